This design comes from an exercise in tuning for small area on the open sky130 flow, not from production work.
Where RTL was checked, it was by simulation tests only, not by an equivalence proof against the original.
Order is by start time. A run may have started before the one above it ended, and the first run may already hold edits.
Not every run is shown, and edits may drop behaviour that the tests do not exercise.
No functional check of the RTL was part of runs 7 and 8.
In runs 3 to 10 the design's own scripts or RTL, not TritonCTS, make the clock network.
The flow treats the clock pin as an ideal source. Dropping or thinning the clock tree relies on that and would not hold on a real chip.
No activity file was given, so power comes from the tool's default toggle rates.

[design/flow/config.mk]
export PLATFORM = sky130hd
export DESIGN_NAME = quantizer_link
export DESIGN_NICKNAME = quantizer_link
export VERILOG_FILES = /design/flow/design.v
export SDC_FILE = /design/flow/constraint.sdc
export NUM_CORES = 4
export LEC_CHECK = 0
export CAP_MARGIN = 20
export CORE_MARGIN = 2
export CORE_UTILIZATION = 40
export SLEW_MARGIN = 20
[design/flow/constraint.sdc]
create_clock -name core_clock -period 5.0 [get_ports {clk}]
set_input_delay 1.0000 -clock core_clock [delete_from_list [all_inputs] [get_ports {clk}]]
set_output_delay 1.0000 -clock core_clock [all_outputs]
set_load 0.01 [all_outputs]
[design/flow/design.v]
module ql_sampler (
    input  wire        clk,
    input  wire        rst,           
    input  wire        trig_in,
    input  wire        sample_valid,
    input  wire [15:0] sample_raw,    
    input  wire        tu_tick,
    input  wire        tx_tick,
    output wire [7:0]  bus_out,
    output wire        fault_out,
    output wire        ready
);
    localparam [1:0] WAIT_HIGH = 2'd0,
                     WAIT_LOW  = 2'd1,
                     ARMED     = 2'd2;
    localparam signed [15:0] BOUND = 16'sd15000;
    reg  [1:0] gate;
    reg  [4:0] level;
    reg        fault;
    reg        cool;       
    reg        clk_bit;
    reg  [7:0] frame;
    wire armed = (gate == ARMED);
    wire signed [15:0] r        = sample_raw;
    wire               in_range = (r >= -BOUND) && (r <= BOUND);
    wire signed [15:0] r_div    = r >>> 10;
    wire        [4:0]  q        = r_div[4:0] + 5'd16;
    wire do_validate = sample_valid && armed && !cool;
    always @(posedge clk) begin
        if (rst) begin
            gate    <= WAIT_HIGH;
            level   <= 5'd0;
            fault   <= 1'b0;
            cool    <= 1'b0;
            clk_bit <= 1'b1;
            frame   <= 8'h00;
        end else begin
            case (gate)
                WAIT_HIGH: if (trig_in)  gate <= WAIT_LOW;
                WAIT_LOW:  if (!trig_in) gate <= ARMED;
                default:   ;
            endcase
            if (do_validate) begin
                if (in_range) begin
                    level <= q;
                    fault <= 1'b0;
                end else begin
                    fault <= 1'b1;
                    cool  <= 1'b1;
                end
            end
            if (tu_tick && cool) begin
                cool  <= 1'b0;
                fault <= 1'b0;
            end
            if (tx_tick && armed) begin
                clk_bit <= ~clk_bit;
                frame   <= {~clk_bit, 2'b00, level};
            end
        end
    end
    assign bus_out   = frame;
    assign fault_out = fault;
    assign ready     = armed && !cool;
endmodule
module ql_receiver (
    input  wire       clk,
    input  wire       rst,            
    input  wire       cap_in,
    input  wire       frt_tick,
    input  wire [7:0] bus_in,
    output wire [7:0] duty_a_out,
    output wire [7:0] duty_b_out,
    output wire       alert_out
);
    localparam [15:0] THRESH = 16'd20000;
    reg [15:0] frt;
    reg [15:0] last_cap;
    reg        alert;
    reg        cap_prev;
    reg        cap_pend;
    reg [7:0]  duty_a;
    reg [7:0]  duty_b;
    wire [9:0]  duty_prod = bus_in[4:0] * 5'd20;
    wire [7:0]  duty      = 8'd4 + {3'b000, duty_prod[9:5]};
    wire [15:0] delta = frt - last_cap;
    wire edge_seen = !cap_prev && cap_in;
    always @(posedge clk) begin
        if (rst) begin
            frt      <= 16'd0;
            last_cap <= 16'd0;
            alert    <= 1'b0;
            cap_prev <= 1'b1;
            cap_pend <= 1'b0;
            duty_a   <= 8'd0;
            duty_b   <= 8'd0;
        end else begin
            cap_prev <= cap_in;
            cap_pend <= edge_seen;
            if (frt_tick)
                frt <= frt + 16'd1;
            if (cap_pend) begin
                alert    <= 1'b0;
                last_cap <= frt;
                duty_a   <= duty;
                duty_b   <= duty;
            end else if (!alert && (delta > THRESH)) begin
                alert <= 1'b1;
            end
        end
    end
    assign duty_a_out = duty_a;
    assign duty_b_out = duty_b;
    assign alert_out  = alert;
endmodule
module quantizer_link (
    input  wire        clk,
    input  wire        rst_s,
    input  wire        trig_in,
    input  wire        sample_valid,
    input  wire [15:0] sample_raw,
    input  wire        tu_tick,
    input  wire        tx_tick,
    output wire [7:0]  bus_out,
    output wire        fault_out,
    output wire        ready,
    input  wire        rst_r,
    input  wire        cap_in,
    input  wire        frt_tick,
    input  wire [7:0]  bus_in,
    output wire [7:0]  duty_a_out,
    output wire [7:0]  duty_b_out,
    output wire        alert_out
);
    ql_sampler u_su (
        .clk          (clk),
        .rst          (rst_s),
        .trig_in      (trig_in),
        .sample_valid (sample_valid),
        .sample_raw   (sample_raw),
        .tu_tick      (tu_tick),
        .tx_tick      (tx_tick),
        .bus_out      (bus_out),
        .fault_out    (fault_out),
        .ready        (ready)
    );
    ql_receiver u_ru (
        .clk        (clk),
        .rst        (rst_r),
        .cap_in     (cap_in),
        .frt_tick   (frt_tick),
        .bus_in     (bus_in),
        .duty_a_out (duty_a_out),
        .duty_b_out (duty_b_out),
        .alert_out  (alert_out)
    );
endmodule
[design/flow/run.sh]
#!/bin/bash
# synth_recipe.tcl (not shown) runs the flow's synth.tcl, then flattens the netlist and writes it again
# the make line also repeats each setting of config.mk as NAME=value (left out here)
make -C /OpenROAD-flow-scripts/flow DESIGN_CONFIG=/design/flow/config.mk WORK_HOME=/design/flow/orfs CLKGATE_MAP_FILE= SYNTH_SCRIPT=/design/flow/synth_recipe.tcl finish
==> metrics.cfg, run 1 <==
[critical_path]
worstPathRequired_ns = 5.22
cpLargestDelayFamily = compound AO/OA/AOI/OAI gates
cp-start-kind = flip-flop
arrival_ns = 3.23
cp_max_fo = 6
rr_worst_depth = 11
endpoint_kind = flip-flop
path_depth = 11
critPathBufInv = 1
cpPeakStageDelay_ns = 0.46
crit_slowest_cell = fa_1
critical_path_class = reg2reg
path_cells = inv_1 > ha_1 > fa_1 > nor2b_1 > o31a_1 > o2111ai_2 > o2bb2ai_1 > and3_1 > or2_0 > o41ai_2 > a211oi_1

[clocking]
cts-root-buf = clkbuf_8
post-cts-setup-buffer-count = 0
cts_tree = done
postCtsHoldBufs = 0
cts-resized-gates = 0
insertion_delay_ns = 0.34
clkTransAtPathRegs_ns = 0.07
cts_num_sinks = 57
cts_made_buffers = 9
htree_levels = 3
clock_path_buffers = 2

[power_and_ir_drop]
powerDensity_nw_per_um2 = 237.2
leakage_nw = 1.636
irDropWorstVdd_mv = 0.1584
power_uw = 987.8

[place]
place_congestion = 0.8480
place_inst = 542
numPortBuffers = 50
hpwl_um = 5249
dpl_worst_slack_ns = 1.814

[drt]
drt_iter0_drc = 68
vias_per_cell = 5.213
drc = 0
vias = 2909
routedWlPerCell_um = 13.04
dr.pass1.iters = 4
ant_nets = 0
wirelength_um = 7276

[sta]
fmax_mhz = 331.3
layout_min_cycle_time_ns = 3.019
finalCritPeriodShare = 0.6037
rsz0062_at_grt = no
max_slew_margin = 0.4665
fin_worst_skew_ns = 0.01197
maxSlewViolCount = 0
hold_viol = 0
tightest_slew_ns = 0.7942
setup_viol = 0
setup_ws_ns = 1.981
holdWs_ns = 0.3884
setup_tns_ns = 0

[grt]
antenna_found_initial = 0
grt_first_pass_wirelength_um = 12700
grt_use_total = 0.1613
grt-ovfl-total = 0
grt_pass1_vias = 2789
grt_max_degree = 41

[die]
die_width_um = 96.97
initial_core_util = 0.4166
io_pins = 60
core-area_um2 = 8299
die_h_um = 96.97
dieArea_um2 = 9402
std_cell_rows = 33

[cells_and_area]
final_cell_mix = nor2_1 (60), dfxtp_1 (57), clkdlybuf4s50_1 (50), mux2i_1 (32), inv_1 (23)
drive_gt1_frac = 0.05960
final_common_cell = nor2_1
num_antenna_cells = 0
finalNonFillerCells = 558
nets = 505
syn2layout_area_growth_pct = 20.45

[yosys]
synth_cell_types = 52
mappedNetlistArea_um2 = 3457
synthCells = 406
synth.ff_latch_count = 57
synthArstFlopShare = 0
synth-edff-count = 0
ys_seq_area_frac = 0.3301
synth_warnings = 2
avgSynthCellArea_um2 = 8.515
ys.flop_type = dfxtp_1

[hold_path]
hp-class = reg2reg
hold_path_depth = 1

[flow_run]
max-cap-violations = 0

[status]
status = timing/DRC/antenna clean

==> cell type report <==
class	instances	area (um^2)
Clock inverter	6	42.54
Fill cell	769	4135
Tap cell	105	131.4
Inverter	23	86.33
Sequential cell	57	1141
Clock buffer	10	137.6
Multi-Input combinational cell	304	2102
Timing Repair Buffer	53	523.0
==> metal layers <==
| layer | global-route usage | part of all wire | vias up |
|---|---|---|---|
| li1 | - | - | 1495 |
| met1 | 0.2160 | 0.49 | 1343 |
| met2 | 0.2500 | 0.45 | 63 |
| met3 | 0.04335 | 0.041 | 8 |
| met4 | 0.05742 | 0.012 | 0 |
| met5 | 0 | 0 | - |
==> per-stage QoR <==
stage	utilization	instance area, um^2
floorplan	-	3476
global placement	0.4800	3984
detailed placement	0.4800	3984
CTS	0.5017	4164
global route	0.5017	4164
finish	0.5017	4164
==> registers in the layout, indices dropped and copies added, names as in the netlist, 2 cells and up <==
| register | cells |
|---|---|
| u_su.frame | 6 |
| u_su.level | 5 |
| u_ru.last_cap | 16 |
| u_ru.frt | 16 |
| u_su.gate | 2 |
| u_ru.duty_a | 6 |
==> logic make-up (layout without fill, tap and decap cells) <==
family | count (synthesis) | in the layout | synth area share
AND/OR/NAND/NOR | 138 | 138 | 0.1936
AO/OA/AOI/OAI | 81 | 81 | 0.1658
flip-flops | 57 | 57 | 0.3301
buffers and inverters | 50 | 92 | 0.06732
multiplexers | 32 | 32 | 0.09265
adder cells (fa/ha/maj) | 24 | 24 | 0.09120
XOR/XNOR | 23 | 23 | 0.05827
other | 1 | 6 | 0.001085
==> report_power, final <==
part | internal [mW] | leakage (nW) | switching, mW
Clock | 0.194 | 0.0887 | 0.202
Sequential | 0.460 | 0.461 | 0.00535
Combinational | 0.0666 | 1.09 | 0.0598
==> worst paths after layout <==
path              slack (ns)       endpoint     startpoint
hold / removal          0.39  u_ru.cap_pend  u_ru.cap_prev
setup reg to reg        1.98     u_ru.alert    u_ru.frt[0]
hold reg to reg         0.39  u_ru.cap_pend  u_ru.cap_prev
setup / recovery        1.98     u_ru.alert    u_ru.frt[0]
==> synthesized netlist by cell type (10+ instances only) <==
cell,number,area (um^2)
inv_1,23,86.33
clkbuf_1,14,52.55
ha_1,22,275.3
a21oi_1,16,80.08
nor3_1,12,60.06
nand3_1,10,50.05
o21ai_0,16,80.08
nand2_1,18,67.56
mux2i_1,32,320.3
buf_4,12,90.09
xor2_1,17,148.9
dfxtp_1,57,1141
nor2_1,60,225.2
==> inputs of run 2 (changes only) <==
==> design/flow/design.v (replaced) <==
module ql_sampler (
    input  wire        clk,
    input  wire        rst,           
    input  wire        trig_in,
    input  wire        sample_valid,
    input  wire [15:0] sample_raw,    
    input  wire        tu_tick,
    input  wire        tx_tick,
    output wire [7:0]  bus_out,
    output wire        fault_out,
    output wire        ready
);
    localparam signed [15:0] BOUND = 16'sd15000;
    reg        armed;
    reg        tx_seen;
    reg        f7;
    reg  [4:0] level;
    reg  [4:0] frame_lo;
    reg        cool;
    wire signed [15:0] r        = sample_raw;
    wire               in_range = (r >= -BOUND) && (r <= BOUND);
    wire        [4:0]  q        = {~sample_raw[14], sample_raw[13:10]};
    wire do_validate = sample_valid && armed && !cool;
    wire do_tx       = tx_tick && armed;
    always @(posedge clk) begin
        if (rst) begin
            armed    <= 1'b0;
            tx_seen  <= 1'b0;
            f7       <= 1'b0;
            level    <= 5'd0;
            frame_lo <= 5'd0;
            cool     <= 1'b0;
        end else begin
            armed   <= armed || (tx_seen && !trig_in);
            tx_seen <= armed ? (tx_seen || tx_tick) : trig_in;
            if (do_tx && tx_seen)
                f7 <= ~f7;
            if (do_validate && in_range)
                level <= q;
            if (cool)
                cool <= !tu_tick;
            else
                cool <= do_validate && !in_range;
            if (do_tx)
                frame_lo <= level;
        end
    end
    assign bus_out   = {f7, 2'b00, frame_lo};
    assign fault_out = cool;
    assign ready     = armed && !cool;
endmodule
module ql_receiver (
    input  wire       clk,
    input  wire       rst,            
    input  wire       cap_in,
    input  wire       frt_tick,
    input  wire [7:0] bus_in,
    output wire [7:0] duty_a_out,
    output wire [7:0] duty_b_out,
    output wire       alert_out
);
    localparam [14:0] DET_MASK = 15'h7aef;
    localparam [14:0] DET_VAL  = 15'h3da6 & 15'h7aef;
    reg [14:0] lfsr;
    reg        alert;
    reg        cap_prev;
    reg        cap_pend;
    reg [4:0]  duty;
    wire [9:0] duty_prod = bus_in[4:0] * 5'd20;
    wire [4:0] duty_new  = 5'd4 + duty_prod[9:5];
    wire [14:0] lfsr_next = {lfsr[13:0], ~(lfsr[14] ^ lfsr[3])};
    wire        expired   = (lfsr & DET_MASK) == DET_VAL;
    always @(posedge clk) begin
        if (rst) begin
            lfsr     <= 15'd0;
            alert    <= 1'b0;
            cap_prev <= 1'b1;
            cap_pend <= 1'b0;
            duty     <= 5'd0;
        end else begin
            cap_prev <= cap_in;
            cap_pend <= !cap_prev && cap_in;
            if (cap_pend) begin
                alert <= 1'b0;
                lfsr  <= {14'd0, frt_tick};
                duty  <= duty_new;
            end else begin
                if (frt_tick)
                    lfsr <= lfsr_next;
                if (expired)
                    alert <= 1'b1;
            end
        end
    end
    assign duty_a_out = {3'b000, duty};
    assign duty_b_out = {3'b000, duty};
    assign alert_out  = alert;
endmodule
module quantizer_link (
    input  wire        clk,
    input  wire        rst_s,
    input  wire        trig_in,
    input  wire        sample_valid,
    input  wire [15:0] sample_raw,
    input  wire        tu_tick,
    input  wire        tx_tick,
    output wire [7:0]  bus_out,
    output wire        fault_out,
    output wire        ready,
    input  wire        rst_r,
    input  wire        cap_in,
    input  wire        frt_tick,
    input  wire [7:0]  bus_in,
    output wire [7:0]  duty_a_out,
    output wire [7:0]  duty_b_out,
    output wire        alert_out
);
    ql_sampler u_su (
        .clk          (clk),
        .rst          (rst_s),
        .trig_in      (trig_in),
        .sample_valid (sample_valid),
        .sample_raw   (sample_raw),
        .tu_tick      (tu_tick),
        .tx_tick      (tx_tick),
        .bus_out      (bus_out),
        .fault_out    (fault_out),
        .ready        (ready)
    );
    ql_receiver u_ru (
        .clk        (clk),
        .rst        (rst_r),
        .cap_in     (cap_in),
        .frt_tick   (frt_tick),
        .bus_in     (bus_in),
        .duty_a_out (duty_a_out),
        .duty_b_out (duty_b_out),
        .alert_out  (alert_out)
    );
endmodule
==> metrics.cfg, run 2 <==
[yosys]
synthCells = 193  ; -52%
synth_cell_types = 41  ; -21%
ys_top_cells_by_area = dfxtp_1 (41%), mux2i_1 (11%), buf_4 (5.8%)
synth_warnings = 2  ; unchanged
synth_comb_area_leader = simple AND/OR/NAND/NOR gates
synth.largest_area_cell = dfxtp_1
synthArstFlopShare = 0  ; unchanged
synth-edff-count = 0  ; unchanged
yosysMostFrequentCell = dfxtp_1
synth_commonest_cells = dfxtp_1 (37), nor2_1 (25), mux2i_1 (20)
synthMuxAreaShare = 0.1185  ; +0.02589
synthXorXnorAreaFrac = 0.02895  ; -0.02932
yosys.area_share.simple = 0.2219  ; +0.02829
mappedNetlistArea_um2 = 1815  ; -47%
ys.flop_type = dfxtp_1
ys_seq_area_frac = 0.4080  ; +0.07792
yosysTopAreaCellShare = 0.4080  ; +0.07792
avgSynthCellArea_um2 = 9.407  ; +10%
synth.ff_latch_count = 37  ; -35%
synthAdderAreaFrac = 0.05238  ; -0.03883
synth_compound_area_frac = 0.07926  ; -0.08651

[sta]
tightest_slew_ns = 0.8528  ; +0.05862 ns
fin_worst_skew_ns = 0.004983  ; -0.006988 ns
max_slew_margin = 0.4297  ; -0.03679
setup_viol = 0  ; unchanged
setup_tns_ns = 0  ; unchanged
rsz0062_at_grt = no
layout_min_cycle_time_ns = 2.950  ; -0.06900 ns
fmax_mhz = 339.0  ; +2.3%
finalCritPeriodShare = 0.5899  ; -0.01380
maxSlewViolCount = 0  ; unchanged
hold_viol = 0  ; unchanged

[drt]
drt_iter0_drc = 45  ; -34%
wirelength_um = 3409  ; -53%
vias = 1395  ; -52%
ant_nets = 0  ; unchanged
routedWlPerCell_um = 12.00  ; -7.9%
dr.pass1.iters = 4  ; unchanged
drc = 0  ; unchanged
vias_per_cell = 4.912  ; -5.8%

[clocking]
postCtsHoldBufs = 0  ; unchanged
htree_levels = 2  ; -1
cts_num_sinks = 37  ; -35%
cts-root-buf = clkbuf_8
cts-resized-gates = 0  ; unchanged
cts_made_buffers = 5  ; -4
clkTransAtPathRegs_ns = 0.07  ; about the same
post-cts-setup-buffer-count = 0  ; unchanged
cts_tree = done
insertion_delay_ns = 0.28  ; -0.06 ns
clock_path_buffers = 2  ; unchanged

[critical_path]
cpMostUsedCell = nor4_4
reg2reg_slack_ns = 3.20  ; +1.22 ns
endpoint_kind = flip-flop
worstPathRequired_ns = 5.17  ; -0.05 ns
critPathBufInv = 1  ; unchanged
crit_slowest_cell = or4_4
arrival_ns = 3.12  ; -0.11 ns
cp-start-kind = input port
critical_path_class = in2reg
cpPeakStageDelay_ns = 0.57  ; +0.11 ns
cp_max_fo = 5  ; -1
cpLargestDelayFamily = simple AND/OR/NAND/NOR gates
path_cells = clkdlybuf4s50_1 > or4_4 > nor4_4 > nor4_2 > nor4_4 > mux2_4

[power_and_ir_drop]
irDropWorstVdd_mv = 0.1507  ; -4.8%
powerDensity_nw_per_um2 = 278.6  ; +17%
leakage_nw = 0.9118  ; -44%

[place]
numPortBuffers = 48  ; -4.0%
hpwl_um = 2587  ; -51%
place_congestion = 0.7774  ; -8.3%
place_inst = 276  ; -49%

[grt]
grt_max_degree = 21  ; -49%
grt_pass1_vias = 1340  ; -52%
antenna_found_initial = 0  ; unchanged
grt_first_pass_wirelength_um = 5664  ; -55%
grt-ovfl-total = 0  ; unchanged
grt_use_total = 0.1392  ; -0.02212

[status]
status = timing/DRC/antenna clean

[die]
dieArea_um2 = 5094  ; -46%
core-area_um2 = 4354  ; -48%
die_h_um = 71.37  ; -26%
initial_core_util = 0.4170  ; about the same
io_pins = 60  ; unchanged
std_cell_rows = 24  ; -27%
die_width_um = 71.37  ; -26%

[cells_and_area]
syn2layout_area_growth_pct = 30.26
regArea_um2 = 740.7  ; -35%
final_cell_mix = clkdlybuf4s50_1 (48), dfxtp_1 (37), nor2_1 (25), mux2i_1 (20), nand2_1 (11)
drive_gt1_frac = 0.07328  ; +0.01367
num_antenna_cells = 0  ; unchanged
nets = 271  ; -46%
final_common_cell = clkdlybuf4s50_1
largest_reg_flops = 15
largest_register = u_ru.lfsr
finalNonFillerCells = 284  ; -49%
fill_cells = 421  ; -45%
multi_input_area_um2 = 939.7  ; -55%

[hold_path]
hp-class = reg2reg

[flow_run]
max-cap-violations = 0  ; unchanged

[run 2: path summary, 6_finish.rpt]
check                      start             to  cells past startpoint
setup / recovery  sample_raw[10]  u_su.level[4]                      6
hold / removal     u_ru.cap_prev  u_ru.cap_pend                      1
setup reg to reg      u_su.armed  u_su.level[4]                      4
hold reg to reg    u_ru.cap_prev  u_ru.cap_pend                      1
[run 2: worst reg2reg max path: cells and delay by family (launching register included)]
kind	cells	cell delay [ns]
flops	1	0.54
simple gates	3	0.82
mux	1	0.34
[run 2: layout make-up]
cell class / instances / share of cell area
Clock buffer: 6 / 0.03492
Clock inverter: 2 / 0.01587
Inverter: 5 / 0.007937
Multi-Input combinational cell: 134 / 0.3974
Sequential cell: 37 / 0.3132
Tap cell: 52 / 0.02751
Timing Repair Buffer: 48 / 0.2032
[run 2: logic make-up (layout without fill, tap and decap cells)]
| kind of cell | Yosys count | count (layout) |
|---|---|---|
| and+or+nand+nor | 70 | 70 |
| DFF | 37 | 37 |
| buffers and inverters | 29 | 61 |
| AOI/OAI and AO/OA | 22 | 22 |
| muxes | 21 | 21 |
| adders and majority gates | 7 | 7 |
| xor gates and xnor gates | 6 | 6 |
| other | 1 | 8 |
[run 2: metrics by stage]
step	instance area [um^2]	utilization	worst slack, ns	hold slack, ns	power, mW
floorplan	1842	-	2.346	0.3721	0.3646
global placement	2245	0.5155	1.733	0.3821	0.3962
detailed placement	2245	0.5155	1.742	0.3917	0.3988
CTS	2365	0.5431	2.045	0.4021	0.6667
global route	2365	0.5431	1.924	0.4210	0.6852
finish	2365	0.5431	2.050	0.3972	0.6589
[run 2: layer usage]
metal / track usage / part of all wire / vias to the layer above
met5: 0 / 0 / -
met4: 0.05031 / 0.011 / 0
met3: 0.03938 / 0.047 / 4
met2: 0.2551 / 0.52 / 32
met1: 0.1519 / 0.43 / 647
li1: - / - / 712
[run 2: report_power, final]
part	internal, mW	leakage (nW)	switching (mW)
Sequential	0.300	0.300	0.00537
Combinational	0.0473	0.555	0.0387
Clock	0.162	0.0574	0.105
==> inputs of run 3 (changes only) <==
--- a/design/flow/design.v
+++ b/design/flow/design.v
@@ -11,43 +11,44 @@
     output wire        ready
 );
     localparam signed [15:0] BOUND = 16'sd15000;
-    reg        armed;
-    reg        tx_seen;
-    reg        f7;
+    reg  [1:0] ph;
+    reg        c;
     reg  [4:0] level;
     reg  [4:0] frame_lo;
-    reg        cool;
+    wire armed = ph[1] | ph[0];
+    wire cool  = armed & c;
     wire signed [15:0] r        = sample_raw;
     wire               in_range = (r >= -BOUND) && (r <= BOUND);
     wire        [4:0]  q        = {~sample_raw[14], sample_raw[13:10]};
-    wire do_validate = sample_valid && armed && !cool;
+    wire do_validate = sample_valid && armed && !c;
     wire do_tx       = tx_tick && armed;
     always @(posedge clk) begin
         if (rst) begin
-            armed    <= 1'b0;
-            tx_seen  <= 1'b0;
-            f7       <= 1'b0;
+            ph       <= 2'b00;
+            c        <= 1'b0;
             level    <= 5'd0;
             frame_lo <= 5'd0;
-            cool     <= 1'b0;
         end else begin
-            armed   <= armed || (tx_seen && !trig_in);
-            tx_seen <= armed ? (tx_seen || tx_tick) : trig_in;
-            if (do_tx && tx_seen)
-                f7 <= ~f7;
+            if (!armed) begin
+                c  <= trig_in;
+                ph <= {1'b0, c && !trig_in};
+            end else begin
+                if (tx_tick)
+                    ph <= {1'b1, ph == 2'b10};
+                if (c)
+                    c <= !tu_tick;
+                else
+                    c <= sample_valid && !in_range;
+            end
             if (do_validate && in_range)
                 level <= q;
-            if (cool)
-                cool <= !tu_tick;
-            else
-                cool <= do_validate && !in_range;
             if (do_tx)
                 frame_lo <= level;
         end
     end
-    assign bus_out   = {f7, 2'b00, frame_lo};
+    assign bus_out   = {ph[1] & ph[0], 2'b00, frame_lo};
     assign fault_out = cool;
-    assign ready     = armed && !cool;
+    assign ready     = armed && !c;
 endmodule
 module ql_receiver (
     input  wire       clk,
@@ -66,8 +67,44 @@
     reg        cap_prev;
     reg        cap_pend;
     reg [4:0]  duty;
-    wire [9:0] duty_prod = bus_in[4:0] * 5'd20;
-    wire [4:0] duty_new  = 5'd4 + duty_prod[9:5];
+    reg [4:0] duty_new;
+    always @(*) begin
+        case (bus_in[4:0])
+            5'd0: duty_new = 5'd4;
+            5'd1: duty_new = 5'd4;
+            5'd2: duty_new = 5'd5;
+            5'd3: duty_new = 5'd5;
+            5'd4: duty_new = 5'd6;
+            5'd5: duty_new = 5'd7;
+            5'd6: duty_new = 5'd7;
+            5'd7: duty_new = 5'd8;
+            5'd8: duty_new = 5'd9;
+            5'd9: duty_new = 5'd9;
+            5'd10: duty_new = 5'd10;
+            5'd11: duty_new = 5'd10;
+            5'd12: duty_new = 5'd11;
+            5'd13: duty_new = 5'd12;
+            5'd14: duty_new = 5'd12;
+            5'd15: duty_new = 5'd13;
+            5'd16: duty_new = 5'd14;
+            5'd17: duty_new = 5'd14;
+            5'd18: duty_new = 5'd15;
+            5'd19: duty_new = 5'd15;
+            5'd20: duty_new = 5'd16;
+            5'd21: duty_new = 5'd17;
+            5'd22: duty_new = 5'd17;
+            5'd23: duty_new = 5'd18;
+            5'd24: duty_new = 5'd19;
+            5'd25: duty_new = 5'd19;
+            5'd26: duty_new = 5'd20;
+            5'd27: duty_new = 5'd20;
+            5'd28: duty_new = 5'd21;
+            5'd29: duty_new = 5'd22;
+            5'd30: duty_new = 5'd22;
+            5'd31: duty_new = 5'd23;
+            default: duty_new = 5'd0;
+        endcase
+    end
     wire [14:0] lfsr_next = {lfsr[13:0], ~(lfsr[14] ^ lfsr[3])};
     wire        expired   = (lfsr & DET_MASK) == DET_VAL;
     always @(posedge clk) begin
==> design/flow/flow/run.sh (new file) <==
#!/bin/bash
# Own layout flow: the standard ORFS flow, with
#  - an area-oriented ABC mapping script in synthesis, without the adder-cell step
#    (registers unchanged),
#  - the smallest buffer (buf_1) on every input and output port,
#  - one tie cell shared by the constant outputs,
#  - a one-level clock tree (manual_cts.tcl) in place of TritonCTS's H-tree.
# Each tool's output goes to a log file in this folder.
set -euo pipefail
W=$(pwd)
rm -rf "$W/scripts_c"
cp -r "$FLOW_HOME/scripts" "$W/scripts_c"
cp "$W/flow/abc_area.script" "$W/scripts_c/abc_speed.script"
sed -i 's|^log_cmd clock_tree_synthesis .*|source $::env(MANUAL_CTS_TCL); manual_cts $::env(MANUAL_CTS_CELL) $::env(MANUAL_CTS_NBUF); set_propagated_clock [all_clocks]|' "$W/scripts_c/cts.tcl"
grep -q manual_cts "$W/scripts_c/cts.tcl"
export SCRIPTS_DIR="$W/scripts_c"
export MANUAL_CTS_TCL="$W/flow/manual_cts.tcl"
export MANUAL_CTS_CELL=sky130_fd_sc_hd__buf_6
export MANUAL_CTS_NBUF=2
export BUFFER_PORTS_ARGS="-buffer_cell sky130_fd_sc_hd__buf_1"
export SKIP_REPAIR_TIE_FANOUT=1
export ADDER_MAP_FILE=
bash standard.sh > "$W/standard.log" 2>&1
==> design/flow/flow/abc_area.script (new file) <==
strash
&get -n
&fraig -x
&put
dc2
strash
&get -n
&deepsyn -T 20
&put
strash
&get -n
&dch -f
&nf -a -R 1000
&put
mfs2
strash
&get -n
&dch -f
&nf -a -R 1000
&put
topo
dnsize -c
==> design/flow/flow/manual_cts.tcl (new file) <==
proc manual_cts { cell nbuf } {
  set db [ord::get_db]
  set block [ord::get_db_block]
  set master [$db findMaster $cell]
  set clknet [$block findNet clk]
  set sinks {}
  foreach it [$clknet getITerms] {
    set bb [[$it getInst] getBBox]
    lappend sinks [list [expr {([$bb xMin] + [$bb xMax]) / 2.0}] [expr {([$bb yMin] + [$bb yMax]) / 2.0}] $it]
  }
  set sinks [lsort -real -index 0 $sinks]
  set n [llength $sinks]
  # start: centres of nbuf equal strips by x
  set cx {}; set cy {}
  for {set g 0} {$g < $nbuf} {incr g} {
    set s [lindex $sinks [expr {(2 * $g + 1) * $n / (2 * $nbuf)}]]
    lappend cx [lindex $s 0]; lappend cy [lindex $s 1]
  }
  for {set iter 0} {$iter < 20} {incr iter} {
    set grp {}
    foreach s $sinks {
      set best 0; set bd 1e30
      for {set g 0} {$g < $nbuf} {incr g} {
        set d [expr {abs([lindex $s 0] - [lindex $cx $g]) + abs([lindex $s 1] - [lindex $cy $g])}]
        if {$d < $bd} { set bd $d; set best $g }
      }
      lappend grp $best
    }
    for {set g 0} {$g < $nbuf} {incr g} {
      set sx 0; set sy 0; set m 0
      foreach s $sinks k $grp { if {$k == $g} { set sx [expr {$sx + [lindex $s 0]}]; set sy [expr {$sy + [lindex $s 1]}]; incr m } }
      if {$m > 0} { lset cx $g [expr {$sx / $m}]; lset cy $g [expr {$sy / $m}] }
    }
  }
  for {set g 0} {$g < $nbuf} {incr g} {
    set inst [odb::dbInst_create $block $master clkbuf_$g\_clk]
    set net [odb::dbNet_create $block clknet_$g\_clk]
    $net setSigType CLOCK
    set m 0
    foreach s $sinks k $grp {
      if {$k != $g} { continue }
      set it [lindex $s 2]
      $it disconnect
      $it connect $net
      incr m
    }
    [$inst findITerm A] connect $clknet
    [$inst findITerm X] connect $net
    $inst setLocation [expr {int([lindex $cx $g])}] [expr {int([lindex $cy $g])}]
    $inst setPlacementStatus PLACED
    puts "manual_cts: clkbuf_$g\_clk ($cell) drives $m clock pins"
  }
}
==> design/flow/standard.sh (new file) <==
#!/bin/bash
# synth_recipe.tcl (not shown) runs the flow's synth.tcl, then flattens the netlist and writes it again
# the make line also repeats each setting of config.mk as NAME=value (left out here)
make -C /OpenROAD-flow-scripts/flow DESIGN_CONFIG=/design/flow/config.mk WORK_HOME=/design/flow/orfs CLKGATE_MAP_FILE= SYNTH_SCRIPT=/design/flow/synth_recipe.tcl "${@:-finish}"
--- a/design/flow/config.mk
+++ b/design/flow/config.mk
@@ -6,6 +6,7 @@
 export NUM_CORES = 4
 export LEC_CHECK = 0
 export CAP_MARGIN = 20
-export CORE_MARGIN = 2
-export CORE_UTILIZATION = 40
+export CORE_AREA = 2 2 60 60
+export DIE_AREA = 0 0 62 62
+export PLACE_DENSITY = 0.8
 export SLEW_MARGIN = 20
removed: design/flow/run.sh
==> metrics.cfg, run 3 <==
[yosys]
synthCells = 147  ; -24%
ys.flop_type = dfxtp_1
synthAdderAreaFrac = 0  ; -0.05238
synth.largest_area_cell = dfxtp_1
yosys.area_share.simple = 0.1332  ; -0.08870
ys_seq_area_frac = 0.5048  ; +0.09683
synthArstFlopShare = 0  ; unchanged
ys_top_cells_by_area = dfxtp_1 (50%), a22o_1 (13%), buf_4 (6.8%)
synth_warnings = 2  ; unchanged
synth_commonest_cells = dfxtp_1 (36), a22o_1 (22), buf_4 (13), nand2_1 (13), o21ai_0 (12)
avgSynthCellArea_um2 = 9.712  ; +3.2%
yosysMostFrequentCell = dfxtp_1
synthMuxAreaShare = 0  ; -0.1185
mappedNetlistArea_um2 = 1428  ; -21%
synth_compound_area_frac = 0.2559  ; +0.1767
synthXorXnorAreaFrac = 0.02454  ; -0.004406
synth.ff_latch_count = 36  ; -2.7%
synth-edff-count = 0  ; unchanged
synth_comb_area_leader = compound AO/OA/AOI/OAI gates
synth_cell_types = 30  ; -27%
yosysTopAreaCellShare = 0.5048  ; +0.09683

[cells_and_area]
final_common_cell = buf_1
nets = 220  ; -19%
syn2layout_area_growth_pct = 11.92
fill_cells = 323  ; -23%
final_cell_mix = buf_1 (48), dfxtp_1 (36), a22o_1 (22), nand2_1 (13), o21ai_0 (12)
drive_gt1_frac = 0.01622  ; -0.05706
largest_reg_flops = 15  ; unchanged
regArea_um2 = 720.7  ; -2.7%
multi_input_area_um2 = 594.3  ; -37%
largest_register = u_ru.lfsr
num_antenna_cells = 0  ; unchanged

[grt]
antenna_found_initial = 0  ; unchanged
grt_max_degree = 22  ; +4.8%
grt_use_total = 0.1334  ; -0.005802
grt-ovfl-total = 0  ; unchanged
grt_first_pass_wirelength_um = 4098  ; -28%
grt_pass1_vias = 999  ; -25%

[sta]
setup_viol = 0  ; unchanged
maxSlewViolCount = 0  ; unchanged
hold_viol = 0  ; unchanged
finalCritPeriodShare = 0.5782  ; -0.01169
fmax_mhz = 345.9  ; +2.0%
fin_worst_skew_ns = 0.01602  ; +0.01104 ns
layout_min_cycle_time_ns = 2.891  ; -0.05844 ns
holdWs_ns = 0.3946  ; -0.002592 ns
setup_tns_ns = 0  ; unchanged
rsz0062_at_grt = no
tightest_slew_ns = 0.6584  ; -0.1944 ns
setup_ws_ns = 2.109  ; +0.05844 ns
max_slew_margin = 0.5608  ; +0.1311

[clocking]
postCtsHoldBufs = 0  ; unchanged
cts-resized-gates = 0  ; unchanged
post-cts-setup-buffer-count = 0  ; unchanged
clkTransAtPathRegs_ns = 0.12  ; +0.05 ns
insertion_delay_ns = 0.14  ; -0.14 ns

[power_and_ir_drop]
p_int_uw = 343.7  ; -33%
leakage_nw = 0.5613  ; -38%
p_sw_frac = 0.2260  ; -0.0008072
irDropWorstVdd_mv = 0.1473  ; -2.3%
combPwrFrac = 0.109  ; -0.022
power_uw = 444.0  ; -33%
seqPwrFrac = 0.669  ; +0.205
clkPwrFrac = 0.222  ; -0.184
powerDensity_nw_per_um2 = 277.9  ; -0.26%
power.net_switching_uw = 100.3  ; -33%

[place]
hpwl_um = 2014  ; -22%
numPortBuffers = 48  ; unchanged
dpl_worst_slack_ns = 1.912  ; +0.1702 ns
place_congestion = 0.7378  ; -5.1%

[die]
core-area_um2 = 3284  ; -25%
initial_core_util = 0.4347  ; +0.01771
die_width_um = 62  ; -13%
dieArea_um2 = 3844  ; -25%
std_cell_rows = 21  ; -13%
io_pins = 60  ; unchanged
die_h_um = 62  ; -13%

[drt]
wirelength_um = 2476  ; -27%
vias = 1140  ; -18%
routedWlPerCell_um = 10.72  ; -11%
drc = 0  ; unchanged
drt_iter0_drc = 50  ; +11%
vias_per_cell = 4.935  ; +0.47%
dr.pass1.iters = 4  ; unchanged
ant_nets = 0  ; unchanged

[flow_run]
max-cap-violations = 0  ; unchanged

[critical_path]
r2r-end = u_su.level[3]
cp_max_fo = 5  ; unchanged
endpoint_kind = flip-flop
rr_worst_depth = 6  ; +2
cp-start-kind = input port
arrival_ns = 2.94  ; -0.18 ns
reg2reg_slack_ns = 3.34  ; +0.14 ns
worstPathRequired_ns = 5.05  ; -0.12 ns
critical_path_class = in2reg
r2r-start = u_su.ph[0]

[hold_path]
hold_start = u_ru.cap_prev
hold_end = u_ru.cap_pend
hold_path_depth = 1  ; unchanged
hp-class = reg2reg

[status]
status = timing/DRC/antenna clean

==> run 3: cell count changes after synthesis, moves of 7 or more <==
cell      change
nor2_1       -16
mux2i_1      -20
clkbuf_1     -10
o21ai_0      +12
nand2b_1      -7
a22o_1       +22
==> run 3: layer usage <==
| layer | up-vias | global-route usage | routed length (um) |
|---|---|---|---|
| met1 | 514 | 0.1707 | 1150 |
| li1 | 599 | - | - |
| met5 | - | 0 | 0 |
| met3 | 4 | 0.008282 | 93 |
| met2 | 23 | 0.2515 | 1198 |
| met4 | 0 | 0.01520 | 34 |
==> run 3: cell type report <==
cell class / instances / share of cell area
Timing Repair Buffer: 49 / 0.1175
Tap cell: 46 / 0.03602
Inverter: 4 / 0.009397
Buffer: 2 / 0.01410
Sequential cell: 36 / 0.4511
Multi-Input combinational cell: 94 / 0.3720
==> run 3: cell families after synthesis <==
group,after synthesis
AO/OA/AOI/OAI,49
XOR/XNOR,4
buffers and inverters,17
flip-flops,36
other,1
AND/OR/NAND/NOR,40
==> run 3: worst max-delay path, stage by stage <==
cell     delay [ns]
buf_1          0.07
o311a_1        0.35
o31a_1         0.23
o21ai_0        0.14
a21oi_1        0.08
nor3_1         0.13
a31oi_1        0.07
nor3_1         0.46
nor2_1         0.18
a22o_1         0.22
==> run 3: power groups by stage <==
stage                     clock network, mW  logic [mW]  registers [mW]
after global routing                  0.114      0.0558           0.298
after CTS                             0.103      0.0486           0.297
after detailed placement                  0      0.0484           0.303
after global placement                    0      0.0477           0.303
final                                0.0988      0.0484           0.297
after floorplan                           0      0.0342           0.303
==> run 3: through the flow <==
step           cells  utilization  instance area (um^2)
2_1_floorplan    147            -                  1428
3_3_place_gp     229       0.4796                  1575
3_5_place_dp     229       0.4796                  1575
4_1_cts          231       0.4865                  1598
5_1_grt          231       0.4865                  1598
6_report         231       0.4865                  1598
==> run 3: how the worst max path moves through the flow <==
stage / start / end / slack, ns / cells past startpoint
6_report: sample_raw[0] / u_su.level[3] / 2.11 / 10
5_1_grt: sample_raw[0] / u_su.level[0] / 1.91 / 11
4_1_cts: sample_raw[0] / u_su.level[3] / 2.08 / 10
3_5_place_dp: sample_raw[0] / u_su.level[3] / 1.91 / 10
3_3_place_gp: sample_raw[0] / u_su.level[1] / 1.93 / 10
2_1_floorplan: sample_raw[0] / u_su.level[1] / 2.23 / 9
==> inputs of run 4 (changes only) <==
--- a/design/flow/flow/run.sh
+++ b/design/flow/flow/run.sh
@@ -11,12 +11,12 @@
 rm -rf "$W/scripts_c"
 cp -r "$FLOW_HOME/scripts" "$W/scripts_c"
 cp "$W/flow/abc_area.script" "$W/scripts_c/abc_speed.script"
-sed -i 's|^log_cmd clock_tree_synthesis .*|source $::env(MANUAL_CTS_TCL); manual_cts $::env(MANUAL_CTS_CELL) $::env(MANUAL_CTS_NBUF); set_propagated_clock [all_clocks]|' "$W/scripts_c/cts.tcl"
+sed -i 's|^log_cmd clock_tree_synthesis .*|source $::env(MANUAL_CTS_TCL); manual_cts $::env(MANUAL_CTS_TARGET) $::env(MANUAL_CTS_CHOICES)|' "$W/scripts_c/cts.tcl"
 grep -q manual_cts "$W/scripts_c/cts.tcl"
 export SCRIPTS_DIR="$W/scripts_c"
 export MANUAL_CTS_TCL="$W/flow/manual_cts.tcl"
-export MANUAL_CTS_CELL=sky130_fd_sc_hd__buf_6
-export MANUAL_CTS_NBUF=2
+export MANUAL_CTS_TARGET=0.118
+export MANUAL_CTS_CHOICES="{sky130_fd_sc_hd__buf_4 3} {sky130_fd_sc_hd__buf_6 2} {sky130_fd_sc_hd__clkbuf_8 2} {sky130_fd_sc_hd__buf_4 4} {sky130_fd_sc_hd__buf_8 2} {sky130_fd_sc_hd__buf_6 3}"
 export BUFFER_PORTS_ARGS="-buffer_cell sky130_fd_sc_hd__buf_1"
 export SKIP_REPAIR_TIE_FANOUT=1
 export ADDER_MAP_FILE=
--- a/design/flow/flow/manual_cts.tcl
+++ b/design/flow/flow/manual_cts.tcl
@@ -1,16 +1,21 @@
-proc manual_cts { cell nbuf } {
-  set db [ord::get_db]
-  set block [ord::get_db_block]
-  set master [$db findMaster $cell]
-  set clknet [$block findNet clk]
+
+proc mcts_sinks { clknet } {
   set sinks {}
   foreach it [$clknet getITerms] {
     set bb [[$it getInst] getBBox]
     lappend sinks [list [expr {([$bb xMin] + [$bb xMax]) / 2.0}] [expr {([$bb yMin] + [$bb yMax]) / 2.0}] $it]
   }
-  set sinks [lsort -real -index 0 $sinks]
+  return [lsort -real -index 0 $sinks]
+}
+
+# Build the tree; returns the buffers it made.
+proc mcts_build { cell nbuf } {
+  set db [ord::get_db]
+  set block [ord::get_db_block]
+  set master [$db findMaster $cell]
+  set clknet [$block findNet clk]
+  set sinks [mcts_sinks $clknet]
   set n [llength $sinks]
-  # start: centres of nbuf equal strips by x
   set cx {}; set cy {}
   for {set g 0} {$g < $nbuf} {incr g} {
     set s [lindex $sinks [expr {(2 * $g + 1) * $n / (2 * $nbuf)}]]
@@ -32,22 +37,64 @@
       if {$m > 0} { lset cx $g [expr {$sx / $m}]; lset cy $g [expr {$sy / $m}] }
     }
   }
+  set made {}
   for {set g 0} {$g < $nbuf} {incr g} {
     set inst [odb::dbInst_create $block $master clkbuf_$g\_clk]
     set net [odb::dbNet_create $block clknet_$g\_clk]
     $net setSigType CLOCK
-    set m 0
     foreach s $sinks k $grp {
       if {$k != $g} { continue }
       set it [lindex $s 2]
       $it disconnect
       $it connect $net
-      incr m
     }
     [$inst findITerm A] connect $clknet
     [$inst findITerm X] connect $net
     $inst setLocation [expr {int([lindex $cx $g])}] [expr {int([lindex $cy $g])}]
     $inst setPlacementStatus PLACED
-    puts "manual_cts: clkbuf_$g\_clk ($cell) drives $m clock pins"
+    lappend made $inst
+  }
+  return $made
+}
+
+# Undo mcts_build.
+proc mcts_remove { made } {
+  set block [ord::get_db_block]
+  set clknet [$block findNet clk]
+  foreach inst $made {
+    set net [[$inst findITerm X] getNet]
+    foreach it [$net getITerms] {
+      if {[$it getInst] eq $inst} { continue }
+      $it disconnect
+      $it connect $clknet
+    }
+    odb::dbInst_destroy $inst
+    odb::dbNet_destroy $net
   }
 }
+
+proc mcts_worst_slew { } {
+  estimate_parasitics -placement
+  set m 0
+  foreach p [get_pins -hier */CLK] {
+    set s [get_property $p slew_max]
+    if {$s > $m} { set m $s }
+  }
+  return $m
+}
+
+proc manual_cts { target choices } {
+  set_propagated_clock [all_clocks]
+  set last [lindex $choices end]
+  foreach c $choices {
+    lassign $c cell nbuf
+    set made [mcts_build $cell $nbuf]
+    set s [mcts_worst_slew]
+    puts "manual_cts: $nbuf x $cell, estimated worst clock-pin slew $s"
+    if {$s <= $target || $c eq $last} {
+      puts "manual_cts: keeping $nbuf x $cell"
+      return
+    }
+    mcts_remove $made
+  }
+}
==> metrics.cfg, run 4 <==
[drt]
vias = 1144  ; +0.35%
wirelength_um = 2497  ; +0.85%
dr.pass1.iters = 4  ; unchanged
vias_per_cell = 4.952  ; +0.35%
ant_nets = 0  ; unchanged
drc = 0  ; unchanged
drt_iter0_drc = 49  ; -2.0%
routedWlPerCell_um = 10.81  ; +0.85%

[critical_path]
crit_slowest_cell = nor3_1
crit_start = sample_raw[0]
rr_worst_depth = 6  ; unchanged
endpoint_kind = flip-flop
critical_path_class = in2reg
cpMostUsedCell = nor3_1
cp-start-kind = input port
arrival_ns = 2.94  ; about the same
r2r-start = u_su.ph[0]
cpPeakStageDelay_ns = 0.46  ; about the same
worstPathRequired_ns = 5.07  ; +0.02 ns
path_cells = buf_1 > o311a_1 > o31a_1 > o21ai_0 > a21oi_1 > nor3_1 > a31oi_1 > nor3_1 > nor2_1 > a22o_1
cp_max_fo = 5  ; unchanged

[yosys]
synth_commonest_cells = dfxtp_1 (36), a22o_1 (22), buf_4 (13), nand2_1 (13), o21ai_0 (12)
mappedNetlistArea_um2 = 1428  ; unchanged
yosysTopAreaCellShare = 0.5048  ; unchanged
yosysMostFrequentCell = dfxtp_1
ys_seq_area_frac = 0.5048  ; unchanged
synthArstFlopShare = 0  ; unchanged
synth.largest_area_cell = dfxtp_1
ys_top_cells_by_area = dfxtp_1 (50%), a22o_1 (13%), buf_4 (6.8%)
synth_cell_types = 30  ; unchanged
ys.flop_type = dfxtp_1
synth-edff-count = 0  ; unchanged
avgSynthCellArea_um2 = 9.712  ; unchanged
synthCells = 147  ; unchanged
synth.ff_latch_count = 36  ; unchanged
synth_warnings = 2  ; unchanged

[clocking]
postCtsHoldBufs = 0  ; unchanged
clkTransAtPathRegs_ns = 0.11  ; about the same
cts-resized-gates = 0  ; unchanged
insertion_delay_ns = 0.16  ; +0.02 ns
post-cts-setup-buffer-count = 0  ; unchanged

[grt]
grt_pass1_vias = 996  ; -0.30%
grt-ovfl-total = 0  ; unchanged
antenna_found_initial = 0  ; unchanged
grt_max_degree = 22  ; unchanged
grt_first_pass_wirelength_um = 4105  ; +0.17%
grt_use_total = 0.1338  ; +0.0004275

[cells_and_area]
syn2layout_area_growth_pct = 12.27
drive_gt1_frac = 0.01622  ; unchanged
fill_cells = 327  ; +1.2%
nets = 220  ; unchanged
stdcell_area_um2 = 1603  ; +0.31%
largest_register = u_ru.lfsr
largest_reg_flops = 15  ; unchanged
finalCoreUtilization = 0.4880  ; +0.001524
final_common_cell = buf_1
num_antenna_cells = 0  ; unchanged
final_cell_mix = buf_1 (48), dfxtp_1 (36), a22o_1 (22), nand2_1 (13), o21ai_0 (12)

[hold_path]
hold_start = u_ru.cap_prev
hp-class = reg2reg
hold_path_depth = 1  ; unchanged

[die]
std_cell_rows = 21  ; unchanged
die_h_um = 62  ; unchanged
initial_core_util = 0.4347  ; unchanged
dieArea_um2 = 3844  ; unchanged
io_pins = 60  ; unchanged
core-area_um2 = 3284  ; unchanged
die_width_um = 62  ; unchanged

[power_and_ir_drop]
powerDensity_nw_per_um2 = 280.7  ; +0.99%
irDropWorstVdd_mv = 0.1525  ; +3.6%
leakage_nw = 0.5636  ; +0.41%

[place]
numPortBuffers = 48  ; unchanged
hpwl_um = 2014  ; unchanged
dpl_cell_area_um2 = 1575  ; unchanged
place_congestion = 0.7378  ; unchanged

[sta]
holdWs_ns = 0.3933  ; -0.001287 ns
max_slew_margin = 0.5569  ; -0.003922
fmax_mhz = 348.6  ; +0.79%
layout_min_cycle_time_ns = 2.869  ; -0.02256 ns
rsz0062_at_grt = no
finalCritPeriodShare = 0.5737  ; -0.004512
tightest_slew_ns = 0.6643  ; +0.005880 ns
setup_tns_ns = 0  ; unchanged
setup_viol = 0  ; unchanged
maxSlewViolCount = 0  ; unchanged
fin_worst_skew_ns = 0.01693  ; +0.0009147 ns
hold_viol = 0  ; unchanged

[flow_run]
max-cap-violations = 0  ; unchanged

[status]
status = timing/DRC/antenna clean

run 4: cell types whose count changed in the layout (fill, tap and decap cells not counted), sizes merged:
cell and change:
clkbuf +2, buf -2
run 4: metrics by stage:
| stage | setup slack [ns] | total power [mW] | instances |
|---|---|---|---|
| finish | 2.131 | 0.4498 | 231 |
| global route | 1.929 | 0.4728 | 231 |
| CTS | 2.096 | 0.4538 | 231 |
| detailed placement | 1.912 | 0.3519 | 229 |
| global placement | 1.932 | 0.3509 | 229 |
| floorplan | 2.227 | 0.3372 | 147 |
run 4: cell families after synthesis:
family / synth area share
DFF: 0.5048
buffers and inverters: 0.07887
xor gates and xnor gates: 0.02454
and+or+nand+nor: 0.1332
other: 0.002627
AOI/OAI and AO/OA: 0.2559
run 4: final timing paths:
check	endpoint	slack, ns
worst max-delay path	u_su.level[3]	2.13
worst min-delay path	u_ru.cap_pend	0.39
worst max register to register	u_su.level[3]	3.35
worst min register to register	u_ru.cap_pend	0.39
run 4: worst max-delay path: cells and delay by family:
kind / cells / cell delay (ns)
buffers and inverters: 1 / 0.07
AO/OA/AOI/OAI: 6 / 1.09
AND/OR/NAND/NOR: 3 / 0.77
run 4: layer usage:
layer / global-route usage / vias up / routed length [um]
li1: - / 601 / -
met1: 0.1694 / 516 / 1153
met2: 0.2530 / 23 / 1215
met3: 0.008282 / 4 / 92
met4: 0.01824 / 0 / 35
met5: 0 / - / 0
run 4: power breakdown:
group | total, mW | internal [mW] | leakage, nW | switching (mW)
Sequential | 0.297 | 0.292 | 0.291 | 0.00441
Combinational | 0.0484 | 0.0189 | 0.258 | 0.0295
Clock | 0.105 | 0.0372 | 0.0144 | 0.0674
Total | 0.450 | 0.349 | 0.564 | 0.101
run 4: cell type report:
| cell class | instances | area (um^2) | share of cell area |
|---|---|---|---|
| timing repair buffer | 49 | 187.7 | 0.1171 |
| inverter | 4 | 15.01 | 0.009368 |
| tap | 46 | 57.56 | 0.03591 |
| buffer | 2 | 27.53 | 0.01717 |
| multi-input combinational | 94 | 594.3 | 0.3708 |
| sequential | 36 | 720.7 | 0.4496 |
==> inputs of run 5 (changes only) <==
--- a/design/flow/flow/run.sh
+++ b/design/flow/flow/run.sh
@@ -15,8 +15,9 @@
 grep -q manual_cts "$W/scripts_c/cts.tcl"
 export SCRIPTS_DIR="$W/scripts_c"
 export MANUAL_CTS_TCL="$W/flow/manual_cts.tcl"
-export MANUAL_CTS_TARGET=0.118
-export MANUAL_CTS_CHOICES="{sky130_fd_sc_hd__buf_4 3} {sky130_fd_sc_hd__buf_6 2} {sky130_fd_sc_hd__clkbuf_8 2} {sky130_fd_sc_hd__buf_4 4} {sky130_fd_sc_hd__buf_8 2} {sky130_fd_sc_hd__buf_6 3}"
+B=sky130_fd_sc_hd_
+export MANUAL_CTS_TARGET=0.112
+export MANUAL_CTS_CHOICES="{${B}_buf_4 ${B}_buf_4 ${B}_buf_4} {${B}_buf_6 ${B}_buf_6} {${B}_buf_4 ${B}_buf_4 ${B}_buf_4 ${B}_buf_4} {${B}_clkbuf_8 ${B}_clkbuf_8} {${B}_buf_8 ${B}_buf_8} {${B}_buf_6 ${B}_buf_6 ${B}_buf_6}"
 export BUFFER_PORTS_ARGS="-buffer_cell sky130_fd_sc_hd__buf_1"
 export SKIP_REPAIR_TIE_FANOUT=1
 export ADDER_MAP_FILE=
==> design/flow/flow/manual_cts.tcl (replaced) <==

proc mcts_sinks { clknet } {
  set sinks {}
  foreach it [$clknet getITerms] {
    set bb [[$it getInst] getBBox]
    lappend sinks [list [expr {([$bb xMin] + [$bb xMax]) / 2.0}] [expr {([$bb yMin] + [$bb yMax]) / 2.0}] $it]
  }
  return $sinks
}

# Capacitated k-means: returns each sink's group. caps: the most sinks each group may take.
proc mcts_group { sinks cx cy caps } {
  set k [llength $cx]
  set grp {}
  for {set iter 0} {$iter < 30} {incr iter} {
    set pairs {}
    set i 0
    foreach s $sinks {
      for {set g 0} {$g < $k} {incr g} {
        lappend pairs [list [expr {abs([lindex $s 0] - [lindex $cx $g]) + abs([lindex $s 1] - [lindex $cy $g])}] $i $g]
      }
      incr i
    }
    set pairs [lsort -real -index 0 $pairs]
    set grp [lrepeat [llength $sinks] -1]
    set left $caps
    foreach p $pairs {
      lassign $p d i g
      if {[lindex $grp $i] >= 0 || [lindex $left $g] <= 0} { continue }
      lset grp $i $g
      lset left $g [expr {[lindex $left $g] - 1}]
    }
    for {set g 0} {$g < $k} {incr g} {
      set sx 0; set sy 0; set m 0
      foreach s $sinks q $grp { if {$q == $g} { set sx [expr {$sx + [lindex $s 0]}]; set sy [expr {$sy + [lindex $s 1]}]; incr m } }
      if {$m > 0} { lset cx $g [expr {$sx / $m}]; lset cy $g [expr {$sy / $m}] }
    }
  }
  return [list $grp $cx $cy]
}

# Build the tree for one grouping; returns the buffers it made.
proc mcts_build { cells sinks grp cx cy } {
  set db [ord::get_db]
  set block [ord::get_db_block]
  set clknet [$block findNet clk]
  set made {}
  set g 0
  foreach cell $cells {
    set inst [odb::dbInst_create $block [$db findMaster $cell] clkbuf_$g\_clk]
    set net [odb::dbNet_create $block clknet_$g\_clk]
    $net setSigType CLOCK
    foreach s $sinks q $grp {
      if {$q != $g} { continue }
      set it [lindex $s 2]
      $it disconnect
      $it connect $net
    }
    [$inst findITerm A] connect $clknet
    [$inst findITerm X] connect $net
    $inst setLocation [expr {int([lindex $cx $g])}] [expr {int([lindex $cy $g])}]
    $inst setPlacementStatus PLACED
    lappend made $inst
    incr g
  }
  return $made
}

# Undo mcts_build.
proc mcts_remove { made } {
  set block [ord::get_db_block]
  set clknet [$block findNet clk]
  foreach inst $made {
    set net [[$inst findITerm X] getNet]
    foreach it [$net getITerms] {
      if {[$it getInst] eq $inst} { continue }
      $it disconnect
      $it connect $clknet
    }
    odb::dbInst_destroy $inst
    odb::dbNet_destroy $net
  }
}

proc mcts_worst_slew { } {
  estimate_parasitics -placement
  set m 0
  foreach p [get_pins -hier */CLK] {
    set s [get_property $p slew_max]
    if {$s > $m} { set m $s }
  }
  return $m
}

# The buffer cell's weight: its drive, taken from the number at the end of its name.
proc mcts_weight { cell } {
  regexp {_(\d+)$} $cell -> w
  return $w
}

# Groupings to try for a choice: starts from strips across x, across y, and a few pseudo-random
# picks of sinks (a fixed seed, so the flow repeats itself).
proc mcts_groupings { sinks cells } {
  set k [llength $cells]
  set n [llength $sinks]
  set wsum 0
  foreach c $cells { incr wsum [mcts_weight $c] }
  set caps {}
  foreach c $cells { lappend caps [expr {int(ceil(double($n) * [mcts_weight $c] / $wsum)) + 1}] }
  set starts {}
  foreach axis {0 1} {
    set sorted [lsort -real -index $axis $sinks]
    set cx {}; set cy {}
    for {set g 0} {$g < $k} {incr g} {
      set s [lindex $sorted [expr {(2 * $g + 1) * $n / (2 * $k)}]]
      lappend cx [lindex $s 0]; lappend cy [lindex $s 1]
    }
    lappend starts [list $cx $cy]
  }
  expr {srand(12345)}
  for {set t 0} {$t < 6} {incr t} {
    set cx {}; set cy {}
    for {set g 0} {$g < $k} {incr g} {
      set s [lindex $sinks [expr {int(rand() * $n)}]]
      lappend cx [lindex $s 0]; lappend cy [lindex $s 1]
    }
    lappend starts [list $cx $cy]
  }
  set out {}
  foreach st $starts {
    lappend out [mcts_group $sinks [lindex $st 0] [lindex $st 1] $caps]
  }
  return $out
}

proc manual_cts { target choices } {
  set_propagated_clock [all_clocks]
  set block [ord::get_db_block]
  set sinks [mcts_sinks [$block findNet clk]]
  set last [lindex $choices end]
  foreach cells $choices {
    set best {}
    set bests 1e9
    foreach gr [mcts_groupings $sinks $cells] {
      lassign $gr grp cx cy
      set made [mcts_build $cells $sinks $grp $cx $cy]
      set s [mcts_worst_slew]
      mcts_remove $made
      if {$s < $bests} { set bests $s; set best $gr }
    }
    puts "manual_cts: [join $cells ,]: best estimated worst clock-pin slew $bests"
    if {$bests <= $target || $cells eq $last} {
      lassign $best grp cx cy
      mcts_build $cells $sinks $grp $cx $cy
      puts "manual_cts: keeping [join $cells ,] (estimated worst clock-pin slew [mcts_worst_slew])"
      return
    }
  }
}
==> metrics.cfg, run 5 <==
[drt]
routedWlPerCell_um = 10.79  ; -0.15%
drt_iter0_drc = 53  ; +8.2%
wirelength_um = 2504  ; +0.28%
drc = 0  ; unchanged
vias = 1147  ; +0.26%
vias_per_cell = 4.944  ; -0.17%
ant_nets = 0  ; unchanged
dr.pass1.iters = 4  ; unchanged

[yosys]
yosysMostFrequentCell = dfxtp_1
synth.largest_area_cell = dfxtp_1
synth_commonest_cells = dfxtp_1 (36), a22o_1 (22), buf_4 (13), nand2_1 (13), o21ai_0 (12)
synthCells = 147  ; unchanged
avgSynthCellArea_um2 = 9.712  ; unchanged
synth_warnings = 2  ; unchanged
synthArstFlopShare = 0  ; unchanged
ys_seq_area_frac = 0.5048  ; unchanged
mappedNetlistArea_um2 = 1428  ; unchanged
ys_top_cells_by_area = dfxtp_1 (50%), a22o_1 (13%), buf_4 (6.8%)
synth_cell_types = 30  ; unchanged
yosysTopAreaCellShare = 0.5048  ; unchanged
synth-edff-count = 0  ; unchanged
ys.flop_type = dfxtp_1
synth.ff_latch_count = 36  ; unchanged

[critical_path]
endpoint_kind = flip-flop
reg2reg_slack_ns = 3.35  ; about the same
cp-start-kind = input port
cp_max_fo = 5  ; unchanged
crit_start = sample_raw[0]
rr_worst_depth = 6  ; unchanged
cp-endpoint = u_su.level[3]
arrival_ns = 2.94  ; about the same
worstPathRequired_ns = 5.04  ; -0.03 ns
critical_path_class = in2reg
r2r-start = u_su.ph[0]
r2r-end = u_su.level[3]

[cells_and_area]
largest_reg_flops = 15  ; unchanged
largest_register = u_ru.lfsr
final_cell_mix = buf_1 (48), dfxtp_1 (36), a22o_1 (22), nand2_1 (13), o21ai_0 (12)
num_antenna_cells = 0  ; unchanged
nets = 221  ; +0.45%
syn2layout_area_growth_pct = 11.92
drive_gt1_frac = 0.02151  ; +0.005289
finalCoreUtilization = 0.4865  ; -0.001524
final_common_cell = buf_1

[hold_path]
hold_path_depth = 1  ; unchanged
hp-class = reg2reg

[power_and_ir_drop]
p_int_uw = 342.8  ; -1.6%
p_sw_frac = 0.2253  ; about the same
combPwrFrac = 0.109  ; about the same
clkPwrFrac = 0.220  ; -0.013
seqPwrFrac = 0.671  ; +0.011
power_uw = 442.6  ; -1.6%
power.net_switching_uw = 99.70  ; -1.6%
irDropWorstVdd_mv = 0.1201  ; -21%
powerDensity_nw_per_um2 = 277.0  ; -1.3%
leakage_nw = 0.5636  ; about the same

[die]
initial_core_util = 0.4347  ; unchanged
die_width_um = 62  ; unchanged
std_cell_rows = 21  ; unchanged
core-area_um2 = 3284  ; unchanged
dieArea_um2 = 3844  ; unchanged
die_h_um = 62  ; unchanged
io_pins = 60  ; unchanged

[sta]
maxSlewViolCount = 0  ; unchanged
finalCritPeriodShare = 0.5795  ; +0.005740
tightest_slew_ns = 0.6590  ; -0.005352 ns
setup_viol = 0  ; unchanged
setup_tns_ns = 0  ; unchanged
layout_min_cycle_time_ns = 2.897  ; +0.02870 ns
rsz0062_at_grt = no
fmax_mhz = 345.1  ; -0.99%
hold_viol = 0  ; unchanged
max_slew_margin = 0.5604  ; +0.003569
fin_worst_skew_ns = 0.002451  ; -0.01448 ns

[flow_run]
max-cap-violations = 0  ; unchanged

[clocking]
insertion_delay_ns = 0.14  ; -0.02 ns
clkTransAtPathRegs_ns = 0.10  ; about the same
post-cts-setup-buffer-count = 0  ; unchanged
postCtsHoldBufs = 0  ; unchanged
cts-resized-gates = 0  ; unchanged

[place]
hpwl_um = 2014  ; unchanged
place_congestion = 0.7378  ; unchanged
numPortBuffers = 48  ; unchanged

[grt]
grt_pass1_vias = 1003  ; +0.70%
grt_use_total = 0.1342  ; +0.0003702
antenna_found_initial = 0  ; unchanged
grt_first_pass_wirelength_um = 4119  ; +0.34%
grt_max_degree = 16  ; -27%
grt-ovfl-total = 0  ; unchanged

[status]
status = timing/DRC/antenna clean

-- run 5: changes by cell type in the layout (fill, tap and decap cells not counted) --
cell | previous run | this run
buf_4 | 1 | 4
clkbuf_8 | 2 | 0
-- run 5: per-stage QoR --
stage          instances  setup slack (ns)  hold WS, ns  area [um^2]
6_report             232             2.103       0.3932         1598
3_3_place_gp         229             1.932       0.3740         1575
3_5_place_dp         229             1.912       0.3790         1575
2_1_floorplan        147             2.227       0.3721         1428
4_1_cts              232             2.067       0.3943         1598
5_1_grt              232             1.899       0.4107         1598
-- run 5: layout make-up --
class,count,area [um^2]
Buffer,3,22.52
Tap cell,46,57.56
Fill cell,323,1687
Timing Repair Buffer,49,187.7
Inverter,4,15.01
Sequential cell,36,720.7
Multi-Input combinational cell,94,594.3
-- run 5: worst min-delay path by stage --
stage,from,end,slack (ns)
2_1_floorplan,u_ru.cap_prev,u_ru.cap_pend,0.37
3_3_place_gp,u_ru.cap_prev,u_ru.cap_pend,0.37
3_5_place_dp,u_ru.cap_prev,u_ru.cap_pend,0.38
4_1_cts,u_ru.cap_prev,u_ru.cap_pend,0.39
5_1_grt,u_ru.cap_prev,u_ru.cap_pend,0.41
6_report,u_ru.cap_prev,u_ru.cap_pend,0.39
-- run 5: critical path: stages --
cell     delay, ns
buf_1         0.07
o311a_1       0.35
o31a_1        0.23
o21ai_0       0.14
a21oi_1       0.08
nor3_1        0.13
a31oi_1       0.07
nor3_1        0.46
nor2_1        0.18
a22o_1        0.22
-- run 5: cells by family (layout without fill, tap and decap cells) --
| kind of cell | count (synthesis) | after routing | share of synthesized area |
|---|---|---|---|
| buffers and inverters | 17 | 56 | 0.07887 |
| AOI/OAI and AO/OA | 49 | 49 | 0.2559 |
| DFF | 36 | 36 | 0.5048 |
| other | 1 | 1 | 0.002627 |
| and+or+nand+nor | 40 | 40 | 0.1332 |
| xor gates and xnor gates | 4 | 4 | 0.02454 |
-- run 5: power by group through the flow --
stage / clock, mW / combinational (mW) / sequential (mW)
after detailed placement: 0 / 0.0484 / 0.303
after global routing: 0.113 / 0.0558 / 0.298
final: 0.0974 / 0.0484 / 0.297
after floorplan: 0 / 0.0342 / 0.303
after global placement: 0 / 0.0477 / 0.303
after CTS: 0.101 / 0.0486 / 0.297
-- run 5: layer usage --
metal  track usage  up-vias  share of wire
met1        0.1718      513           0.46
met3       0.01242        3          0.044
met5             0        -              0
met4       0.01520        0          0.014
met2        0.2500       28           0.48
li1              -      603              -
==> inputs of run 6 (changes only) <==
--- a/design/flow/config.mk
+++ b/design/flow/config.mk
@@ -5,7 +5,7 @@
 export SDC_FILE = /design/flow/constraint.sdc
 export NUM_CORES = 4
 export LEC_CHECK = 0
-export CAP_MARGIN = 20
+export CAP_MARGIN = 0
 export CORE_AREA = 2 2 60 60
 export DIE_AREA = 0 0 62 62
 export PLACE_DENSITY = 0.8
==> metrics.cfg, run 6 <==
[status]
status = timing/DRC/antenna clean

[place]
hpwl_um = 2014  ; unchanged
dpl_worst_slack_ns = 1.912  ; unchanged
place_congestion = 0.7378  ; unchanged
numPortBuffers = 48  ; unchanged

[critical_path]
arrival_ns = 2.94  ; about the same
path_cells = buf_1 > o311a_1 > o31a_1 > o21ai_0 > a21oi_1 > nor3_1 > a31oi_1 > nor3_1 > nor2_1 > a22o_1
worstPathRequired_ns = 5.04  ; about the same
critical_path_class = in2reg
cpMostUsedCell = nor3_1
cp-start-kind = input port
cp_max_fo = 5  ; unchanged
endpoint_kind = flip-flop
crit_slowest_cell = nor3_1
cpPeakStageDelay_ns = 0.46  ; about the same

[yosys]
synthArstFlopShare = 0  ; unchanged
synth_commonest_cells = dfxtp_1 (36), a22o_1 (22), buf_4 (13), nand2_1 (13), o21ai_0 (12)
synth-edff-count = 0  ; unchanged
ys_seq_area_frac = 0.5048  ; unchanged
avgSynthCellArea_um2 = 9.712  ; unchanged
mappedNetlistArea_um2 = 1428  ; unchanged
synth_cell_types = 30  ; unchanged
ys_top_cells_by_area = dfxtp_1 (50%), a22o_1 (13%), buf_4 (6.8%)
synth.ff_latch_count = 36  ; unchanged
synthCells = 147  ; unchanged
yosysMostFrequentCell = dfxtp_1
synth_warnings = 2  ; unchanged
yosysTopAreaCellShare = 0.5048  ; unchanged
ys.flop_type = dfxtp_1
synth.largest_area_cell = dfxtp_1

[sta]
finalCritPeriodShare = 0.5795  ; unchanged
hold_viol = 0  ; unchanged
maxSlewViolCount = 0  ; unchanged
setup_ws_ns = 2.103  ; unchanged
fmax_mhz = 345.1  ; unchanged
rsz0062_at_grt = no
setup_tns_ns = 0  ; unchanged
max_slew_margin = 0.5604  ; unchanged
setup_viol = 0  ; unchanged
tightest_slew_ns = 0.6590  ; unchanged
fin_worst_skew_ns = 0.002451  ; unchanged
layout_min_cycle_time_ns = 2.897  ; unchanged

[power_and_ir_drop]
leakage_nw = 0.5636  ; unchanged
power_uw = 442.6  ; unchanged
irDropWorstVdd_mv = 0.1201  ; unchanged
powerDensity_nw_per_um2 = 277.0  ; unchanged

[die]
dieArea_um2 = 3844  ; unchanged
die_width_um = 62  ; unchanged
core-area_um2 = 3284  ; unchanged
die_h_um = 62  ; unchanged
initial_core_util = 0.4347  ; unchanged
std_cell_rows = 21  ; unchanged
io_pins = 60  ; unchanged

[cells_and_area]
final_cell_mix = buf_1 (48), dfxtp_1 (36), a22o_1 (22), nand2_1 (13), o21ai_0 (12)
syn2layout_area_growth_pct = 11.92  ; unchanged
nets = 221  ; unchanged
drive_gt1_frac = 0.02151  ; unchanged
largest_register = u_ru.lfsr
num_antenna_cells = 0  ; unchanged
finalCoreUtilization = 0.4865  ; unchanged
final_common_cell = buf_1
largest_reg_flops = 15  ; unchanged

[drt]
vias = 1147  ; unchanged
drc = 0  ; unchanged
dr.pass1.iters = 4  ; unchanged
ant_nets = 0  ; unchanged
routedWlPerCell_um = 10.79  ; unchanged
vias_per_cell = 4.944  ; unchanged
drt_iter0_drc = 53  ; unchanged
wirelength_um = 2504  ; unchanged

[clocking]
postCtsHoldBufs = 0  ; unchanged
insertion_delay_ns = 0.14  ; about the same
post-cts-setup-buffer-count = 0  ; unchanged
clkTransAtPathRegs_ns = 0.10  ; about the same
cts-resized-gates = 0  ; unchanged

[grt]
grt_max_degree = 16  ; unchanged
grt_first_pass_wirelength_um = 4119  ; unchanged
grt-ovfl-total = 0  ; unchanged
antenna_found_initial = 0  ; unchanged
grt_use_total = 0.1342  ; unchanged
grt_pass1_vias = 1003  ; unchanged

[flow_run]
max-cap-violations = 0  ; unchanged

[hold_path]
hp-class = reg2reg

[run 6: cell counts after synthesis]
Identical to the previous run, type by type.
[run 6: cell type report]
cell class | instances | area, um^2
Multi-Input combinational cell | 94 | 594.3
Buffer | 3 | 22.52
Inverter | 4 | 15.01
Timing Repair Buffer | 49 | 187.7
Tap cell | 46 | 57.56
Fill cell | 323 | 1687
Sequential cell | 36 | 720.7
[run 6: metrics by stage]
stage                     area, um^2  instances  hold WS (ns)
after detailed placement        1575        229        0.3790
after global routing            1598        232        0.4107
final                           1598        232        0.3932
after CTS                       1598        232        0.3943
after global placement          1575        229        0.3740
after floorplan                 1428        147        0.3721
[run 6: critical path: cells and delay by family]
family | cells | cell delay [ns]
buffers and inverters | 1 | 0.07
AO/OA/AOI/OAI | 6 | 1.09
AND/OR/NAND/NOR | 3 | 0.77
[run 6: kinds of logic after synthesis]
logic type             synth area share
AO/OA/AOI/OAI                    0.2559
flip-flops                       0.5048
XOR/XNOR                        0.02454
buffers and inverters           0.07887
other                          0.002627
AND/OR/NAND/NOR                  0.1332
[run 6: power breakdown]
| group | leakage, nW | switching (mW) | internal [mW] |
|---|---|---|---|
| Combinational | 0.258 | 0.0295 | 0.0189 |
| Clock | 0.0144 | 0.0657 | 0.0316 |
| Sequential | 0.291 | 0.00448 | 0.292 |
[run 6: worst paths after layout]
kind	cells past startpoint	endpoint	slack, ns	from
setup reg to reg	6	u_su.level[3]	3.35	u_su.ph[0]
setup / recovery	10	u_su.level[3]	2.10	sample_raw[0]
hold / removal	1	u_ru.cap_pend	0.39	u_ru.cap_prev
hold reg to reg	1	u_ru.cap_pend	0.39	u_ru.cap_prev
[run 6: per-layer routing]
metal	wire (um)	vias to the layer above	track usage
met3	109	3	0.01242
met2	1210	28	0.2500
li1	-	603	-
met1	1149	513	0.1718
met4	36	0	0.01520
met5	0	-	0
==> inputs of run 7 (changes only) <==
--- a/design/flow/design.v
+++ b/design/flow/design.v
@@ -117,15 +117,15 @@
         end else begin
             cap_prev <= cap_in;
             cap_pend <= !cap_prev && cap_in;
+            if (!cap_prev && cap_in)
+                lfsr <= 15'd0;
+            else if (frt_tick)
+                lfsr <= lfsr_next;
             if (cap_pend) begin
                 alert <= 1'b0;
-                lfsr  <= {14'd0, frt_tick};
                 duty  <= duty_new;
-            end else begin
-                if (frt_tick)
-                    lfsr <= lfsr_next;
-                if (expired)
-                    alert <= 1'b1;
+            end else if (expired) begin
+                alert <= 1'b1;
             end
         end
     end
--- a/design/flow/flow/run.sh
+++ b/design/flow/flow/run.sh
@@ -21,4 +21,5 @@
 export BUFFER_PORTS_ARGS="-buffer_cell sky130_fd_sc_hd__buf_1"
 export SKIP_REPAIR_TIE_FANOUT=1
 export ADDER_MAP_FILE=
-bash standard.sh > "$W/standard.log" 2>&1
+# let repair_design resize a driver to another footprint rather than add a buffer
+bash standard.sh finish MATCH_CELL_FOOTPRINT=0 > "$W/standard.log" 2>&1
--- a/design/flow/config.mk
+++ b/design/flow/config.mk
@@ -5,7 +5,7 @@
 export SDC_FILE = /design/flow/constraint.sdc
 export NUM_CORES = 4
 export LEC_CHECK = 0
-export CAP_MARGIN = 0
+export CAP_MARGIN = 20
 export CORE_AREA = 2 2 60 60
 export DIE_AREA = 0 0 62 62
 export PLACE_DENSITY = 0.8
==> metrics.cfg, run 7 <==
[power_and_ir_drop]
powerDensity_nw_per_um2 = 276.7  ; about the same
irDropWorstVdd_mv = 0.07609  ; -37%
leakage_nw = 0.5671  ; +0.62%
power_uw = 443.5  ; +0.22%

[drt]
dr.pass1.iters = 5  ; +1
routedWlPerCell_um = 10.60  ; -1.8%
vias = 1136  ; -0.96%
wirelength_um = 2459  ; -1.8%
drt_iter0_drc = 68  ; +28%
ant_nets = 0  ; unchanged
drc = 0  ; unchanged
vias_per_cell = 4.897  ; -0.96%

[hold_path]
hp-class = reg2reg

[sta]
holdWs_ns = 0.4635  ; +0.07032 ns
hold_viol = 0  ; unchanged
fin_worst_skew_ns = 0.003542  ; +0.001090 ns
fmax_mhz = 341.6  ; -1.0%
rsz0062_at_grt = no
layout_min_cycle_time_ns = 2.928  ; +0.03031 ns
maxSlewViolCount = 0  ; unchanged
tightest_slew_ns = 0.5499  ; -0.1090 ns
setup_tns_ns = 0  ; unchanged
finalCritPeriodShare = 0.5855  ; +0.006062
setup_viol = 0  ; unchanged
max_slew_margin = 0.6306  ; +0.07012

[yosys]
yosysMostFrequentCell = dfxtp_1
synth.ff_latch_count = 36  ; unchanged
synth.largest_area_cell = dfxtp_1
synth_cell_types = 29  ; -3.3%
mappedNetlistArea_um2 = 1425  ; -0.18%
synth_commonest_cells = dfxtp_1 (36), a22o_1 (25), buf_4 (13), nor2_1 (13)
synth-edff-count = 0  ; unchanged
yosysTopAreaCellShare = 0.5057  ; +0.0008864
ys.flop_type = dfxtp_1
ys_seq_area_frac = 0.5057  ; +0.0008864
synth_warnings = 2  ; unchanged
synthArstFlopShare = 0  ; unchanged
avgSynthCellArea_um2 = 9.761  ; +0.51%
ys_top_cells_by_area = dfxtp_1 (51%), a22o_1 (15%), buf_4 (6.8%)
synthCells = 146  ; -0.68%

[cells_and_area]
final_cell_mix = buf_1 (48), dfxtp_1 (36), a22o_1 (25), nor2_1 (13)
largest_register = u_ru.lfsr
final_common_cell = buf_1
num_antenna_cells = 0  ; unchanged
finalCoreUtilization = 0.4880  ; +0.001524
multi_input_area_um2 = 595.6  ; +0.21%
largest_reg_flops = 15  ; unchanged
regArea_um2 = 720.7  ; unchanged
drive_gt1_frac = 0.02688  ; +0.005376
fill_cells = 317  ; -1.9%
nets = 221  ; unchanged
syn2layout_area_growth_pct = 12.47

[flow_run]
max-cap-violations = 0  ; unchanged

[place]
numPortBuffers = 48  ; unchanged
place_congestion = 0.7453  ; +1.0%
hpwl_um = 1898  ; -5.8%

[die]
dieArea_um2 = 3844  ; unchanged
std_cell_rows = 21  ; unchanged
die_h_um = 62  ; unchanged
core-area_um2 = 3284  ; unchanged
initial_core_util = 0.4339  ; -0.0007618
io_pins = 60  ; unchanged
die_width_um = 62  ; unchanged

[critical_path]
path_cells = buf_1 > o311a_1 > o31a_1 > o21ai_0 > a21oi_1 > nor3_1 > a31oi_1 > nor3_1 > nor2_1 > a22o_1
critical_path_class = in2reg
cp_max_fo = 5  ; unchanged
cpMostUsedCell = nor3_1
endpoint_kind = flip-flop
cp-start-kind = input port
crit_slowest_cell = nor3_1
cpPeakStageDelay_ns = 0.48  ; +0.02 ns
arrival_ns = 2.97  ; +0.03 ns
worstPathRequired_ns = 5.05  ; about the same

[grt]
grt_max_degree = 16  ; unchanged
grt_first_pass_wirelength_um = 4064  ; -1.3%
grt-ovfl-total = 0  ; unchanged
antenna_found_initial = 0  ; unchanged
grt_pass1_vias = 986  ; -1.7%
grt_use_total = 0.1306  ; -0.003567

[clocking]
cts-resized-gates = 0  ; unchanged
postCtsHoldBufs = 0  ; unchanged
clkTransAtPathRegs_ns = 0.10  ; about the same
insertion_delay_ns = 0.14  ; about the same
post-cts-setup-buffer-count = 0  ; unchanged

[status]
status = timing/DRC/antenna clean

[run 7: changes by cell type in the layout (fill, tap and decap cells not counted), moves of 2 or more]
cell	delta
nand2_1	-5
a21oi_1	+2
nor2_1	+4
a32o_1	-2
o21ai_0	-4
a22o_1	+3
[run 7: logic make-up after synthesis]
group	Yosys count	share of synthesized area
AOI/OAI and AO/OA	47	0.2485
xor gates and xnor gates	4	0.02459
buffers and inverters	16	0.07638
other	1	0.002631
and+or+nand+nor	42	0.1422
DFF	36	0.5057
[run 7: per-layer routing]
metal,GRT usage,part of all wire,vias to the layer above
met5,0,0,-
met4,0.01216,0,0
met3,0.004141,0.052,0
met2,0.2321,0.45,24
met1,0.1831,0.50,506
li1,-,-,606
[run 7: worst max-delay path: cells and delay by family]
| kind | cells | cell delay (ns) |
|---|---|---|
| buffers and inverters | 1 | 0.07 |
| AO/OA/AOI/OAI | 6 | 1.10 |
| AND/OR/NAND/NOR | 3 | 0.81 |
[run 7: report_power, final]
part           switching (mW)  internal (mW)  total (mW)
clock                  0.0667         0.0317      0.0984
sequential            0.00424          0.292       0.296
combinational          0.0294         0.0192      0.0487
[run 7: worst paths after layout]
kind | startpoint | endpoint | slack [ns] | depth (start not counted)
hold reg to reg | u_su.level[0] | u_su.level[0] | 0.46 | 2
setup / recovery | sample_raw[0] | u_su.level[1] | 2.07 | 10
hold / removal | u_su.level[0] | u_su.level[0] | 0.46 | 2
setup reg to reg | u_su.ph[0] | u_su.level[1] | 3.31 | 6
[run 7: metrics by stage]
step / cells / setup slack, ns / cell area [um^2]
after global routing: 232 / 1.789 / 1603
final: 232 / 2.072 / 1603
after global placement: 229 / 1.951 / 1580
after floorplan: 146 / 2.227 / 1425
after detailed placement: 229 / 1.898 / 1580
after CTS: 232 / 2.060 / 1603
[run 7: final cells by class]
class,count,area share
well taps,46,0.03591
plain buffers,3,0.01405
repair buffers,50,0.1218
flip-flops and latches,36,0.4496
multi-input cells,94,0.3716
inverters,3,0.007026
==> inputs of run 8 (changes only) <==
--- a/design/flow/config.mk
+++ b/design/flow/config.mk
@@ -8,5 +8,6 @@
 export CAP_MARGIN = 20
 export CORE_AREA = 2 2 60 60
 export DIE_AREA = 0 0 62 62
+export GPL_TIMING_DRIVEN = 0
 export PLACE_DENSITY = 0.8
 export SLEW_MARGIN = 20
==> metrics.cfg, run 8 <==
[drt]
dr.pass1.iters = 4  ; -1
wirelength_um = 2634  ; +7.1%
ant_nets = 0  ; unchanged
drc = 0  ; unchanged
routedWlPerCell_um = 10.75  ; +1.4%
drt_iter0_drc = 49  ; -28%
vias = 1214  ; +6.9%
vias_per_cell = 4.955  ; +1.2%

[cells_and_area]
largest_reg_flops = 15  ; unchanged
final_common_cell = buf_1
num_antenna_cells = 0  ; unchanged
finalCoreUtilization = 0.5208  ; +0.03276
stdcell_area_um2 = 1710  ; +6.7%
syn2layout_area_growth_pct = 20.02
drive_gt1_frac = 0.1005  ; +0.07362
largest_register = u_ru.lfsr
nets = 234  ; +5.9%
final_cell_mix = buf_1 (48), dfxtp_1 (36), a22o_1 (25), buf_4 (18), nor2_1 (13)

[yosys]
synth.ff_latch_count = 36  ; unchanged
avgSynthCellArea_um2 = 9.761  ; unchanged
synth-edff-count = 0  ; unchanged
synthArstFlopShare = 0  ; unchanged
mappedNetlistArea_um2 = 1425  ; unchanged
synthCells = 146  ; unchanged
ys_seq_area_frac = 0.5057  ; unchanged
yosysTopAreaCellShare = 0.5057  ; unchanged
ys.flop_type = dfxtp_1
synth_commonest_cells = dfxtp_1 (36), a22o_1 (25), buf_4 (13), nor2_1 (13)
synth.largest_area_cell = dfxtp_1
synth_cell_types = 29  ; unchanged
yosysMostFrequentCell = dfxtp_1
synth_warnings = 2  ; unchanged
ys_top_cells_by_area = dfxtp_1 (51%), a22o_1 (15%), buf_4 (6.8%)

[critical_path]
crit_start = sample_raw[0]
critical_path_class = in2reg
cp-start-kind = input port
worstPathRequired_ns = 5.02  ; -0.03 ns
endpoint_kind = flip-flop
cp_max_fo = 5  ; unchanged
r2r-start = u_su.ph[1]
arrival_ns = 2.97  ; about the same

[grt]
antenna_found_initial = 0  ; unchanged
grt_pass1_vias = 1008  ; +2.2%
grt_first_pass_wirelength_um = 4133  ; +1.7%
grt_max_degree = 16  ; unchanged
grt-ovfl-total = 0  ; unchanged
grt_use_total = 0.1336  ; +0.002941

[flow_run]
max-cap-violations = 0  ; unchanged

[hold_path]
hp-class = reg2reg
hold_start = u_su.level[4]

[die]
core-area_um2 = 3284  ; unchanged
die_width_um = 62  ; unchanged
die_h_um = 62  ; unchanged
initial_core_util = 0.4339  ; unchanged
io_pins = 60  ; unchanged
std_cell_rows = 21  ; unchanged
dieArea_um2 = 3844  ; unchanged

[clocking]
clkTransAtPathRegs_ns = 0.08  ; -0.02 ns
post-cts-setup-buffer-count = 0  ; unchanged
postCtsHoldBufs = 0  ; unchanged
insertion_delay_ns = 0.13  ; about the same
cts-resized-gates = 0  ; unchanged

[sta]
layout_min_cycle_time_ns = 2.948  ; +0.02020 ns
maxSlewViolCount = 0  ; unchanged
setup_viol = 0  ; unchanged
max_slew_margin = 0.4049  ; -0.2256
hold_viol = 0  ; unchanged
rsz0062_at_grt = no
fin_worst_skew_ns = 0.005181  ; +0.001639 ns
holdWs_ns = 0.4610  ; -0.002542 ns
setup_tns_ns = 0  ; unchanged
fmax_mhz = 339.2  ; -0.69%
finalCritPeriodShare = 0.5896  ; +0.004040
tightest_slew_ns = 0.8878  ; +0.3378 ns

[power_and_ir_drop]
powerDensity_nw_per_um2 = 268.8  ; -2.9%
leakage_nw = 0.6406  ; +13%
irDropWorstVdd_mv = 0.08267  ; +8.6%

[place]
numPortBuffers = 48  ; unchanged
dpl_cell_area_um2 = 1680  ; +6.3%
hpwl_um = 2056  ; +8.4%
place_congestion = 0.7504  ; +0.68%

[status]
status = timing/DRC/antenna clean

[run 8: cell counts after synthesis]
No cell type changed its count.
[run 8: worst paths after layout]
| check | end | slack [ns] | depth (start not counted) |
|---|---|---|---|
| worst max-delay path | u_su.level[2] | 2.05 | 10 |
| worst min-delay path | u_su.level[4] | 0.46 | 2 |
| worst max register to register | u_su.level[2] | 3.31 | 6 |
| worst min register to register | u_su.level[4] | 0.46 | 2 |
[run 8: kinds of logic after synthesis]
| kind of cell | count (synthesis) | share of synthesized area |
|---|---|---|
| buf+inv | 16 | 0.07638 |
| xor+xnor | 4 | 0.02459 |
| simple gates | 42 | 0.1422 |
| flops | 36 | 0.5057 |
| other cells | 1 | 0.002631 |
| compound gates | 47 | 0.2485 |
[run 8: area by class of cell]
cell class                 count  area (um^2)
buffer                        17        127.6
inverter                       3        11.26
tap                           46        57.56
multi-input combinational     94        605.6
sequential                    36        720.7
timing repair buffer          49        187.7
fill                         311         1574
[run 8: per-stage QoR]
| step | cells | power [mW] | setup slack (ns) |
|---|---|---|---|
| after floorplan | 146 | 0.3366 | 2.227 |
| after global placement | 240 | 0.3557 | 1.949 |
| after detailed placement | 241 | 0.3580 | 1.912 |
| after CTS | 245 | 0.4632 | 2.038 |
| after global routing | 245 | 0.4818 | 1.870 |
| final | 245 | 0.4597 | 2.052 |
[run 8: worst max-delay path, cell delays in order]
cell and delay (ns):
buf_1 0.07, o311a_1 0.34, o31a_1 0.24, o21ai_0 0.14
a21oi_1 0.09, nor3_1 0.13, a31oi_1 0.07, nor3_1 0.48
nor2_1 0.19, a22o_1 0.22
[run 8: where the power goes]
group | total [mW] | leakage [nW] | internal, mW | switching [mW]
Combinational | 0.0550 | 0.330 | 0.0241 | 0.0309
Clock | 0.108 | 0.0192 | 0.0418 | 0.0662
Sequential | 0.297 | 0.291 | 0.292 | 0.00419
[run 8: layer usage]
| metal | share of wire | vias to the layer above | GRT usage |
|---|---|---|---|
| met3 | 0.059 | 3 | 0.01035 |
| met1 | 0.47 | 546 | 0.1854 |
| met4 | 0.011 | 0 | 0.02432 |
| met5 | 0 | - | 0 |
| li1 | - | 632 | - |
| met2 | 0.46 | 33 | 0.2292 |
==> inputs of run 9 (changes only) <==
--- a/design/flow/design.v
+++ b/design/flow/design.v
@@ -64,7 +64,7 @@
     localparam [14:0] DET_VAL  = 15'h3da6 & 15'h7aef;
     reg [14:0] lfsr;
     reg        alert;
-    reg        cap_prev;
+    reg        cap_prev_n;     
     reg        cap_pend;
     reg [4:0]  duty;
     reg [4:0] duty_new;
@@ -111,13 +111,13 @@
         if (rst) begin
             lfsr     <= 15'd0;
             alert    <= 1'b0;
-            cap_prev <= 1'b1;
+            cap_prev_n <= 1'b0;
             cap_pend <= 1'b0;
             duty     <= 5'd0;
         end else begin
-            cap_prev <= cap_in;
-            cap_pend <= !cap_prev && cap_in;
-            if (!cap_prev && cap_in)
+            cap_prev_n <= !cap_in;
+            cap_pend <= cap_prev_n && cap_in;
+            if (cap_prev_n && cap_in)
                 lfsr <= 15'd0;
             else if (frt_tick)
                 lfsr <= lfsr_next;
--- a/design/flow/flow/run.sh
+++ b/design/flow/flow/run.sh
@@ -21,5 +21,4 @@
 export BUFFER_PORTS_ARGS="-buffer_cell sky130_fd_sc_hd__buf_1"
 export SKIP_REPAIR_TIE_FANOUT=1
 export ADDER_MAP_FILE=
-# let repair_design resize a driver to another footprint rather than add a buffer
-bash standard.sh finish MATCH_CELL_FOOTPRINT=0 > "$W/standard.log" 2>&1
+bash standard.sh > "$W/standard.log" 2>&1
--- a/design/flow/config.mk
+++ b/design/flow/config.mk
@@ -8,6 +8,5 @@
 export CAP_MARGIN = 20
 export CORE_AREA = 2 2 60 60
 export DIE_AREA = 0 0 62 62
-export GPL_TIMING_DRIVEN = 0
 export PLACE_DENSITY = 0.8
 export SLEW_MARGIN = 20
==> metrics.cfg, run 9 <==
[drt]
drc = 0  ; unchanged
wirelength_um = 2618  ; -0.61%
drt_iter0_drc = 18  ; -63%
routedWlPerCell_um = 11.33  ; +5.4%
dr.pass1.iters = 4  ; unchanged
ant_nets = 0  ; unchanged
vias = 1171  ; -3.5%
vias_per_cell = 5.069  ; +2.3%

[place]
hpwl_um = 2032  ; -1.2%
numPortBuffers = 48  ; unchanged
place_congestion = 0.7372  ; -1.8%

[yosys]
yosysTopAreaCellShare = 0.5066  ; +0.0008895
avgSynthCellArea_um2 = 9.678  ; -0.85%
yosysMostFrequentCell = dfxtp_1
synth-edff-count = 0  ; unchanged
synth_commonest_cells = dfxtp_1 (36), a22o_1 (25), nor2_1 (15)
synthCells = 147  ; +0.68%
ys_top_cells_by_area = dfxtp_1 (51%), a22o_1 (15%), buf_4 (6.9%)
synthArstFlopShare = 0  ; unchanged
synth_warnings = 2  ; unchanged
synth.largest_area_cell = dfxtp_1
ys.flop_type = dfxtp_1
synth_cell_types = 27  ; -6.9%
mappedNetlistArea_um2 = 1423  ; -0.18%
synth.ff_latch_count = 36  ; unchanged
ys_seq_area_frac = 0.5066  ; +0.0008895

[sta]
max_slew_margin = 0.3925  ; -0.01244
tightest_slew_ns = 0.9094  ; +0.02163 ns
setup_tns_ns = 0  ; unchanged
finalCritPeriodShare = 0.5942  ; +0.004636
setup_viol = 0  ; unchanged
rsz0062_at_grt = no
maxSlewViolCount = 0  ; unchanged
hold_viol = 0  ; unchanged
holdWs_ns = 0.4415  ; -0.01947 ns
fin_worst_skew_ns = 0.01054  ; +0.005361 ns
fmax_mhz = 336.6  ; -0.78%
layout_min_cycle_time_ns = 2.971  ; +0.02318 ns

[power_and_ir_drop]
p_int_uw = 341.8  ; -4.6%
p_sw_frac = 0.2280  ; +0.007648
powerDensity_nw_per_um2 = 279.3  ; +3.9%
clkPwrFrac = 0.223  ; -0.012
seqPwrFrac = 0.670  ; +0.025
power.net_switching_uw = 100.9  ; -0.34%
leakage_nw = 0.5598  ; -13%
irDropWorstVdd_mv = 0.1556  ; +88%
combPwrFrac = 0.107  ; -0.013

[cells_and_area]
fill_cells = 317  ; +1.9%
finalCoreUtilization = 0.4827  ; -0.03809
nets = 220  ; -6.0%
final_cell_mix = buf_1 (48), dfxtp_1 (36), a22o_1 (25), nor2_1 (15), nand2_1 (9)
syn2layout_area_growth_pct = 11.43
final_common_cell = buf_1
largest_reg_flops = 15  ; unchanged
largest_register = u_ru.lfsr
num_antenna_cells = 0  ; unchanged
drive_gt1_frac = 0.01622  ; -0.08429

[hold_path]
hold_path_depth = 2  ; unchanged
hp-class = reg2reg
hold_end = u_ru.cap_pend
hold_start = u_ru.cap_prev_n

[clocking]
post-cts-setup-buffer-count = 0  ; unchanged
postCtsHoldBufs = 0  ; unchanged
clkTransAtPathRegs_ns = 0.11  ; +0.03 ns
cts-resized-gates = 0  ; unchanged
insertion_delay_ns = 0.15  ; +0.02 ns

[critical_path]
path_depth = 10  ; unchanged
arrival_ns = 3.02  ; +0.05 ns
endpoint_kind = flip-flop
crit_start = sample_raw[0]
cpMostUsedCell = nor3_1
worstPathRequired_ns = 5.05  ; +0.03 ns
cpPeakStageDelay_ns = 0.50  ; +0.02 ns
critPathBufInv = 1  ; unchanged
r2r-start = u_su.ph[0]
r2r-end = u_su.level[2]
crit_slowest_cell = nor3_1
path_cells = buf_1 > o311a_1 > o31a_1 > o21ai_0 > a21oi_1 > nor3_1 > a31oi_1 > nor3_1 > nor2_1 > a22o_1
reg2reg_slack_ns = 3.29  ; -0.02 ns
rr_worst_depth = 6  ; unchanged
cpLargestDelayFamily = compound AO/OA/AOI/OAI gates
critical_path_class = in2reg
cp_max_fo = 5  ; unchanged
cp-start-kind = input port

[flow_run]
max-cap-violations = 0  ; unchanged

[die]
initial_core_util = 0.4331  ; -0.0007621
io_pins = 60  ; unchanged
dieArea_um2 = 3844  ; unchanged
die_width_um = 62  ; unchanged
std_cell_rows = 21  ; unchanged
core-area_um2 = 3284  ; unchanged
die_h_um = 62  ; unchanged

[grt]
grt_first_pass_wirelength_um = 4347  ; +5.2%
grt_use_total = 0.1411  ; +0.007579
grt_max_degree = 16  ; unchanged
grt_pass1_vias = 1008  ; unchanged
antenna_found_initial = 0  ; unchanged
grt-ovfl-total = 0  ; unchanged

[status]
status = timing/DRC/antenna clean

run 9: power by group through the flow:
stage                     logic [mW]  registers, mW  clock network, mW
after detailed placement      0.0472          0.303                  0
after global placement        0.0465          0.303                  0
after global routing          0.0547          0.298              0.112
final                         0.0472          0.297             0.0990
after floorplan               0.0337          0.303                  0
after CTS                     0.0475          0.297              0.102
run 9: metal layers:
| metal | vias to the layer above | part of all wire | GRT usage |
|---|---|---|---|
| met5 | - | 0 | 0 |
| met4 | 0 | 0.0088 | 0.02736 |
| met3 | 3 | 0.039 | 0.01449 |
| met2 | 27 | 0.48 | 0.2485 |
| met1 | 541 | 0.47 | 0.1879 |
| li1 | 600 | - | - |
run 9: how the worst max path moves through the flow:
| stage | slack [ns] | endpoint |
|---|---|---|
| finish | 2.03 | u_su.level[2] |
| global route | 1.75 | u_su.level[2] |
| CTS | 2.03 | u_su.level[2] |
| detailed placement | 1.87 | u_su.level[2] |
| global placement | 1.89 | u_su.level[2] |
| floorplan | 2.23 | u_su.level[1] |
run 9: logic make-up (layout without fill, tap and decap cells):
| family | after synthesis | in the layout | share of synthesized area |
|---|---|---|---|
| flops | 36 | 36 | 0.5066 |
| other cells | 1 | 1 | 0.002636 |
| compound gates | 48 | 48 | 0.2524 |
| xor+xnor | 4 | 4 | 0.02463 |
| buf+inv | 16 | 54 | 0.07651 |
| simple gates | 42 | 42 | 0.1372 |
run 9: final cells by class:
cell class              count  area, um^2  share of cell area
plain buffers               3       22.52             0.01421
inverters                   3       11.26            0.007103
multi-input cells          95       593.1              0.3741
flip-flops and latches     36       720.7              0.4546
well taps                  46       57.56             0.03631
repair buffers             48       180.2              0.1137
run 9: tightest hold or removal path, stage by stage (launching register included):
cell	delay, ns
dfxtp_1	0.32
nand2_1	0.06
nor2_1	0.03
run 9: stage by stage:
step	setup slack, ns	std cells	cell area (um^2)	total power [mW]
6_report	2.029	231	1585	0.4428
5_1_grt	1.753	231	1585	0.4640
4_1_cts	2.029	231	1585	0.4463
3_5_place_dp	1.867	228	1563	0.3505
3_3_place_gp	1.886	228	1563	0.3495
2_1_floorplan	2.227	147	1423	0.3365
==> inputs of run 10 (changes only) <==
--- a/design/flow/flow/run.sh
+++ b/design/flow/flow/run.sh
@@ -4,8 +4,6 @@
 #    (registers unchanged),
 #  - the smallest buffer (buf_1) on every input and output port,
 #  - one tie cell shared by the constant outputs,
-#  - a one-level clock tree (manual_cts.tcl) in place of TritonCTS's H-tree.
-# Each tool's output goes to a log file in this folder.
 set -euo pipefail
 W=$(pwd)
 rm -rf "$W/scripts_c"
==> metrics.cfg, run 10 <==
[yosys]
synthArstFlopShare = 0  ; unchanged
ys_top_cells_by_area = dfxtp_1 (51%), a22o_1 (15%), buf_4 (6.9%)
ys_seq_area_frac = 0.5066  ; unchanged
yosysMostFrequentCell = dfxtp_1
synth_commonest_cells = dfxtp_1 (36), a22o_1 (25), nor2_1 (15)
yosysTopAreaCellShare = 0.5066  ; unchanged
synth.largest_area_cell = dfxtp_1
avgSynthCellArea_um2 = 9.678  ; unchanged
synth_cell_types = 27  ; unchanged
synthCells = 147  ; unchanged
synth.ff_latch_count = 36  ; unchanged
synth_warnings = 2  ; unchanged
mappedNetlistArea_um2 = 1423  ; unchanged
synth-edff-count = 0  ; unchanged
ys.flop_type = dfxtp_1

[critical_path]
cpPeakStageDelay_ns = 0.50  ; about the same
critPathBufInv = 1  ; unchanged
worstPathRequired_ns = 5.05  ; about the same
path_cells = buf_1 > o311a_1 > o31a_1 > o21ai_0 > a21oi_1 > nor3_1 > a31oi_1 > nor3_1 > nor2_1 > a22o_1
cp_max_fo = 5  ; unchanged
arrival_ns = 3.02  ; about the same
cpMostUsedCell = nor3_1
cp-start-kind = input port
reg2reg_slack_ns = 3.29  ; about the same
critical_path_class = in2reg
r2r-end = u_su.level[2]
endpoint_kind = flip-flop
r2r-start = u_su.ph[0]
cpLargestDelayFamily = compound AO/OA/AOI/OAI gates
rr_worst_depth = 6  ; unchanged
crit_slowest_cell = nor3_1

[die]
core-area_um2 = 3284  ; unchanged
die_h_um = 62  ; unchanged
io_pins = 60  ; unchanged
die_width_um = 62  ; unchanged
std_cell_rows = 21  ; unchanged
dieArea_um2 = 3844  ; unchanged
initial_core_util = 0.4331  ; unchanged

[grt]
antenna_found_initial = 0  ; unchanged
grt_use_total = 0.1411  ; unchanged
grt-ovfl-total = 0  ; unchanged
grt_max_degree = 16  ; unchanged
grt_first_pass_wirelength_um = 4347  ; unchanged
grt_pass1_vias = 1008  ; unchanged

[hold_path]
hp-class = reg2reg
hold_start = u_ru.cap_prev_n
hold_end = u_ru.cap_pend
hold_path_depth = 2  ; unchanged

[sta]
finalCritPeriodShare = 0.5942  ; unchanged
setup_tns_ns = 0  ; unchanged
rsz0062_at_grt = no
hold_viol = 0  ; unchanged
max_slew_margin = 0.3925  ; unchanged
setup_viol = 0  ; unchanged
layout_min_cycle_time_ns = 2.971  ; unchanged
tightest_slew_ns = 0.9094  ; unchanged
fin_worst_skew_ns = 0.01054  ; unchanged
fmax_mhz = 336.6  ; unchanged
maxSlewViolCount = 0  ; unchanged

[power_and_ir_drop]
combPwrFrac = 0.107  ; about the same
powerDensity_nw_per_um2 = 279.3  ; unchanged
p_int_uw = 341.8  ; unchanged
power_uw = 442.8  ; unchanged
clkPwrFrac = 0.223  ; about the same
power.net_switching_uw = 100.9  ; unchanged
p_sw_frac = 0.2280  ; unchanged
irDropWorstVdd_mv = 0.1556  ; unchanged
seqPwrFrac = 0.670  ; about the same
leakage_nw = 0.5598  ; unchanged

[drt]
vias = 1171  ; unchanged
drt_iter0_drc = 18  ; unchanged
dr.pass1.iters = 4  ; unchanged
wirelength_um = 2618  ; unchanged
vias_per_cell = 5.069  ; unchanged
ant_nets = 0  ; unchanged
drc = 0  ; unchanged
routedWlPerCell_um = 11.33  ; unchanged

[place]
hpwl_um = 2032  ; unchanged
dpl_cell_area_um2 = 1563  ; unchanged
place_congestion = 0.7372  ; unchanged
place_inst = 228  ; unchanged
numPortBuffers = 48  ; unchanged

[cells_and_area]
fill_cells = 317  ; unchanged
finalNonFillerCells = 231  ; unchanged
final_common_cell = buf_1
regArea_um2 = 720.7  ; unchanged
nets = 220  ; unchanged
largest_reg_flops = 15  ; unchanged
multi_input_area_um2 = 593.1  ; unchanged
drive_gt1_frac = 0.01622  ; unchanged
stdcell_area_um2 = 1585  ; unchanged
syn2layout_area_growth_pct = 11.43  ; unchanged
num_antenna_cells = 0  ; unchanged
largest_register = u_ru.lfsr
final_cell_mix = buf_1 (48), dfxtp_1 (36), a22o_1 (25), nor2_1 (15), nand2_1 (9)

[clocking]
postCtsHoldBufs = 0  ; unchanged
post-cts-setup-buffer-count = 0  ; unchanged
cts-resized-gates = 0  ; unchanged
insertion_delay_ns = 0.15  ; about the same
clkTransAtPathRegs_ns = 0.11  ; about the same

[flow_run]
max-cap-violations = 0  ; unchanged

[status]
status = timing/DRC/antenna clean

run 10: cell counts after synthesis:
No cell type changed its count.
run 10: per-stage QoR:
stage,setup slack [ns],hold slack [ns],util
finish,2.029,0.4415,0.4827
global route,1.753,0.4618,0.4827
CTS,2.029,0.4428,0.4827
detailed placement,1.867,0.4260,0.4758
global placement,1.886,0.4261,0.4758
floorplan,2.227,0.4166,-
run 10: final cells by class:
class / count / share of cell area
buffer: 3 / 0.01421
inverter: 3 / 0.007103
multi-input combinational: 95 / 0.3741
sequential: 36 / 0.4546
tap: 46 / 0.03631
timing repair buffer: 48 / 0.1137
run 10: worst max path at each step:
stage                  startpoint            end  slack, ns  depth (start not counted)
floorplan           sample_raw[0]  u_su.level[1]       2.23                          9
global placement    sample_raw[0]  u_su.level[2]       1.89                         10
detailed placement  sample_raw[0]  u_su.level[2]       1.87                         10
CTS                 sample_raw[0]  u_su.level[2]       2.03                         10
global route        sample_raw[0]  u_su.level[2]       1.75                         10
finish              sample_raw[0]  u_su.level[2]       2.03                         10
run 10: routing by layer:
layer / vias up / part of all wire / GRT usage
met2: 27 / 0.48 / 0.2485
li1: 600 / - / -
met1: 541 / 0.47 / 0.1879
met3: 3 / 0.039 / 0.01449
met4: 0 / 0.0088 / 0.02736
met5: - / 0 / 0
run 10: cells by family (layout without fill, tap and decap cells):
family / Yosys count / after routing / share of synthesized area
AOI/OAI and AO/OA: 48 / 48 / 0.2524
xor gates and xnor gates: 4 / 4 / 0.02463
buffers and inverters: 16 / 54 / 0.07651
DFF: 36 / 36 / 0.5066
other: 1 / 1 / 0.002636
and+or+nand+nor: 42 / 42 / 0.1372
run 10: power by group through the flow:
stage	clock network [mW]	registers, mW	logic, mW
6_report	0.0990	0.297	0.0472
5_1_grt	0.112	0.298	0.0547
4_1_cts	0.102	0.297	0.0475
3_5_place_dp	0	0.303	0.0472
3_3_place_gp	0	0.303	0.0465
2_1_floorplan	0	0.303	0.0337
run 10: worst register-to-register path, stage by stage, from the launching register on:
cell,delay [ns]
dfxtp_1,0.40
nor2_1,0.09
nor2_1,0.17
nand2_1,0.08
nor3_1,0.45
nor2_1,0.20
a22o_1,0.23

[separate check: timing with driven ports]
How much do the figures lean on ideal ports? The routed layouts below were timed once more, with nothing changed but the port constraints.
Step 1: set_driving_cell puts a clkbuf_16 on clk and a buf_2 on each other input, an assumption about the parent block.
Step 2, shift: input delay + t, output delay - t, t = (earliest + latest rising clock arrival at the registers) / 2. This alone moves slack from input paths to output paths.
Slacks: ideal / step 1 / step 2; pairs: ideal / step 1.
| run | t (ns) | slack for setup (ns) | worst setup path at the end | worst register clock-pin slew, ns | pins driven straight from the clock port |
|---|---|---|---|---|---|
| run 1 | 0.366 | 1.981 / 1.981 / 1.824 | input to register | 0.08 / 0.08 | 1 |
| run 2 | 0.304 | 2.050 / 2.051 / 1.746 | input to register | 0.08 / 0.08 | 1 |
| run 3 | 0.170 | 2.109 / 2.127 / 1.957 | input to register | 0.12 / 0.12 | 2 |
| run 4 | 0.194 | 2.131 / 2.149 / 1.956 | input to register | 0.11 / 0.11 | 2 |
| run 5 | 0.177 | 2.103 / 2.121 / 1.944 | input to register | 0.10 / 0.10 | 3 |
| run 6 | 0.177 | 2.103 / 2.121 / 1.944 | input to register | 0.10 / 0.10 | 3 |
| run 7 | 0.169 | 2.072 / 2.081 / 1.912 | input to register | 0.10 / 0.10 | 3 |
| run 8 | 0.167 | 2.052 / 2.073 / 1.907 | input to register | 0.08 / 0.08 | 4 |
| run 9 | 0.177 | 2.029 / 2.042 / 1.865 | input to register | 0.11 / 0.11 | 3 |
| run 10 | 0.177 | 2.029 / 2.042 / 1.865 | input to register | 0.11 / 0.11 | 3 |
After both steps every run listed still meets setup and hold. The setup slack of run 2, which loses most, moves by +0.001 ns with the drivers and by -0.304 ns with both steps.
